Background: an optimization exercise with open tools, aiming at small area, a short achievable clock period and few clock cycles per item. Do not read the settings as production practice.
Only simulation tests tie the RTL to the original design; equivalence was not proved.
Order is by start time. A run may have started before the one above it ended, and the first run may already hold edits.
Not every run is shown, and edits may drop behaviour that the tests do not exercise.

==> flow/design.v <==
module zig_tables (
    input  wire [6:0]  idx,
    output reg  [63:0] w_out,
    output reg  [31:0] k_out,
    output reg  [63:0] f_out
);
    always @(*) begin
        case (idx)
            7'd0: begin w_out = 64'h3e8db4668fe7e4a4; k_out = 32'h00ed5a44; f_out = 64'h3ff0000000000000; end
            7'd1: begin w_out = 64'h3e516db47e193e1a; k_out = 32'h00000000; f_out = 64'h3feed5cf060d53bb; end
            7'd2: begin w_out = 64'h3e573949184db9df; k_out = 32'h00c01e36; f_out = 64'h3fedf6071934c096; end
            7'd3: begin w_out = 64'h3e5b4c8fece48e83; k_out = 32'h00d9c88f; f_out = 64'h3fed37a74ffb7e3f; end
            7'd4: begin w_out = 64'h3e5e8e576e43fbef; k_out = 32'h00e4b68d; f_out = 64'h3fec8d923f9e066e; end
            7'd5: begin w_out = 64'h3e60a936da5e55ad; k_out = 32'h00eac00a; f_out = 64'h3febf19b6810e602; end
            7'd6: begin w_out = 64'h3e61e0ce6b5969b3; k_out = 32'h00ee9243; f_out = 64'h3feb6042cf903cb5; end
            7'd7: begin w_out = 64'h3e62f98d6bb4f41f; k_out = 32'h00f1344b; f_out = 64'h3fead750b7255a18; end
            7'd8: begin w_out = 64'h3e63fabee1911cd7; k_out = 32'h00f3208b; f_out = 64'h3fea55418110d29f; end
            7'd9: begin w_out = 64'h3e64e94c08c0bab7; k_out = 32'h00f4979c; f_out = 64'h3fe9d8fdfaec7bea; end
            7'd10: begin w_out = 64'h3e65c8afdbf0217b; k_out = 32'h00f5bec5; f_out = 64'h3fe961b4c1afe57a; end
            7'd11: begin w_out = 64'h3e669b7b213f3f69; k_out = 32'h00f6ad05; f_out = 64'h3fe8eec3c5bbfb34; end
            7'd12: begin w_out = 64'h3e6763a1600eec74; k_out = 32'h00f77151; f_out = 64'h3fe87faa61a739e6; end
            7'd13: begin w_out = 64'h3e6822a858af0e7d; k_out = 32'h00f815ce; f_out = 64'h3fe814005219cc6e; end
            7'd14: begin w_out = 64'h3e68d9c6a9d35e3d; k_out = 32'h00f8a199; f_out = 64'h3fe7ab6f9c656c14; end
            7'd15: begin w_out = 64'h3e6989f85c753b2c; k_out = 32'h00f919d8; f_out = 64'h3fe745b04d027f1c; end
            7'd16: begin w_out = 64'h3e6a340d1baf5b18; k_out = 32'h00f98259; f_out = 64'h3fe6e2856a006c14; end
            7'd17: begin w_out = 64'h3e6ad8b2506a137c; k_out = 32'h00f9ddfd; f_out = 64'h3fe681bab4ebdc18; end
            7'd18: begin w_out = 64'h3e6b787a7c516f3b; k_out = 32'h00fa2efc; f_out = 64'h3fe62322fc593a59; end
            7'd19: begin w_out = 64'h3e6c13e2b014e85c; k_out = 32'h00fa7711; f_out = 64'h3fe5c696d348e881; end
            7'd20: begin w_out = 64'h3e6cab56ac6a38d3; k_out = 32'h00fab79c; f_out = 64'h3fe56bf39249a236; end
            7'd21: begin w_out = 64'h3e6d3f340dda611c; k_out = 32'h00faf1ba; f_out = 64'h3fe5131a8efe6179; end
            7'd22: begin w_out = 64'h3e6dcfccc51c59f0; k_out = 32'h00fb2651; f_out = 64'h3fe4bbf07c6c217d; end
            7'd23: begin w_out = 64'h3e6e5d6909f51b6a; k_out = 32'h00fb561c; f_out = 64'h3fe4665cea500fb2; end
            7'd24: begin w_out = 64'h3e6ee848e956826f; k_out = 32'h00fb81ba; f_out = 64'h3fe41249dc646445; end
            7'd25: begin w_out = 64'h3e6f70a5866c8f46; k_out = 32'h00fba9ad; f_out = 64'h3fe3bfa374538788; end
            7'd26: begin w_out = 64'h3e6ff6b21fffe31a; k_out = 32'h00fbce63; f_out = 64'h3fe36e57aa698262; end
            7'd27: begin w_out = 64'h3e703d4e7391c5b7; k_out = 32'h00fbf039; f_out = 64'h3fe31e5612065cfc; end
            7'd28: begin w_out = 64'h3e707e47d87a40f6; k_out = 32'h00fc0f81; f_out = 64'h3fe2cf8fa78591b5; end
            7'd29: begin w_out = 64'h3e70be58456ff4ae; k_out = 32'h00fc2c7d; f_out = 64'h3fe281f6a5d2446a; end
            7'd30: begin w_out = 64'h3e70fd911b97f236; k_out = 32'h00fc476b; f_out = 64'h3fe2357e62428f89; end
            7'd31: begin w_out = 64'h3e713c024b2c7ec6; k_out = 32'h00fc607b; f_out = 64'h3fe1ea1b2d9efcb5; end
            7'd32: begin w_out = 64'h3e7179ba80463fec; k_out = 32'h00fc77dd; f_out = 64'h3fe19fc239747fab; end
            7'd33: begin w_out = 64'h3e71b6c7492c9735; k_out = 32'h00fc8db6; f_out = 64'h3fe1566980fb8bac; end
            7'd34: begin w_out = 64'h3e71f335374a10f8; k_out = 32'h00fca22a; f_out = 64'h3fe10e07b5015e52; end
            7'd35: begin w_out = 64'h3e722f0ffbaa1e55; k_out = 32'h00fcb557; f_out = 64'h3fe0c6942a5bbca5; end
            7'd36: begin w_out = 64'h3e726a627fb9d120; k_out = 32'h00fcc757; f_out = 64'h3fe08006ca84dde0; end
            7'd37: begin w_out = 64'h3e72a536fae30e33; k_out = 32'h00fcd844; f_out = 64'h3fe03a58060e667c; end
            7'd38: begin w_out = 64'h3e72df97057e7efb; k_out = 32'h00fce832; f_out = 64'h3fdfeb0191503b06; end
            7'd39: begin w_out = 64'h3e73198ba982d911; k_out = 32'h00fcf734; f_out = 64'h3fdf62f4dd04549d; end
            7'd40: begin w_out = 64'h3e73531d7146a43e; k_out = 32'h00fd055b; f_out = 64'h3fdedc7d75b77106; end
            7'd41: begin w_out = 64'h3e738c54749b9033; k_out = 32'h00fd12b8; f_out = 64'h3fde578f9f2c936c; end
            7'd42: begin w_out = 64'h3e73c538647ef792; k_out = 32'h00fd1f58; f_out = 64'h3fddd4204b58297e; end
            7'd43: begin w_out = 64'h3e73fdd09591d2a4; k_out = 32'h00fd2b47; f_out = 64'h3fdd52250cd9b948; end
            7'd44: begin w_out = 64'h3e7436240982ad9d; k_out = 32'h00fd3692; f_out = 64'h3fdcd1940ad1b140; end
            7'd45: begin w_out = 64'h3e746e39778de063; k_out = 32'h00fd4141; f_out = 64'h3fdc5263f5e989c0; end
            7'd46: begin w_out = 64'h3e74a617543306cc; k_out = 32'h00fd4b60; f_out = 64'h3fdbd48bfe6a41df; end
            7'd47: begin w_out = 64'h3e74ddc3d83a5b84; k_out = 32'h00fd54f5; f_out = 64'h3fdb5803cb422f1d; end
            7'd48: begin w_out = 64'h3e7515450720f455; k_out = 32'h00fd5e09; f_out = 64'h3fdadcc371df4166; end
            7'd49: begin w_out = 64'h3e754ca0b4ffd349; k_out = 32'h00fd66a4; f_out = 64'h3fda62c36ec664da; end
            7'd50: begin w_out = 64'h3e7583dc8bff3219; k_out = 32'h00fd6ecb; f_out = 64'h3fd9e9fc9ed3ad0a; end
            7'd51: begin w_out = 64'h3e75bafe11654817; k_out = 32'h00fd7684; f_out = 64'h3fd97268391186b6; end
            7'd52: begin w_out = 64'h3e75f20aaa4dfc1a; k_out = 32'h00fd7dd5; f_out = 64'h3fd8fbffc917614c; end
            7'd53: begin w_out = 64'h3e762907a0176ebf; k_out = 32'h00fd84c4; f_out = 64'h3fd886bd29e22628; end
            7'd54: begin w_out = 64'h3e765ffa248e016d; k_out = 32'h00fd8b53; f_out = 64'h3fd8129a811a7651; end
            7'd55: begin w_out = 64'h3e7696e755e16b84; k_out = 32'h00fd9188; f_out = 64'h3fd79f923abe1175; end
            7'd56: begin w_out = 64'h3e76cdd4426b88a5; k_out = 32'h00fd9766; f_out = 64'h3fd72d9f05230366; end
            7'd57: begin w_out = 64'h3e7704c5ec50cb81; k_out = 32'h00fd9cf1; f_out = 64'h3fd6bcbbcd4c4723; end
            7'd58: begin w_out = 64'h3e773bc14d01a2c9; k_out = 32'h00fda22c; f_out = 64'h3fd64ce3bb887d89; end
            7'd59: begin w_out = 64'h3e7772cb58a39dd6; k_out = 32'h00fda71a; f_out = 64'h3fd5de12305426e6; end
            7'd60: begin w_out = 64'h3e77a9e90168b8ee; k_out = 32'h00fdabbe; f_out = 64'h3fd57042c17986d6; end
            7'd61: begin w_out = 64'h3e77e11f3adaeb92; k_out = 32'h00fdb019; f_out = 64'h3fd503713768fb3f; end
            7'd62: begin w_out = 64'h3e781872fd21db73; k_out = 32'h00fdb42e; f_out = 64'h3fd497998ac51ea1; end
            7'd63: begin w_out = 64'h3e784fe9484873b9; k_out = 32'h00fdb800; f_out = 64'h3fd42cb7e21e8c52; end
            7'd64: begin w_out = 64'h3e788787278810a6; k_out = 32'h00fdbb8f; f_out = 64'h3fd3c2c88fdb8dd0; end
            7'd65: begin w_out = 64'h3e78bf51b49ef337; k_out = 32'h00fdbedd; f_out = 64'h3fd359c810485cb7; end
            7'd66: begin w_out = 64'h3e78f74e1b37c6b8; k_out = 32'h00fdc1ec; f_out = 64'h3fd2f1b307ccfe9a; end
            7'd67: begin w_out = 64'h3e792f819c682bf5; k_out = 32'h00fdc4bd; f_out = 64'h3fd28a864146107e; end
            7'd68: begin w_out = 64'h3e7967f1924c7b06; k_out = 32'h00fdc751; f_out = 64'h3fd2243eac7e2068; end
            7'd69: begin w_out = 64'h3e79a0a373c73f21; k_out = 32'h00fdc9a8; f_out = 64'h3fd1bed95cc5751f; end
            7'd70: begin w_out = 64'h3e79d99cd86b58b4; k_out = 32'h00fdcbc4; f_out = 64'h3fd15a5387a66034; end
            7'd71: begin w_out = 64'h3e7a12e37c983369; k_out = 32'h00fdcda5; f_out = 64'h3fd0f6aa83b46cf7; end
            7'd72: begin w_out = 64'h3e7a4c7d45d01a31; k_out = 32'h00fdcf4c; f_out = 64'h3fd093dbc774f1a0; end
            7'd73: begin w_out = 64'h3e7a867047516e4f; k_out = 32'h00fdd0b8; f_out = 64'h3fd031e4e85fb6a1; end
            7'd74: begin w_out = 64'h3e7ac0c2c6fc6382; k_out = 32'h00fdd1e9; f_out = 64'h3fcfa18733ed2789; end
            7'd75: begin w_out = 64'h3e7afb7b428fe7a1; k_out = 32'h00fdd2e0; f_out = 64'h3fcee0eb59e61862; end
            7'd76: begin w_out = 64'h3e7b36a075498d64; k_out = 32'h00fdd39c; f_out = 64'h3fce21f21d12332e; end
            7'd77: begin w_out = 64'h3e7b72395df5b73b; k_out = 32'h00fdd41d; f_out = 64'h3fcd64978f7cf9d6; end
            7'd78: begin w_out = 64'h3e7bae4d457ee119; k_out = 32'h00fdd462; f_out = 64'h3fcca8d7f9ac2021; end
            7'd79: begin w_out = 64'h3e7beae3c60cd0e4; k_out = 32'h00fdd46a; f_out = 64'h3fcbeeafd99d710f; end
            7'd80: begin w_out = 64'h3e7c2804d2c6b16f; k_out = 32'h00fdd435; f_out = 64'h3fcb361be1eb801c; end
            7'd81: begin w_out = 64'h3e7c65b8c04dbac2; k_out = 32'h00fdd3c0; f_out = 64'h3fca7f18f918fb5c; end
            7'd82: begin w_out = 64'h3e7ca4084e091e34; k_out = 32'h00fdd30c; f_out = 64'h3fc9c9a43902c0f3; end
            7'd83: begin w_out = 64'h3e7ce2fcb05f8c34; k_out = 32'h00fdd215; f_out = 64'h3fc915baee792bf0; end
            7'd84: begin w_out = 64'h3e7d229f9bfeefdb; k_out = 32'h00fdd0da; f_out = 64'h3fc8635a99016373; end
            7'd85: begin w_out = 64'h3e7d62fb52580b86; k_out = 32'h00fdcf58; f_out = 64'h3fc7b280eabfd4b9; end
            7'd86: begin w_out = 64'h3e7da41aaf79a344; k_out = 32'h00fdcd8e; f_out = 64'h3fc7032bc88d676a; end
            7'd87: begin w_out = 64'h3e7de609397e09b9; k_out = 32'h00fdcb79; f_out = 64'h3fc655594a396d54; end
            7'd88: begin w_out = 64'h3e7e28d331c6723c; k_out = 32'h00fdc914; f_out = 64'h3fc5a907baface5f; end
            7'd89: begin w_out = 64'h3e7e6c85a849b015; k_out = 32'h00fdc65d; f_out = 64'h3fc4fe359a138234; end
            7'd90: begin w_out = 64'h3e7eb12e91486bbc; k_out = 32'h00fdc350; f_out = 64'h3fc454e19baa0e72; end
            7'd91: begin w_out = 64'h3e7ef6dcddc7d392; k_out = 32'h00fdbfe8; f_out = 64'h3fc3ad0aa9dd7fa4; end
            7'd92: begin w_out = 64'h3e7f3da097460823; k_out = 32'h00fdbc1f; f_out = 64'h3fc306afe6193144; end
            7'd93: begin w_out = 64'h3e7f858aff31cbf0; k_out = 32'h00fdb7f1; f_out = 64'h3fc261d0aaaebe72; end
            7'd94: begin w_out = 64'h3e7fceaeb2ca5f17; k_out = 32'h00fdb357; f_out = 64'h3fc1be6c8cbda96f; end
            7'd95: begin w_out = 64'h3e800c8fea1720d4; k_out = 32'h00fdae49; f_out = 64'h3fc11c835e71b728; end
            7'd96: begin w_out = 64'h3e80327a1cc4cf5e; k_out = 32'h00fda8bf; f_out = 64'h3fc07c1531a2b49b; end
            7'd97: begin w_out = 64'h3e805921d1c4d769; k_out = 32'h00fda2b0; f_out = 64'h3fbfba44b5c4de8b; end
            7'd98: begin w_out = 64'h3e808093fe3e40e1; k_out = 32'h00fd9c12; f_out = 64'h3fbe7f56ea105fbc; end
            7'd99: begin w_out = 64'h3e80a8ded0ec371a; k_out = 32'h00fd94d9; f_out = 64'h3fbd4762ca983a5a; end
            7'd100: begin w_out = 64'h3e80d211dd28b00f; k_out = 32'h00fd8cf7; f_out = 64'h3fbc126ac011775f; end
            7'd101: begin w_out = 64'h3e80fc3e4d95f278; k_out = 32'h00fd845d; f_out = 64'h3fbae071dc7af28f; end
            7'd102: begin w_out = 64'h3e812777201834f3; k_out = 32'h00fd7afa; f_out = 64'h3fb9b17be7e63eeb; end
            7'd103: begin w_out = 64'h3e8153d16d45743d; k_out = 32'h00fd70b8; f_out = 64'h3fb8858d6f54ff30; end
            7'd104: begin w_out = 64'h3e818164be0c1c39; k_out = 32'h00fd6580; f_out = 64'h3fb75cabd60e5dbb; end
            7'd105: begin w_out = 64'h3e81b04b731f6bcc; k_out = 32'h00fd5938; f_out = 64'h3fb636dd69e8c211; end
            7'd106: begin w_out = 64'h3e81e0a342cf08f6; k_out = 32'h00fd4bbe; f_out = 64'h3fb514297b239a5b; end
            7'd107: begin w_out = 64'h3e82128dd36bdf09; k_out = 32'h00fd3ced; f_out = 64'h3fb3f4987896ad6a; end
            7'd108: begin w_out = 64'h3e8246317a6b53c0; k_out = 32'h00fd2c98; f_out = 64'h3fb2d8341133a33b; end
            7'd109: begin w_out = 64'h3e827bba2b5dbc92; k_out = 32'h00fd1a89; f_out = 64'h3fb1bf075c20a9fe; end
            7'd110: begin w_out = 64'h3e82b35aa5ebee3e; k_out = 32'h00fd0680; f_out = 64'h3fb0a91f09183c33; end
            7'd111: begin w_out = 64'h3e82ed4df8099571; k_out = 32'h00fcf02e; f_out = 64'h3faf2d13368bd127; end
            7'd112: begin w_out = 64'h3e8329d9725e32f7; k_out = 32'h00fcd732; f_out = 64'h3fad0eaf63395868; end
            7'd113: begin w_out = 64'h3e83694f3a3740d9; k_out = 32'h00fcbb14; f_out = 64'h3faaf738c17a5016; end
            7'd114: begin w_out = 64'h3e83ac11b8e206d6; k_out = 32'h00fc9b3b; f_out = 64'h3fa8e6db483bc1bb; end
            7'd115: begin w_out = 64'h3e83f29848d3b416; k_out = 32'h00fc76e6; f_out = 64'h3fa6ddc9dd1fe248; end
            7'd116: begin w_out = 64'h3e843d75b60bca1d; k_out = 32'h00fc4d18; f_out = 64'h3fa4dc3fcbd99702; end
            7'd117: begin w_out = 64'h3e848d61806d6010; k_out = 32'h00fc1c7f; f_out = 64'h3fa2e282b724adac; end
            7'd118: begin w_out = 64'h3e84e3456b0e3a1b; k_out = 32'h00fbe354; f_out = 64'h3fa0f0e539c89b76; end
            7'd119: begin w_out = 64'h3e854052012a04a4; k_out = 32'h00fb9f18; f_out = 64'h3f9e0f951d57e236; end
            7'd120: begin w_out = 64'h3e85a61edf7e8f32; k_out = 32'h00fb4c34; f_out = 64'h3f9a4f57a25d9cbd; end
            7'd121: begin w_out = 64'h3e8616dff7c8f54a; k_out = 32'h00fae541; f_out = 64'h3f96a23fa9d5f276; end
            7'd122: begin w_out = 64'h3e8695c2be68edc9; k_out = 32'h00fa61c1; f_out = 64'h3f9309cee4e09981; end
            7'd123: begin w_out = 64'h3e87279dd4ac3f9d; k_out = 32'h00f9b369; f_out = 64'h3f8f100847645165; end
            7'd124: begin w_out = 64'h3e87d45eb36eb842; k_out = 32'h00f8c01e; f_out = 64'h3f883f4bed19339a; end
            7'd125: begin w_out = 64'h3e88aa73e440ffbc; k_out = 32'h00f75217; f_out = 64'h3f81a9b6b3fc1937; end
            7'd126: begin w_out = 64'h3e89c8e0c7c8098f; k_out = 32'h00f4e442; f_out = 64'h3f76ba8b0ffb627e; end
            7'd127: begin w_out = 64'h3e8b8a7c476d2be8; k_out = 32'h00efacc9; f_out = 64'h3f65de9e33726f20; end
            default: begin w_out = 64'h0; k_out = 32'h0; f_out = 64'h0; end
        endcase
    end
endmodule
module fp64_mul (
    input  wire [63:0] a,
    input  wire [63:0] b,
    output reg  [63:0] y
);
    wire        sa = a[63];
    wire        sb = b[63];
    wire [10:0] ea = a[62:52];
    wire [10:0] eb = b[62:52];
    wire [51:0] fa = a[51:0];
    wire [51:0] fb = b[51:0];
    wire        sy = sa ^ sb;
    wire a_nan  = (ea == 11'h7FF) && (fa != 0);
    wire b_nan  = (eb == 11'h7FF) && (fb != 0);
    wire a_inf  = (ea == 11'h7FF) && (fa == 0);
    wire b_inf  = (eb == 11'h7FF) && (fb == 0);
    wire a_zero = (ea == 0) && (fa == 0);
    wire b_zero = (eb == 0) && (fb == 0);
    wire [52:0] ma = {(ea != 0), fa};
    wire [52:0] mb = {(eb != 0), fb};
    wire [11:0] ea_e = (ea == 0) ? 12'd1 : {1'b0, ea};
    wire [11:0] eb_e = (eb == 0) ? 12'd1 : {1'b0, eb};
    wire [105:0] prod = ma * mb;
    integer        i;
    reg  [6:0]     lz;
    reg  [105:0]   pn;         
    reg  signed [13:0] e;      
    reg  [6:0]     rs;         
    reg  [105:0]   ps;
    reg            sticky_lost;
    reg  [52:0]    mant;
    reg            g, s;
    reg  [10:0]    efield;
    reg  [62:0]    mag;
    reg            inc;
    always @(*) begin
        lz = 7'd0;
        for (i = 0; i <= 105; i = i + 1)
            if (prod[i]) lz = 7'd105 - i[6:0];
        pn = prod << lz;
        e  = $signed({2'b00, ea_e}) + $signed({2'b00, eb_e}) - 14'sd1022 - $signed({7'b0, lz});
        if (e < 1) begin
            if (e < -14'sd120) rs = 7'd121;
            else               rs = 7'd1 - e[6:0];
        end else begin
            rs = 7'd0;
        end
        ps          = pn >> rs;
        sticky_lost = ((pn & ~({106{1'b1}} << rs)) != 0);
        mant   = ps[105:53];
        g      = ps[52];
        s      = (ps[51:0] != 0) | sticky_lost;
        efield = (e < 1) ? 11'd0 : e[10:0];
        inc    = g & (s | mant[0]);
        mag    = {efield, mant[51:0]} + {62'd0, inc};
        if (a_nan || b_nan || (a_inf && b_zero) || (b_inf && a_zero))
            y = 64'h7FF8000000000000;
        else if (a_inf || b_inf)
            y = {sy, 11'h7FF, 52'd0};
        else if (a_zero || b_zero)
            y = {sy, 63'd0};
        else if (e > 14'sd2046 || mag[62:52] == 11'h7FF)
            y = {sy, 11'h7FF, 52'd0};
        else
            y = {sy, mag};
    end
endmodule
module fp64_add (
    input  wire [63:0] a,
    input  wire [63:0] b_in,
    input  wire        sub,
    output reg  [63:0] y
);
    wire [63:0] b = {b_in[63] ^ sub, b_in[62:0]};
    wire a_nan = (a[62:52] == 11'h7FF) && (a[51:0] != 0);
    wire b_nan = (b[62:52] == 11'h7FF) && (b[51:0] != 0);
    wire a_inf = (a[62:52] == 11'h7FF) && (a[51:0] == 0);
    wire b_inf = (b[62:52] == 11'h7FF) && (b[51:0] == 0);
    wire        swap = (b[62:0] > a[62:0]);
    wire [63:0] x = swap ? b : a;
    wire [63:0] z = swap ? a : b;
    wire        sx = x[63];
    wire        sz = z[63];
    wire [11:0] ex = (x[62:52] == 0) ? 12'd1 : {1'b0, x[62:52]};
    wire [11:0] ez = (z[62:52] == 0) ? 12'd1 : {1'b0, z[62:52]};
    wire [52:0] mx = {(x[62:52] != 0), x[51:0]};
    wire [52:0] mz = {(z[62:52] != 0), z[51:0]};
    wire [11:0] d  = ex - ez;
    integer      i;
    reg [56:0]   xa, za, zs, sum;
    reg          zst;
    reg [5:0]    lz;
    reg [11:0]   lim;
    reg [5:0]    sh;
    reg [56:0]   sn;
    reg [11:0]   e;
    reg [52:0]   mant;
    reg          g, s, inc;
    reg [10:0]   efield;
    reg [62:0]   mag;
    always @(*) begin
        xa = {1'b0, mx, 3'b000};
        za = {1'b0, mz, 3'b000};
        if (d > 12'd56) begin
            zs  = 57'd0;
            zst = (mz != 0);
        end else begin
            zs  = za >> d;
            zst = ((za & ~({57{1'b1}} << d)) != 0);
        end
        zs[0] = zs[0] | zst;
        if (sx == sz) sum = xa + zs;
        else          sum = xa - zs;
        if (sum[56]) begin
            sn = {1'b0, sum[56:2], sum[1] | sum[0]};
            e  = ex + 12'd1;
        end else begin
            lz = 6'd0;
            for (i = 0; i <= 55; i = i + 1)
                if (sum[i]) lz = 6'd55 - i[5:0];
            lim = ex - 12'd1;
            sh  = ({6'd0, lz} > lim) ? lim[5:0] : lz;
            sn  = sum << sh;
            e   = ex - {6'd0, sh};
        end
        mant   = sn[55:3];
        g      = sn[2];
        s      = sn[1] | sn[0];
        efield = sn[55] ? e[10:0] : 11'd0;
        inc    = g & (s | mant[0]);
        mag    = {efield, mant[51:0]} + {62'd0, inc};
        if (a_nan || b_nan || (a_inf && b_inf && (a[63] != b[63])))
            y = 64'h7FF8000000000000;
        else if (a_inf)
            y = a;
        else if (b_inf)
            y = b;
        else if (sum == 57'd0)
            y = {(sx & sz), 63'd0};
        else if (e > 12'd2046 || mag[62:52] == 11'h7FF)
            y = {sx, 11'h7FF, 52'd0};
        else
            y = {sx, mag};
    end
endmodule
module uniform_sampler_control_adapter (
    input  wire        ureq_valid,
    output wire        ureq_ready,
    input  wire [1:0]  ureq_kind,       
    input  wire [31:0] ureq_seed,
    output wire        ursp_valid,
    output wire [63:0] ursp_data,
    output wire        us_next32_req,
    input  wire        us_next32_ack,
    input  wire [31:0] us_next32_data,
    output wire        us_unit_req,
    input  wire        us_unit_ack,
    input  wire [63:0] us_unit_data,
    output wire        us_seed_req,
    input  wire        us_seed_ack,
    output wire [31:0] us_seed_val
);
    assign us_next32_req = ureq_valid && (ureq_kind == 2'd0);
    assign us_unit_req   = ureq_valid && (ureq_kind == 2'd1);
    assign us_seed_req   = ureq_valid && (ureq_kind == 2'd2);
    assign us_seed_val   = ureq_seed;
    assign ureq_ready = (us_next32_req && us_next32_ack) ||
                        (us_unit_req   && us_unit_ack)   ||
                        (us_seed_req   && us_seed_ack);
    assign ursp_valid = (us_next32_req && us_next32_ack) || (us_unit_req && us_unit_ack);
    assign ursp_data  = us_unit_req ? us_unit_data : {32'd0, us_next32_data};
endmodule
module ziggurat_rejection_engine #(
    parameter [31:0] RESET_SEED = 32'h5EED0001
) (
    input  wire        clk,
    input  wire        rst,
    input  wire        cmd_valid,
    output wire        cmd_ready,
    input  wire [32:0] cmd_word,
    output wire        res_valid,
    input  wire        res_ready,
    output wire [63:0] res_data,
    output wire        busy,
    output wire        fault,
    output wire [1:0]  fault_code,
    output reg         ureq_valid,
    input  wire        ureq_ready,
    output reg  [1:0]  ureq_kind,
    output reg  [31:0] ureq_seed,
    input  wire        ursp_valid,
    input  wire [63:0] ursp_data,
    output wire        icdf_req_valid,
    input  wire        icdf_req_ready,
    output wire [63:0] icdf_req_arg,
    input  wire        icdf_rsp_valid,
    output wire        icdf_rsp_ready,
    input  wire [63:0] icdf_rsp_val,
    output wire        exp_req_valid,
    input  wire        exp_req_ready,
    output wire [63:0] exp_req_arg,
    input  wire        exp_rsp_valid,
    output wire        exp_rsp_ready,
    input  wire [63:0] exp_rsp_val
);
    localparam [63:0] P_CONST   = 64'h3F32E0BF9C1E1FB4;    
    localparam [63:0] Q_CONST   = 64'h3FEFFDA3E80C7C3C;    
    localparam [63:0] ONE       = 64'h3FF0000000000000;
    localparam [63:0] MINUS_HALF = 64'hBFE0000000000000;
    localparam [4:0] S_INIT      = 5'd0,
                     S_IDLE      = 5'd1,
                     S_REQ_R     = 5'd2,
                     S_CALC_X    = 5'd3,
                     S_REQ_U     = 5'd4,
                     S_W_D       = 5'd5,
                     S_W_DU      = 5'd6,
                     S_W_Y       = 5'd7,
                     S_W_T1      = 5'd8,
                     S_W_T       = 5'd9,
                     S_REQ_EXP   = 5'd10,
                     S_WAIT_EXP  = 5'd11,
                     S_T_A1      = 5'd12,
                     S_T_A2      = 5'd13,
                     S_T_ARG     = 5'd14,
                     S_REQ_ICDF  = 5'd15,
                     S_WAIT_ICDF = 5'd16,
                     S_RESULT    = 5'd17,
                     S_REQ_SEED  = 5'd18;
    reg [4:0]  st;
    reg [31:0] r;         
    reg [63:0] u;         
    reg [63:0] x;         
    reg [63:0] acc;       
    reg [63:0] yv;        
    reg [63:0] res;
    reg [31:0] seedreg;
    wire        s_bit   = r[0];
    wire [6:0]  idx     = r[7:1];
    wire [23:0] j       = r[31:8];
    wire        is_base = (idx == 7'd0);
    wire [63:0] w_i, f_i, f_im1;
    wire [31:0] k_i;
    wire [63:0] unused_w;
    wire [31:0] unused_k;
    zig_tables u_tab      (.idx(idx),         .w_out(w_i),      .k_out(k_i),      .f_out(f_i));
    zig_tables u_tab_prev (.idx(idx - 7'd1),  .w_out(unused_w), .k_out(unused_k), .f_out(f_im1));
    wire lt   = ({8'd0, j} < k_i);
    wire fast = !is_base && lt;
    integer    n;
    reg [4:0]  jl;
    reg [63:0] j_f64;
    reg [52:0] j_sh;
    always @(*) begin
        jl = 5'd0;
        for (n = 0; n < 24; n = n + 1)
            if (j[n]) jl = n[4:0];
        j_sh  = {29'd0, j} << (6'd52 - {1'b0, jl});
        j_f64 = (j == 24'd0) ? 64'd0 : {1'b0, 11'd1023 + {6'd0, jl}, j_sh[51:0]};
    end
    reg  [63:0] mul_a, mul_b, add_a, add_b;
    reg         add_sub;
    wire [63:0] mul_y, add_y;
    fp64_mul u_mul (.a(mul_a), .b(mul_b), .y(mul_y));
    fp64_add u_add (.a(add_a), .b_in(add_b), .sub(add_sub), .y(add_y));
    always @(*) begin
        mul_a   = 64'd0;
        mul_b   = 64'd0;
        add_a   = 64'd0;
        add_b   = 64'd0;
        add_sub = 1'b0;
        case (st)
            S_CALC_X: begin mul_a = j_f64;      mul_b = w_i;    end
            S_W_D:    begin add_a = f_im1;      add_b = f_i;    add_sub = 1'b1; end
            S_W_DU:   begin mul_a = acc;        mul_b = u;      end
            S_W_Y:    begin add_a = acc;        add_b = f_i;    end
            S_W_T1:   begin mul_a = MINUS_HALF; mul_b = x;      end
            S_W_T:    begin mul_a = acc;        mul_b = x;      end
            S_T_A1:   begin mul_a = P_CONST;    mul_b = u;      end
            S_T_A2:   begin add_a = acc;        add_b = Q_CONST; end
            S_T_ARG:  begin add_a = ONE;        add_b = acc;    add_sub = 1'b1; end
            default: ;
        endcase
    end
    function automatic flt(input [63:0] a, input [63:0] b);
        reg a_nan, b_nan, both_zero;
        begin
            a_nan     = (a[62:52] == 11'h7FF) && (a[51:0] != 0);
            b_nan     = (b[62:52] == 11'h7FF) && (b[51:0] != 0);
            both_zero = (a[62:0] == 0) && (b[62:0] == 0);
            if (a_nan || b_nan || both_zero)
                flt = 1'b0;
            else if (a[63] != b[63])
                flt = a[63];
            else if (!a[63])
                flt = (a[62:0] < b[62:0]);
            else
                flt = (a[62:0] > b[62:0]);
        end
    endfunction
    always @(*) begin
        ureq_valid = 1'b0;
        ureq_kind  = 2'd0;
        ureq_seed  = 32'd0;
        case (st)
            S_INIT:     begin ureq_valid = 1'b1; ureq_kind = 2'd2; ureq_seed = RESET_SEED; end
            S_REQ_SEED: begin ureq_valid = 1'b1; ureq_kind = 2'd2; ureq_seed = seedreg;    end
            S_REQ_R:    begin ureq_valid = 1'b1; ureq_kind = 2'd0; end
            S_REQ_U:    begin ureq_valid = 1'b1; ureq_kind = 2'd1; end
            default: ;
        endcase
    end
    assign cmd_ready      = (st == S_IDLE);
    assign res_valid      = (st == S_RESULT);
    assign res_data       = res;
    assign busy           = (st != S_IDLE);
    assign fault          = 1'b0;
    assign fault_code     = 2'd0;
    assign icdf_req_valid = (st == S_REQ_ICDF);
    assign icdf_req_arg   = acc;
    assign icdf_rsp_ready = (st == S_WAIT_ICDF);
    assign exp_req_valid  = (st == S_REQ_EXP);
    assign exp_req_arg    = acc;
    assign exp_rsp_ready  = (st == S_WAIT_EXP);
    always @(posedge clk) begin
        if (rst) begin
            st <= S_INIT;
        end else begin
            case (st)
                S_INIT:
                    if (ureq_ready) st <= S_IDLE;
                S_IDLE:
                    if (cmd_valid) begin
                        if (cmd_word[32]) begin
                            seedreg <= cmd_word[31:0];
                            st      <= S_REQ_SEED;
                        end else begin
                            st <= S_REQ_R;
                        end
                    end
                S_REQ_SEED:
                    if (ureq_ready) st <= S_IDLE;
                S_REQ_R:
                    if (ursp_valid) begin
                        r  <= ursp_data[31:0];
                        st <= S_CALC_X;
                    end
                S_CALC_X: begin
                    x <= {mul_y[63] ^ s_bit, mul_y[62:0]};
                    if (fast) begin
                        res <= {mul_y[63] ^ s_bit, mul_y[62:0]};
                        st  <= S_RESULT;
                    end else begin
                        st <= S_REQ_U;
                    end
                end
                S_REQ_U:
                    if (ursp_valid) begin
                        u  <= ursp_data;
                        st <= is_base ? S_T_A1 : S_W_D;
                    end
                S_W_D:  begin acc <= add_y; st <= S_W_DU; end
                S_W_DU: begin acc <= mul_y; st <= S_W_Y;  end
                S_W_Y:  begin yv  <= add_y; st <= S_W_T1; end
                S_W_T1: begin acc <= mul_y; st <= S_W_T;  end
                S_W_T:  begin acc <= mul_y; st <= S_REQ_EXP; end
                S_REQ_EXP:
                    if (exp_req_ready) st <= S_WAIT_EXP;
                S_WAIT_EXP:
                    if (exp_rsp_valid) begin
                        if (flt(yv, exp_rsp_val)) begin
                            res <= x;
                            st  <= S_RESULT;
                        end else begin
                            st <= S_REQ_R;
                        end
                    end
                S_T_A1:  begin acc <= mul_y; st <= S_T_A2;  end
                S_T_A2:  begin acc <= add_y; st <= S_T_ARG; end
                S_T_ARG: begin acc <= add_y; st <= S_REQ_ICDF; end
                S_REQ_ICDF:
                    if (icdf_req_ready) st <= S_WAIT_ICDF;
                S_WAIT_ICDF:
                    if (icdf_rsp_valid) begin
                        res <= {icdf_rsp_val[63] ^ s_bit, icdf_rsp_val[62:0]};
                        st  <= S_RESULT;
                    end
                S_RESULT:
                    if (res_ready) st <= S_IDLE;
                default:
                    st <= S_INIT;
            endcase
        end
    end
endmodule
module ziggurat_sampler (
    input  wire        clk,
    input  wire        rst,
    input  wire        cmd_valid,
    output wire        cmd_ready,
    input  wire [32:0] cmd_word,
    output wire        res_valid,
    input  wire        res_ready,
    output wire [63:0] res_data,
    output wire        busy,
    output wire        fault,
    output wire [1:0]  fault_code,
    output wire        us_next32_req,
    input  wire        us_next32_ack,
    input  wire [31:0] us_next32_data,
    output wire        us_unit_req,
    input  wire        us_unit_ack,
    input  wire [63:0] us_unit_data,
    output wire        us_seed_req,
    input  wire        us_seed_ack,
    output wire [31:0] us_seed_val,
    output wire        icdf_req_valid,
    input  wire        icdf_req_ready,
    output wire [63:0] icdf_req_arg,
    input  wire        icdf_rsp_valid,
    output wire        icdf_rsp_ready,
    input  wire [63:0] icdf_rsp_val,
    output wire        exp_req_valid,
    input  wire        exp_req_ready,
    output wire [63:0] exp_req_arg,
    input  wire        exp_rsp_valid,
    output wire        exp_rsp_ready,
    input  wire [63:0] exp_rsp_val
);
    wire        ureq_valid, ureq_ready, ursp_valid;
    wire [1:0]  ureq_kind;
    wire [31:0] ureq_seed;
    wire [63:0] ursp_data;
    ziggurat_rejection_engine u_engine (
        .clk(clk), .rst(rst),
        .cmd_valid(cmd_valid), .cmd_ready(cmd_ready), .cmd_word(cmd_word),
        .res_valid(res_valid), .res_ready(res_ready), .res_data(res_data),
        .busy(busy), .fault(fault), .fault_code(fault_code),
        .ureq_valid(ureq_valid), .ureq_ready(ureq_ready), .ureq_kind(ureq_kind), .ureq_seed(ureq_seed),
        .ursp_valid(ursp_valid), .ursp_data(ursp_data),
        .icdf_req_valid(icdf_req_valid), .icdf_req_ready(icdf_req_ready), .icdf_req_arg(icdf_req_arg),
        .icdf_rsp_valid(icdf_rsp_valid), .icdf_rsp_ready(icdf_rsp_ready), .icdf_rsp_val(icdf_rsp_val),
        .exp_req_valid(exp_req_valid), .exp_req_ready(exp_req_ready), .exp_req_arg(exp_req_arg),
        .exp_rsp_valid(exp_rsp_valid), .exp_rsp_ready(exp_rsp_ready), .exp_rsp_val(exp_rsp_val)
    );
    uniform_sampler_control_adapter u_adapter (
        .ureq_valid(ureq_valid), .ureq_ready(ureq_ready), .ureq_kind(ureq_kind), .ureq_seed(ureq_seed),
        .ursp_valid(ursp_valid), .ursp_data(ursp_data),
        .us_next32_req(us_next32_req), .us_next32_ack(us_next32_ack), .us_next32_data(us_next32_data),
        .us_unit_req(us_unit_req), .us_unit_ack(us_unit_ack), .us_unit_data(us_unit_data),
        .us_seed_req(us_seed_req), .us_seed_ack(us_seed_ack), .us_seed_val(us_seed_val)
    );
endmodule
==> flow/run.sh <==
#!/bin/bash
# synth_recipe.tcl (not shown) runs the flow's synth.tcl, then flattens the netlist and writes it again
# the make line also repeats each setting of config.mk as NAME=value (left out here)
make -C /OpenROAD-flow-scripts/flow DESIGN_CONFIG=/design/flow/config.mk WORK_HOME=/design/flow/orfs CLKGATE_MAP_FILE= SYNTH_SCRIPT=/design/flow/synth_recipe.tcl finish
==> flow/config.mk <==
export PLATFORM = sky130hd
export DESIGN_NAME = ziggurat_sampler
export DESIGN_NICKNAME = ziggurat_sampler
export VERILOG_FILES = /design/flow/design.v
export SDC_FILE = /design/flow/constraint.sdc
export NUM_CORES = 4
export LEC_CHECK = 0
export CAP_MARGIN = 40
export CORE_MARGIN = 2
export CORE_UTILIZATION = 18
export PLACE_DENSITY = 0.28
export SLEW_MARGIN = 40
export SYNTH_MEMORY_MAX_BITS = 65536
==> flow/constraint.sdc <==
create_clock -name core_clock -period 32.0 [get_ports {clk}]
set_input_delay 6.4000 -clock core_clock [delete_from_list [all_inputs] [get_ports {clk}]]
set_output_delay 6.4000 -clock core_clock [all_outputs]
set_load 0.01 [all_outputs]
==> impl_metrics.yaml, run 1 <==
status:
  status: "no timing/DRC/antenna violations"
worst_setup_path:
  cp_slowest_stage_delay_ns: 0.86
  critPathKind: "flop to flop"
  cp-start-kind: "flop"
  arrival_ns: 29.94
  cp_max_fo: 49
  cp_common_cell: "buf_4"
  cp-end-kind: "flop"
  crit_required_ns: 32.43
  slowest_stage: "ha_4"
placement:
  portBuffers: 501
  dpl.cell_count: 40020
  dp_hpwl_microns: 1436000
  gp_congestion: 1.048
cts:
  clock_latency_ns: 0.74
  clockRootBuffer: "clkbuf_16"
  cts_num_sinks: 524
  cts.repair.resized: 0
  htree_levels: 3
  cts_made_buffers: 72
  clk_pin_slew_ns: 0.06
  cts_setup_buffers: 0
  cts_tree: "done"
  clockBufferDepth: 3
  cts_hold_repair.buffers: 0
drt:
  drc: 0
  firstDrtPassIters: 8
  postRouteWirelength_microns: 1781000
  vias: 223300
  dr.first_iter.drc_count: 30110
  drtAntennaViolNets: 0
  routed_via_density: 5.532
  wire_per_inst_microns: 44.13
finish:
  layout_common_cells: "nor2_1, inv_1, fa_1"
  final_layout_size_suffix_gt1_frac: 0.1361
  instances_no_fill: 40370
  nets: 29800
  layout_commonest_cell: "nor2_1"
  syn_to_final_growth_pct: 21.11
  fill_cells: 118300
timing:
  worst_slew_pin_slew_ns: 1.129
  max_freq_ghz: 0.03388
  setup_viol: 0
  finalHoldViolations: 0
  tns_ns: 0
  period_needed_ns: 29.52
  fin_crit_sh: 0.9224
  finalMaxSlewViolations: 0
  relSlewSlack: 0.2438
  worst_clock_skew_ns: 0.07108
  rsz0062_at_grt: "false"
floorplanning:
  ios: 505
  die_w_microns: 1031
  die_height_microns: 1031
  start_util: 0.1805
  rows: 377
  dieArea_sq_um: 1064000
  coreArea_sq_um: 1053000
yosys:
  yosysWarnings: 4
  ys_async_sr_fraction: 0
  synth_cell_types: 152
  ys_ff_latch: 524
  avgSynthCellArea_sq_um: 7.511
  synth_area_sq_um: 190000
  netlist_instances: 25300
  synth_edf_count: 384
  synthFlopType: "edfxtp_1"
  synth-seq-area-share: 0.07543
global_routing:
  use_met3: 0.07358
  grt_pass1_wl_microns: 2306000
  grt.busiest_layer: "met2"
  use_met2: 0.4615
  groute.layer.met1.usage: 0.4562
  grt_max_degree: 133
  grt-ovfl-total: 0
  antenna_found_initial: 291
  grt_pass1_vias: 218600
  track_usage: 0.3226
job:
  cap_violations: 0
worst_hold_path:
  hold_path.class: "flop to flop"
worst max-delay path, delay by kind of cell, from the launching register on:
| family | cells | cell delay, ns |
|---|---|---|
| simple gates | 28 | 8.53 |
| fa+ha+maj | 7 | 2.94 |
| xor+xnor | 2 | 0.83 |
| buf+inv | 19 | 4.57 |
| compound gates | 46 | 11.78 |
| flops | 1 | 0.35 |
cell families after synthesis:
| logic type | share of synthesized area |
|---|---|
| simple gates | 0.2195 |
| other cells | 0.00001973 |
| flops | 0.07543 |
| compound gates | 0.2395 |
| xor+xnor | 0.01424 |
| mux | 0.02177 |
| buf+inv | 0.09921 |
| fa+ha+maj | 0.3303 |
flip-flops by register name (all words and copies together), names as in the netlist:
| register | cells |
|---|---|
| u_engine.acc | 64 |
| u_engine.res | 64 |
| u_engine.u | 64 |
| u_engine.x | 64 |
| u_engine.yv | 64 |
| u_engine.f_i | 56 |
| u_engine.w_i | 56 |
| u_engine.r | 32 |
| u_engine.seedreg | 32 |
| u_engine.k_i | 23 |
| u_engine.st | 5 |
layout make-up:
class                      count  area [sq um]  area share
sequential                   524         14340     0.06230
inverter                    2746         10310     0.04481
tap                        14020         17550     0.07624
timing repair buffer        2758         23580      0.1025
clock buffer                  86          1864    0.008101
clock inverter                47         621.8    0.002702
antenna                      208         520.5    0.002262
multi-input combinational  19980        161400      0.7011
through the flow:
stage	hold WS (ns)	instance area [sq um]	setup slack, ns	util
global route	0.6276	229800	1.346	0.2183
floorplan	0.5329	190000	7.191	-
global placement	0.5785	224600	2.553	0.2133
finish	0.6151	230100	2.484	0.2186
CTS	0.6028	229300	2.973	0.2178
detailed placement	0.5852	226800	3.125	0.2154
worst paths after layout:
path | start | to | slack [ns] | cells after the start
worst max-delay path | u_engine.r[2] | u_engine.acc[38] | 2.48 | 102
worst min-delay path | u_engine.x[54] | u_engine.res[54] | 0.62 | 1
worst max register to register | u_engine.r[2] | u_engine.acc[38] | 2.48 | 102
worst min register to register | u_engine.x[54] | u_engine.res[54] | 0.62 | 1
synth_stat cells, types with 110 or more instances:
cell | n | area, sq um
clkbuf_1 | 1533 | 5754
a311oi_1 | 114 | 998.5
xnor2_1 | 188 | 1647
and3_1 | 166 | 1039
a22oi_1 | 188 | 1411
inv_1 | 2730 | 10250
fa_1 | 2607 | 52190
o21a_1 | 110 | 825.8
nand3_1 | 602 | 3013
and2_1 | 179 | 1120
o22ai_1 | 261 | 1633
buf_1 | 149 | 559.3
a21o_1 | 227 | 1704
or2_2 | 152 | 950.9
ha_1 | 845 | 10570
or3_1 | 133 | 832.1
edfxtp_1 | 384 | 11530
dfxtp_1 | 140 | 2803
nor2_1 | 4202 | 15770
a21oi_1 | 1588 | 7948
o21ai_0 | 1265 | 6331
o31ai_1 | 166 | 1246
xor2_1 | 114 | 998.5
o221ai_1 | 127 | 1112
a2111oi_0 | 122 | 1069
buf_2 | 241 | 1206
mux2i_1 | 278 | 2783
buf_4 | 111 | 833.3
a31oi_1 | 288 | 1802
nand2_1 | 1781 | 6685
nor3_1 | 633 | 3168
nor4_1 | 272 | 1702
a211oi_1 | 341 | 2560
o211ai_1 | 276 | 2072
a221oi_1 | 170 | 1489
nand4_1 | 255 | 1595
nand2b_1 | 350 | 2190
per-layer routing:
layer / wire [microns] / vias to the layer above / share of wire
met4: 99270 / 70 / 0.056
met1: 810900 / 118600 / 0.46
met5: 466 / - / 0.00026
li1: - / 89670 / -
met2: 723300 / 12630 / 0.41
met3: 147500 / 2342 / 0.083
Testbench counts, summed over its fixed seeds: cycles 68,726, items 15,992.
Power of run 1 is left out: the tool's default activity adds up to more than one toggle a clock period on the data nets, which glitch-free logic cannot reach.
==> inputs of run 2 (changes only) <==
==> flow/design.v (replaced) <==
module zig_tab_fast (
    input  wire [6:0]  idx,
    output reg  [51:0] wfrac,
    output reg  [1:0]  wexp,
    output reg  [23:0] k
);
    always @(*) begin
        case (idx)
            7'd0: begin wfrac = 52'hdb4668fe7e4a4; wexp = 2'd3; k = 24'hed5a44; end
            7'd1: begin wfrac = 52'h16db47e193e1a; wexp = 2'd0; k = 24'h000000; end
            7'd2: begin wfrac = 52'h73949184db9df; wexp = 2'd0; k = 24'hc01e36; end
            7'd3: begin wfrac = 52'hb4c8fece48e83; wexp = 2'd0; k = 24'hd9c88f; end
            7'd4: begin wfrac = 52'he8e576e43fbef; wexp = 2'd0; k = 24'he4b68d; end
            7'd5: begin wfrac = 52'h0a936da5e55ad; wexp = 2'd1; k = 24'heac00a; end
            7'd6: begin wfrac = 52'h1e0ce6b5969b3; wexp = 2'd1; k = 24'hee9243; end
            7'd7: begin wfrac = 52'h2f98d6bb4f41f; wexp = 2'd1; k = 24'hf1344b; end
            7'd8: begin wfrac = 52'h3fabee1911cd7; wexp = 2'd1; k = 24'hf3208b; end
            7'd9: begin wfrac = 52'h4e94c08c0bab7; wexp = 2'd1; k = 24'hf4979c; end
            7'd10: begin wfrac = 52'h5c8afdbf0217b; wexp = 2'd1; k = 24'hf5bec5; end
            7'd11: begin wfrac = 52'h69b7b213f3f69; wexp = 2'd1; k = 24'hf6ad05; end
            7'd12: begin wfrac = 52'h763a1600eec74; wexp = 2'd1; k = 24'hf77151; end
            7'd13: begin wfrac = 52'h822a858af0e7d; wexp = 2'd1; k = 24'hf815ce; end
            7'd14: begin wfrac = 52'h8d9c6a9d35e3d; wexp = 2'd1; k = 24'hf8a199; end
            7'd15: begin wfrac = 52'h989f85c753b2c; wexp = 2'd1; k = 24'hf919d8; end
            7'd16: begin wfrac = 52'ha340d1baf5b18; wexp = 2'd1; k = 24'hf98259; end
            7'd17: begin wfrac = 52'had8b2506a137c; wexp = 2'd1; k = 24'hf9ddfd; end
            7'd18: begin wfrac = 52'hb787a7c516f3b; wexp = 2'd1; k = 24'hfa2efc; end
            7'd19: begin wfrac = 52'hc13e2b014e85c; wexp = 2'd1; k = 24'hfa7711; end
            7'd20: begin wfrac = 52'hcab56ac6a38d3; wexp = 2'd1; k = 24'hfab79c; end
            7'd21: begin wfrac = 52'hd3f340dda611c; wexp = 2'd1; k = 24'hfaf1ba; end
            7'd22: begin wfrac = 52'hdcfccc51c59f0; wexp = 2'd1; k = 24'hfb2651; end
            7'd23: begin wfrac = 52'he5d6909f51b6a; wexp = 2'd1; k = 24'hfb561c; end
            7'd24: begin wfrac = 52'hee848e956826f; wexp = 2'd1; k = 24'hfb81ba; end
            7'd25: begin wfrac = 52'hf70a5866c8f46; wexp = 2'd1; k = 24'hfba9ad; end
            7'd26: begin wfrac = 52'hff6b21fffe31a; wexp = 2'd1; k = 24'hfbce63; end
            7'd27: begin wfrac = 52'h03d4e7391c5b7; wexp = 2'd2; k = 24'hfbf039; end
            7'd28: begin wfrac = 52'h07e47d87a40f6; wexp = 2'd2; k = 24'hfc0f81; end
            7'd29: begin wfrac = 52'h0be58456ff4ae; wexp = 2'd2; k = 24'hfc2c7d; end
            7'd30: begin wfrac = 52'h0fd911b97f236; wexp = 2'd2; k = 24'hfc476b; end
            7'd31: begin wfrac = 52'h13c024b2c7ec6; wexp = 2'd2; k = 24'hfc607b; end
            7'd32: begin wfrac = 52'h179ba80463fec; wexp = 2'd2; k = 24'hfc77dd; end
            7'd33: begin wfrac = 52'h1b6c7492c9735; wexp = 2'd2; k = 24'hfc8db6; end
            7'd34: begin wfrac = 52'h1f335374a10f8; wexp = 2'd2; k = 24'hfca22a; end
            7'd35: begin wfrac = 52'h22f0ffbaa1e55; wexp = 2'd2; k = 24'hfcb557; end
            7'd36: begin wfrac = 52'h26a627fb9d120; wexp = 2'd2; k = 24'hfcc757; end
            7'd37: begin wfrac = 52'h2a536fae30e33; wexp = 2'd2; k = 24'hfcd844; end
            7'd38: begin wfrac = 52'h2df97057e7efb; wexp = 2'd2; k = 24'hfce832; end
            7'd39: begin wfrac = 52'h3198ba982d911; wexp = 2'd2; k = 24'hfcf734; end
            7'd40: begin wfrac = 52'h3531d7146a43e; wexp = 2'd2; k = 24'hfd055b; end
            7'd41: begin wfrac = 52'h38c54749b9033; wexp = 2'd2; k = 24'hfd12b8; end
            7'd42: begin wfrac = 52'h3c538647ef792; wexp = 2'd2; k = 24'hfd1f58; end
            7'd43: begin wfrac = 52'h3fdd09591d2a4; wexp = 2'd2; k = 24'hfd2b47; end
            7'd44: begin wfrac = 52'h436240982ad9d; wexp = 2'd2; k = 24'hfd3692; end
            7'd45: begin wfrac = 52'h46e39778de063; wexp = 2'd2; k = 24'hfd4141; end
            7'd46: begin wfrac = 52'h4a617543306cc; wexp = 2'd2; k = 24'hfd4b60; end
            7'd47: begin wfrac = 52'h4ddc3d83a5b84; wexp = 2'd2; k = 24'hfd54f5; end
            7'd48: begin wfrac = 52'h515450720f455; wexp = 2'd2; k = 24'hfd5e09; end
            7'd49: begin wfrac = 52'h54ca0b4ffd349; wexp = 2'd2; k = 24'hfd66a4; end
            7'd50: begin wfrac = 52'h583dc8bff3219; wexp = 2'd2; k = 24'hfd6ecb; end
            7'd51: begin wfrac = 52'h5bafe11654817; wexp = 2'd2; k = 24'hfd7684; end
            7'd52: begin wfrac = 52'h5f20aaa4dfc1a; wexp = 2'd2; k = 24'hfd7dd5; end
            7'd53: begin wfrac = 52'h62907a0176ebf; wexp = 2'd2; k = 24'hfd84c4; end
            7'd54: begin wfrac = 52'h65ffa248e016d; wexp = 2'd2; k = 24'hfd8b53; end
            7'd55: begin wfrac = 52'h696e755e16b84; wexp = 2'd2; k = 24'hfd9188; end
            7'd56: begin wfrac = 52'h6cdd4426b88a5; wexp = 2'd2; k = 24'hfd9766; end
            7'd57: begin wfrac = 52'h704c5ec50cb81; wexp = 2'd2; k = 24'hfd9cf1; end
            7'd58: begin wfrac = 52'h73bc14d01a2c9; wexp = 2'd2; k = 24'hfda22c; end
            7'd59: begin wfrac = 52'h772cb58a39dd6; wexp = 2'd2; k = 24'hfda71a; end
            7'd60: begin wfrac = 52'h7a9e90168b8ee; wexp = 2'd2; k = 24'hfdabbe; end
            7'd61: begin wfrac = 52'h7e11f3adaeb92; wexp = 2'd2; k = 24'hfdb019; end
            7'd62: begin wfrac = 52'h81872fd21db73; wexp = 2'd2; k = 24'hfdb42e; end
            7'd63: begin wfrac = 52'h84fe9484873b9; wexp = 2'd2; k = 24'hfdb800; end
            7'd64: begin wfrac = 52'h88787278810a6; wexp = 2'd2; k = 24'hfdbb8f; end
            7'd65: begin wfrac = 52'h8bf51b49ef337; wexp = 2'd2; k = 24'hfdbedd; end
            7'd66: begin wfrac = 52'h8f74e1b37c6b8; wexp = 2'd2; k = 24'hfdc1ec; end
            7'd67: begin wfrac = 52'h92f819c682bf5; wexp = 2'd2; k = 24'hfdc4bd; end
            7'd68: begin wfrac = 52'h967f1924c7b06; wexp = 2'd2; k = 24'hfdc751; end
            7'd69: begin wfrac = 52'h9a0a373c73f21; wexp = 2'd2; k = 24'hfdc9a8; end
            7'd70: begin wfrac = 52'h9d99cd86b58b4; wexp = 2'd2; k = 24'hfdcbc4; end
            7'd71: begin wfrac = 52'ha12e37c983369; wexp = 2'd2; k = 24'hfdcda5; end
            7'd72: begin wfrac = 52'ha4c7d45d01a31; wexp = 2'd2; k = 24'hfdcf4c; end
            7'd73: begin wfrac = 52'ha867047516e4f; wexp = 2'd2; k = 24'hfdd0b8; end
            7'd74: begin wfrac = 52'hac0c2c6fc6382; wexp = 2'd2; k = 24'hfdd1e9; end
            7'd75: begin wfrac = 52'hafb7b428fe7a1; wexp = 2'd2; k = 24'hfdd2e0; end
            7'd76: begin wfrac = 52'hb36a075498d64; wexp = 2'd2; k = 24'hfdd39c; end
            7'd77: begin wfrac = 52'hb72395df5b73b; wexp = 2'd2; k = 24'hfdd41d; end
            7'd78: begin wfrac = 52'hbae4d457ee119; wexp = 2'd2; k = 24'hfdd462; end
            7'd79: begin wfrac = 52'hbeae3c60cd0e4; wexp = 2'd2; k = 24'hfdd46a; end
            7'd80: begin wfrac = 52'hc2804d2c6b16f; wexp = 2'd2; k = 24'hfdd435; end
            7'd81: begin wfrac = 52'hc65b8c04dbac2; wexp = 2'd2; k = 24'hfdd3c0; end
            7'd82: begin wfrac = 52'hca4084e091e34; wexp = 2'd2; k = 24'hfdd30c; end
            7'd83: begin wfrac = 52'hce2fcb05f8c34; wexp = 2'd2; k = 24'hfdd215; end
            7'd84: begin wfrac = 52'hd229f9bfeefdb; wexp = 2'd2; k = 24'hfdd0da; end
            7'd85: begin wfrac = 52'hd62fb52580b86; wexp = 2'd2; k = 24'hfdcf58; end
            7'd86: begin wfrac = 52'hda41aaf79a344; wexp = 2'd2; k = 24'hfdcd8e; end
            7'd87: begin wfrac = 52'hde609397e09b9; wexp = 2'd2; k = 24'hfdcb79; end
            7'd88: begin wfrac = 52'he28d331c6723c; wexp = 2'd2; k = 24'hfdc914; end
            7'd89: begin wfrac = 52'he6c85a849b015; wexp = 2'd2; k = 24'hfdc65d; end
            7'd90: begin wfrac = 52'heb12e91486bbc; wexp = 2'd2; k = 24'hfdc350; end
            7'd91: begin wfrac = 52'hef6dcddc7d392; wexp = 2'd2; k = 24'hfdbfe8; end
            7'd92: begin wfrac = 52'hf3da097460823; wexp = 2'd2; k = 24'hfdbc1f; end
            7'd93: begin wfrac = 52'hf858aff31cbf0; wexp = 2'd2; k = 24'hfdb7f1; end
            7'd94: begin wfrac = 52'hfceaeb2ca5f17; wexp = 2'd2; k = 24'hfdb357; end
            7'd95: begin wfrac = 52'h00c8fea1720d4; wexp = 2'd3; k = 24'hfdae49; end
            7'd96: begin wfrac = 52'h0327a1cc4cf5e; wexp = 2'd3; k = 24'hfda8bf; end
            7'd97: begin wfrac = 52'h05921d1c4d769; wexp = 2'd3; k = 24'hfda2b0; end
            7'd98: begin wfrac = 52'h08093fe3e40e1; wexp = 2'd3; k = 24'hfd9c12; end
            7'd99: begin wfrac = 52'h0a8ded0ec371a; wexp = 2'd3; k = 24'hfd94d9; end
            7'd100: begin wfrac = 52'h0d211dd28b00f; wexp = 2'd3; k = 24'hfd8cf7; end
            7'd101: begin wfrac = 52'h0fc3e4d95f278; wexp = 2'd3; k = 24'hfd845d; end
            7'd102: begin wfrac = 52'h12777201834f3; wexp = 2'd3; k = 24'hfd7afa; end
            7'd103: begin wfrac = 52'h153d16d45743d; wexp = 2'd3; k = 24'hfd70b8; end
            7'd104: begin wfrac = 52'h18164be0c1c39; wexp = 2'd3; k = 24'hfd6580; end
            7'd105: begin wfrac = 52'h1b04b731f6bcc; wexp = 2'd3; k = 24'hfd5938; end
            7'd106: begin wfrac = 52'h1e0a342cf08f6; wexp = 2'd3; k = 24'hfd4bbe; end
            7'd107: begin wfrac = 52'h2128dd36bdf09; wexp = 2'd3; k = 24'hfd3ced; end
            7'd108: begin wfrac = 52'h246317a6b53c0; wexp = 2'd3; k = 24'hfd2c98; end
            7'd109: begin wfrac = 52'h27bba2b5dbc92; wexp = 2'd3; k = 24'hfd1a89; end
            7'd110: begin wfrac = 52'h2b35aa5ebee3e; wexp = 2'd3; k = 24'hfd0680; end
            7'd111: begin wfrac = 52'h2ed4df8099571; wexp = 2'd3; k = 24'hfcf02e; end
            7'd112: begin wfrac = 52'h329d9725e32f7; wexp = 2'd3; k = 24'hfcd732; end
            7'd113: begin wfrac = 52'h3694f3a3740d9; wexp = 2'd3; k = 24'hfcbb14; end
            7'd114: begin wfrac = 52'h3ac11b8e206d6; wexp = 2'd3; k = 24'hfc9b3b; end
            7'd115: begin wfrac = 52'h3f29848d3b416; wexp = 2'd3; k = 24'hfc76e6; end
            7'd116: begin wfrac = 52'h43d75b60bca1d; wexp = 2'd3; k = 24'hfc4d18; end
            7'd117: begin wfrac = 52'h48d61806d6010; wexp = 2'd3; k = 24'hfc1c7f; end
            7'd118: begin wfrac = 52'h4e3456b0e3a1b; wexp = 2'd3; k = 24'hfbe354; end
            7'd119: begin wfrac = 52'h54052012a04a4; wexp = 2'd3; k = 24'hfb9f18; end
            7'd120: begin wfrac = 52'h5a61edf7e8f32; wexp = 2'd3; k = 24'hfb4c34; end
            7'd121: begin wfrac = 52'h616dff7c8f54a; wexp = 2'd3; k = 24'hfae541; end
            7'd122: begin wfrac = 52'h695c2be68edc9; wexp = 2'd3; k = 24'hfa61c1; end
            7'd123: begin wfrac = 52'h7279dd4ac3f9d; wexp = 2'd3; k = 24'hf9b369; end
            7'd124: begin wfrac = 52'h7d45eb36eb842; wexp = 2'd3; k = 24'hf8c01e; end
            7'd125: begin wfrac = 52'h8aa73e440ffbc; wexp = 2'd3; k = 24'hf75217; end
            7'd126: begin wfrac = 52'h9c8e0c7c8098f; wexp = 2'd3; k = 24'hf4e442; end
            7'd127: begin wfrac = 52'hb8a7c476d2be8; wexp = 2'd3; k = 24'hefacc9; end
            default: begin wfrac = 52'h0; wexp = 2'd0; k = 24'h0; end
        endcase
    end
endmodule
module zig_tab_slow (
    input  wire [6:0]  idx,
    output reg  [51:0] ffrac,
    output reg  [3:0]  fexp,
    output reg  [51:0] dfrac,
    output reg  [2:0]  dexp
);
    always @(*) begin
        case (idx)
            7'd0: begin ffrac = 52'h0000000000000; fexp = 4'd15; dfrac = 52'h2a30f9f2ac450; dexp = 3'd4; end
            7'd1: begin ffrac = 52'hed5cf060d53bb; fexp = 4'd14; dfrac = 52'h2a30f9f2ac450; dexp = 3'd4; end
            7'd2: begin ffrac = 52'hdf6071934c096; fexp = 4'd14; dfrac = 52'hbf8fd9b1264a0; dexp = 3'd3; end
            7'd3: begin ffrac = 52'hd37a74ffb7e3f; fexp = 4'd14; dfrac = 52'h7cbf927284ae0; dexp = 3'd3; end
            7'd4: begin ffrac = 52'hc8d923f9e066e; fexp = 4'd14; dfrac = 52'h542a20baefa20; dexp = 3'd3; end
            7'd5: begin ffrac = 52'hbf19b6810e602; fexp = 4'd14; dfrac = 52'h37edaf1a40d80; dexp = 3'd3; end
            7'd6: begin ffrac = 52'hb6042cf903cb5; fexp = 4'd14; dfrac = 52'h22b13101529a0; dexp = 3'd3; end
            7'd7: begin ffrac = 52'had750b7255a18; fexp = 4'd14; dfrac = 52'h11e430d5c53a0; dexp = 3'd3; end
            7'd8: begin ffrac = 52'ha55418110d29f; fexp = 4'd14; dfrac = 52'h041e6c290ef20; dexp = 3'd3; end
            7'd9: begin ffrac = 52'h9d8fdfaec7bea; fexp = 4'd14; dfrac = 52'hf10e18915ad40; dexp = 3'd2; end
            7'd10: begin ffrac = 52'h961b4c1afe57a; fexp = 4'd14; dfrac = 52'hdd24e4f259c00; dexp = 3'd2; end
            7'd11: begin ffrac = 52'h8eec3c5bbfb34; fexp = 4'd14; dfrac = 52'hcbc3efcfa9180; dexp = 3'd2; end
            7'd12: begin ffrac = 52'h87faa61a739e6; fexp = 4'd14; dfrac = 52'hbc65905305380; dexp = 3'd2; end
            7'd13: begin ffrac = 52'h814005219cc6e; fexp = 4'd14; dfrac = 52'haea83e35b5e00; dexp = 3'd2; end
            7'd14: begin ffrac = 52'h7ab6f9c656c14; fexp = 4'd14; dfrac = 52'ha242d6d181680; dexp = 3'd2; end
            7'd15: begin ffrac = 52'h745b04d027f1c; fexp = 4'd14; dfrac = 52'h96fd3d8bb3e00; dexp = 3'd2; end
            7'd16: begin ffrac = 52'h6e2856a006c14; fexp = 4'd14; dfrac = 52'h8cab8c084c200; dexp = 3'd2; end
            7'd17: begin ffrac = 52'h681bab4ebdc18; fexp = 4'd14; dfrac = 52'h832ad4523ff00; dexp = 3'd2; end
            7'd18: begin ffrac = 52'h62322fc593a59; fexp = 4'd14; dfrac = 52'h7a5ee24a86fc0; dexp = 3'd2; end
            7'd19: begin ffrac = 52'h5c696d348e881; fexp = 4'd14; dfrac = 52'h7230a44147600; dexp = 3'd2; end
            7'd20: begin ffrac = 52'h56bf39249a236; fexp = 4'd14; dfrac = 52'h6a8d03fd192c0; dexp = 3'd2; end
            7'd21: begin ffrac = 52'h5131a8efe6179; fexp = 4'd14; dfrac = 52'h63640d2d02f40; dexp = 3'd2; end
            7'd22: begin ffrac = 52'h4bbf07c6c217d; fexp = 4'd14; dfrac = 52'h5ca84a48fff00; dexp = 3'd2; end
            7'd23: begin ffrac = 52'h4665cea500fb2; fexp = 4'd14; dfrac = 52'h564e4870472c0; dexp = 3'd2; end
            7'd24: begin ffrac = 52'h41249dc646445; fexp = 4'd14; dfrac = 52'h504c37aeadb40; dexp = 3'd2; end
            7'd25: begin ffrac = 52'h3bfa374538788; fexp = 4'd14; dfrac = 52'h4a99a04372f40; dexp = 3'd2; end
            7'd26: begin ffrac = 52'h36e57aa698262; fexp = 4'd14; dfrac = 52'h452f27a814980; dexp = 3'd2; end
            7'd27: begin ffrac = 52'h31e5612065cfc; fexp = 4'd14; dfrac = 52'h4006618c95980; dexp = 3'd2; end
            7'd28: begin ffrac = 52'h2cf8fa78591b5; fexp = 4'd14; dfrac = 52'h3b19aa032d1c0; dexp = 3'd2; end
            7'd29: begin ffrac = 52'h281f6a5d2446a; fexp = 4'd14; dfrac = 52'h366406cd352c0; dexp = 3'd2; end
            7'd30: begin ffrac = 52'h2357e62428f89; fexp = 4'd14; dfrac = 52'h31e10e3ed3840; dexp = 3'd2; end
            7'd31: begin ffrac = 52'h1ea1b2d9efcb5; fexp = 4'd14; dfrac = 52'h2d8cd28e4b500; dexp = 3'd2; end
            7'd32: begin ffrac = 52'h19fc239747fab; fexp = 4'd14; dfrac = 52'h2963d0a9f4280; dexp = 3'd2; end
            7'd33: begin ffrac = 52'h1566980fb8bac; fexp = 4'd14; dfrac = 52'h2562e1e3cffc0; dexp = 3'd2; end
            7'd34: begin ffrac = 52'h10e07b5015e52; fexp = 4'd14; dfrac = 52'h21872fe8b5680; dexp = 3'd2; end
            7'd35: begin ffrac = 52'h0c6942a5bbca5; fexp = 4'd14; dfrac = 52'h1dce2a9686b40; dexp = 3'd2; end
            7'd36: begin ffrac = 52'h08006ca84dde0; fexp = 4'd14; dfrac = 52'h1a357f5b7b140; dexp = 3'd2; end
            7'd37: begin ffrac = 52'h03a58060e667c; fexp = 4'd14; dfrac = 52'h16bb11d9dd900; dexp = 3'd2; end
            7'd38: begin ffrac = 52'hfeb0191503b06; fexp = 4'd13; dfrac = 52'h135cf59923e40; dexp = 3'd2; end
            7'd39: begin ffrac = 52'hf62f4dd04549d; fexp = 4'd13; dfrac = 52'h10196897ccd20; dexp = 3'd2; end
            7'd40: begin ffrac = 52'hedc7d75b77106; fexp = 4'd13; dfrac = 52'h0ceece99c72e0; dexp = 3'd2; end
            7'd41: begin ffrac = 52'he578f9f2c936c; fexp = 4'd13; dfrac = 52'h09dbad15bb340; dexp = 3'd2; end
            7'd42: begin ffrac = 52'hdd4204b58297e; fexp = 4'd13; dfrac = 52'h06dea7a8d3dc0; dexp = 3'd2; end
            7'd43: begin ffrac = 52'hd52250cd9b948; fexp = 4'd13; dfrac = 52'h03f67cfce06c0; dexp = 3'd2; end
            7'd44: begin ffrac = 52'hcd1940ad1b140; fexp = 4'd13; dfrac = 52'h0122041010100; dexp = 3'd2; end
            7'd45: begin ffrac = 52'hc5263f5e989c0; fexp = 4'd13; dfrac = 52'hfcc053a09e000; dexp = 3'd1; end
            7'd46: begin ffrac = 52'hbd48bfe6a41df; fexp = 4'd13; dfrac = 52'hf75fddfd1f840; dexp = 3'd1; end
            7'd47: begin ffrac = 52'hb5803cb422f1d; fexp = 4'd13; dfrac = 52'hf220cca04b080; dexp = 3'd1; end
            7'd48: begin ffrac = 52'hadcc371df4166; fexp = 4'd13; dfrac = 52'hed01658bb6dc0; dexp = 3'd1; end
            7'd49: begin ffrac = 52'ha62c36ec664da; fexp = 4'd13; dfrac = 52'he8000c6372300; dexp = 3'd1; end
            7'd50: begin ffrac = 52'h9e9fc9ed3ad0a; fexp = 4'd13; dfrac = 52'he31b3fcadf400; dexp = 3'd1; end
            7'd51: begin ffrac = 52'h97268391186b6; fexp = 4'd13; dfrac = 52'hde51970899500; dexp = 3'd1; end
            7'd52: begin ffrac = 52'h8fbffc917614c; fexp = 4'd13; dfrac = 52'hd9a1bfe895a80; dexp = 3'd1; end
            7'd53: begin ffrac = 52'h886bd29e22628; fexp = 4'd13; dfrac = 52'hd50a7cd4ec900; dexp = 3'd1; end
            7'd54: begin ffrac = 52'h8129a811a7651; fexp = 4'd13; dfrac = 52'hd08aa31ebf5c0; dexp = 3'd1; end
            7'd55: begin ffrac = 52'h79f923abe1175; fexp = 4'd13; dfrac = 52'hcc21197193700; dexp = 3'd1; end
            7'd56: begin ffrac = 52'h72d9f05230366; fexp = 4'd13; dfrac = 52'hc7ccd66c383c0; dexp = 3'd1; end
            7'd57: begin ffrac = 52'h6bcbbcd4c4723; fexp = 4'd13; dfrac = 52'hc38cdf5af10c0; dexp = 3'd1; end
            7'd58: begin ffrac = 52'h64ce3bb887d89; fexp = 4'd13; dfrac = 52'hbf60470f26680; dexp = 3'd1; end
            7'd59: begin ffrac = 52'h5de12305426e6; fexp = 4'd13; dfrac = 52'hbb462cd15a8c0; dexp = 3'd1; end
            7'd60: begin ffrac = 52'h57042c17986d6; fexp = 4'd13; dfrac = 52'hb73dbb6a80400; dexp = 3'd1; end
            7'd61: begin ffrac = 52'h503713768fb3f; fexp = 4'd13; dfrac = 52'hb34628422e5c0; dexp = 3'd1; end
            7'd62: begin ffrac = 52'h497998ac51ea1; fexp = 4'd13; dfrac = 52'haf5eb28f72780; dexp = 3'd1; end
            7'd63: begin ffrac = 52'h42cb7e21e8c52; fexp = 4'd13; dfrac = 52'hab86a29a493c0; dexp = 3'd1; end
            7'd64: begin ffrac = 52'h3c2c88fdb8dd0; fexp = 4'd13; dfrac = 52'ha7bd490bfa080; dexp = 3'd1; end
            7'd65: begin ffrac = 52'h359c810485cb7; fexp = 4'd13; dfrac = 52'ha401fe4cc4640; dexp = 3'd1; end
            7'd66: begin ffrac = 52'h2f1b307ccfe9a; fexp = 4'd13; dfrac = 52'ha05421ed78740; dexp = 3'd1; end
            7'd67: begin ffrac = 52'h28a864146107e; fexp = 4'd13; dfrac = 52'h9cb31a1bb8700; dexp = 3'd1; end
            7'd68: begin ffrac = 52'h2243eac7e2068; fexp = 4'd13; dfrac = 52'h991e531fc0580; dexp = 3'd1; end
            7'd69: begin ffrac = 52'h1bed95cc5751f; fexp = 4'd13; dfrac = 52'h95953ee2ad240; dexp = 3'd1; end
            7'd70: begin ffrac = 52'h15a5387a66034; fexp = 4'd13; dfrac = 52'h9217547c53ac0; dexp = 3'd1; end
            7'd71: begin ffrac = 52'h0f6aa83b46cf7; fexp = 4'd13; dfrac = 52'h8ea40fc7ccf40; dexp = 3'd1; end
            7'd72: begin ffrac = 52'h093dbc774f1a0; fexp = 4'd13; dfrac = 52'h8b3af0fded5c0; dexp = 3'd1; end
            7'd73: begin ffrac = 52'h031e4e85fb6a1; fexp = 4'd13; dfrac = 52'h87db7c54ebfc0; dexp = 3'd1; end
            7'd74: begin ffrac = 52'hfa18733ed2789; fexp = 4'd12; dfrac = 52'h848539a48b720; dexp = 3'd1; end
            7'd75: begin ffrac = 52'hee0eb59e61862; fexp = 4'd12; dfrac = 52'h8137b40e1e4e0; dexp = 3'd1; end
            7'd76: begin ffrac = 52'he21f21d12332e; fexp = 4'd12; dfrac = 52'h7df279a7ca680; dexp = 3'd1; end
            7'd77: begin ffrac = 52'hd64978f7cf9d6; fexp = 4'd12; dfrac = 52'h7ab51b2a72b00; dexp = 3'd1; end
            7'd78: begin ffrac = 52'hca8d7f9ac2021; fexp = 4'd12; dfrac = 52'h777f2ba1b36a0; dexp = 3'd1; end
            7'd79: begin ffrac = 52'hbeeafd99d710f; fexp = 4'd12; dfrac = 52'h7450401d5e240; dexp = 3'd1; end
            7'd80: begin ffrac = 52'hb361be1eb801c; fexp = 4'd12; dfrac = 52'h7127ef63e1e60; dexp = 3'd1; end
            7'd81: begin ffrac = 52'ha7f18f918fb5c; fexp = 4'd12; dfrac = 52'h6e05d1a509800; dexp = 3'd1; end
            7'd82: begin ffrac = 52'h9c9a43902c0f3; fexp = 4'd12; dfrac = 52'h6ae9802c74d20; dexp = 3'd1; end
            7'd83: begin ffrac = 52'h915baee792bf0; fexp = 4'd12; dfrac = 52'h67d295132a060; dexp = 3'd1; end
            7'd84: begin ffrac = 52'h8635a99016373; fexp = 4'd12; dfrac = 52'h64c0aaef90fa0; dexp = 3'd1; end
            7'd85: begin ffrac = 52'h7b280eabfd4b9; fexp = 4'd12; dfrac = 52'h61b35c831d740; dexp = 3'd1; end
            7'd86: begin ffrac = 52'h7032bc88d676a; fexp = 4'd12; dfrac = 52'h5eaa4464da9e0; dexp = 3'd1; end
            7'd87: begin ffrac = 52'h655594a396d54; fexp = 4'd12; dfrac = 52'h5ba4fca7f42c0; dexp = 3'd1; end
            7'd88: begin ffrac = 52'h5a907baface5f; fexp = 4'd12; dfrac = 52'h58a31e7d3dea0; dexp = 3'd1; end
            7'd89: begin ffrac = 52'h4fe359a138234; fexp = 4'd12; dfrac = 52'h55a441ce98560; dexp = 3'd1; end
            7'd90: begin ffrac = 52'h454e19baa0e72; fexp = 4'd12; dfrac = 52'h52a7fcd2e7840; dexp = 3'd1; end
            7'd91: begin ffrac = 52'h3ad0aa9dd7fa4; fexp = 4'd12; dfrac = 52'h4fade3991d9c0; dexp = 3'd1; end
            7'd92: begin ffrac = 52'h306afe6193144; fexp = 4'd12; dfrac = 52'h4cb587889cc00; dexp = 3'd1; end
            7'd93: begin ffrac = 52'h261d0aaaebe72; fexp = 4'd12; dfrac = 52'h49be76d4e5a40; dexp = 3'd1; end
            7'd94: begin ffrac = 52'h1be6c8cbda96f; fexp = 4'd12; dfrac = 52'h46c83be22a060; dexp = 3'd1; end
            7'd95: begin ffrac = 52'h11c835e71b728; fexp = 4'd12; dfrac = 52'h43d25c97e48e0; dexp = 3'd1; end
            7'd96: begin ffrac = 52'h07c1531a2b49b; fexp = 4'd12; dfrac = 52'h40dc599e051a0; dexp = 3'd1; end
            7'd97: begin ffrac = 52'hfba44b5c4de8b; fexp = 4'd11; dfrac = 52'h3de5ad808aab0; dexp = 3'd1; end
            7'd98: begin ffrac = 52'he7f56ea105fbc; fexp = 4'd11; dfrac = 52'h3aedcbb47ecf0; dexp = 3'd1; end
            7'd99: begin ffrac = 52'hd4762ca983a5a; fexp = 4'd11; dfrac = 52'h37f41f7825620; dexp = 3'd1; end
            7'd100: begin ffrac = 52'hc126ac011775f; fexp = 4'd11; dfrac = 52'h34f80a86c2fb0; dexp = 3'd1; end
            7'd101: begin ffrac = 52'hae071dc7af28f; fexp = 4'd11; dfrac = 52'h31f8e39684d00; dexp = 3'd1; end
            7'd102: begin ffrac = 52'h9b17be7e63eeb; fexp = 4'd11; dfrac = 52'h2ef5f494b3a40; dexp = 3'd1; end
            7'd103: begin ffrac = 52'h8858d6f54ff30; fexp = 4'd11; dfrac = 52'h2bee78913fbb0; dexp = 3'd1; end
            7'd104: begin ffrac = 52'h75cabd60e5dbb; fexp = 4'd11; dfrac = 52'h28e19946a1750; dexp = 3'd1; end
            7'd105: begin ffrac = 52'h636dd69e8c211; fexp = 4'd11; dfrac = 52'h25ce6c259baa0; dexp = 3'd1; end
            7'd106: begin ffrac = 52'h514297b239a5b; fexp = 4'd11; dfrac = 52'h22b3eec527b60; dexp = 3'd1; end
            7'd107: begin ffrac = 52'h3f4987896ad6a; fexp = 4'd11; dfrac = 52'h1f91028cecf10; dexp = 3'd1; end
            7'd108: begin ffrac = 52'h2d8341133a33b; fexp = 4'd11; dfrac = 52'h1c6467630a2f0; dexp = 3'd1; end
            7'd109: begin ffrac = 52'h1bf075c20a9fe; fexp = 4'd11; dfrac = 52'h192cb512f93d0; dexp = 3'd1; end
            7'd110: begin ffrac = 52'h0a91f09183c33; fexp = 4'd11; dfrac = 52'h15e853086dcb0; dexp = 3'd1; end
            7'd111: begin ffrac = 52'hf2d13368bd127; fexp = 4'd10; dfrac = 52'h12956dd2539f8; dexp = 3'd1; end
            7'd112: begin ffrac = 52'hd0eaf63395868; fexp = 4'd10; dfrac = 52'h0f31e9a93c5f8; dexp = 3'd1; end
            7'd113: begin ffrac = 52'haf738c17a5016; fexp = 4'd10; dfrac = 52'h0bbb50df84290; dexp = 3'd1; end
            7'd114: begin ffrac = 52'h8e6db483bc1bb; fexp = 4'd10; dfrac = 52'h082ebc9f472d8; dexp = 3'd1; end
            7'd115: begin ffrac = 52'h6ddc9dd1fe248; fexp = 4'd10; dfrac = 52'h0488b58defb98; dexp = 3'd1; end
            7'd116: begin ffrac = 52'h4dc3fcbd99702; fexp = 4'd10; dfrac = 52'h00c508a325a30; dexp = 3'd1; end
            7'd117: begin ffrac = 52'h2e282b724adac; fexp = 4'd10; dfrac = 52'hf9bd14b4e9560; dexp = 3'd0; end
            7'd118: begin ffrac = 52'h0f0e539c89b76; fexp = 4'd10; dfrac = 52'hf19d7d5c12360; dexp = 3'd0; end
            7'd119: begin ffrac = 52'he0f951d57e236; fexp = 4'd9; dfrac = 52'he91aab1caa5b0; dexp = 3'd0; end
            7'd120: begin ffrac = 52'ha4f57a25d9cbd; fexp = 4'd9; dfrac = 52'he01ebd7d22bc8; dexp = 3'd0; end
            7'd121: begin ffrac = 52'h6a23fa9d5f276; fexp = 4'd9; dfrac = 52'hd68bfc43d5238; dexp = 3'd0; end
            7'd122: begin ffrac = 52'h309cee4e09981; fexp = 4'd9; dfrac = 52'hcc38627aac7a8; dexp = 3'd0; end
            7'd123: begin ffrac = 52'hf100847645165; fexp = 4'd8; dfrac = 52'hc0e5609738674; dexp = 3'd0; end
            7'd124: begin ffrac = 52'h83f4bed19339a; fexp = 4'd8; dfrac = 52'hb42f1692c772c; dexp = 3'd0; end
            7'd125: begin ffrac = 52'h1a9b6b3fc1937; fexp = 4'd8; dfrac = 52'ha5654e474698c; dexp = 3'd0; end
            7'd126: begin ffrac = 52'h6ba8b0ffb627e; fexp = 4'd7; dfrac = 52'h931c4aff99fe0; dexp = 3'd0; end
            7'd127: begin ffrac = 52'h5de9e33726f20; fexp = 4'd6; dfrac = 52'h79677ec8455dc; dexp = 3'd0; end
            default: begin ffrac = 52'h0; fexp = 4'd0; dfrac = 52'h0; dexp = 3'd0; end
        endcase
    end
endmodule
module zig_mul (
    input  wire [26:0] a,
    input  wire [52:0] b,
    input  wire [52:0] c,
    output wire [79:0] s
);
    assign s = a * b + c;
endmodule
module zig_add (
    input  wire [63:0] v,
    input  wire [63:0] c,
    output wire [53:0] m,
    output wire        st,
    output wire [10:0] e,
    output wire        sg,
    output wire        spec,
    output wire [63:0] spec_val
);
    wire v_nan = (v[62:52] == 11'h7FF) && (v[51:0] != 0);
    wire v_inf = (v[62:52] == 11'h7FF) && (v[51:0] == 0);
    wire        swap = (v[62:0] > c[62:0]);
    wire [62:0] x = swap ? v[62:0] : c[62:0];
    wire [62:0] z = swap ? c[62:0] : v[62:0];
    wire        sx = swap & v[63];
    wire        eff_sub = v[63];
    wire [10:0] ex = x[62:52];                                  
    wire [10:0] ez = (z[62:52] == 0) ? 11'd1 : z[62:52];
    wire [52:0] mx = {1'b1, x[51:0]};
    wire [52:0] mz = {(z[62:52] != 0), z[51:0]};
    wire [10:0] d  = ex - ez;
    wire [56:0] za = {1'b0, mz, 3'b000};
    reg  [5:0]  tzz;
    integer k;
    always @(*) begin
        tzz = 6'd63;
        for (k = 52; k >= 0; k = k - 1)
            if (mz[k]) tzz = k[5:0] + 6'd3;
    end
    wire        zst = ({1'b0, d} > {6'd0, tzz});
    wire [56:0] zsh = (d > 11'd56) ? 57'd0 : (za >> d[5:0]);
    wire [56:0] zs  = {zsh[56:1], zsh[0] | zst};
    wire [56:0] xa  = {1'b0, mx, 3'b000};
    wire [56:0] sum = xa + (zs ^ {57{eff_sub}}) + {56'd0, eff_sub};
    reg [56:0] sn;
    reg [10:0] en;
    reg [5:0]  lz;
    always @(*) begin
        if (sum[56]) begin
            sn = {1'b0, sum[56:2], sum[1] | sum[0]};
            en = ex + 11'd1;
        end else begin
            sn = sum;
            lz = 6'd0;
            if (sn[55:24] == 0) begin sn = sn << 32; lz = lz + 6'd32; end
            if (sn[55:40] == 0) begin sn = sn << 16; lz = lz + 6'd16; end
            if (sn[55:48] == 0) begin sn = sn << 8;  lz = lz + 6'd8;  end
            if (sn[55:52] == 0) begin sn = sn << 4;  lz = lz + 6'd4;  end
            if (sn[55:54] == 0) begin sn = sn << 2;  lz = lz + 6'd2;  end
            if (sn[55]    == 0) begin sn = sn << 1;  lz = lz + 6'd1;  end
            en = ex - {5'd0, lz};
        end
    end
    assign m  = sn[55:2];
    assign st = sn[1] | sn[0];
    assign e  = en;
    assign sg = sx;
    wire zero = (sum == 57'd0);
    assign spec     = v_nan | v_inf | zero;
    assign spec_val = v_nan ? 64'h7FF8000000000000 : v_inf ? v : 64'd0;
endmodule
module uniform_sampler_control_adapter (
    input  wire        n32_req_in,
    input  wire        unit_req_in,
    input  wire        seed_req_in,
    input  wire [31:0] seed_val_in,
    output wire        us_next32_req,
    output wire        us_unit_req,
    output wire        us_seed_req,
    output wire [31:0] us_seed_val
);
    assign us_next32_req = n32_req_in;
    assign us_unit_req   = unit_req_in;
    assign us_seed_req   = seed_req_in;
    assign us_seed_val   = seed_val_in;
endmodule
module ziggurat_rejection_engine #(
    parameter [31:0] RESET_SEED = 32'h5EED0001
) (
    input  wire        clk,
    input  wire        rst,
    input  wire        cmd_valid,
    output wire        cmd_ready,
    input  wire [32:0] cmd_word,
    output wire        res_valid,
    input  wire        res_ready,
    output wire [63:0] res_data,
    output wire        busy,
    output wire        fault,
    output wire [1:0]  fault_code,
    output wire        n32_req,
    input  wire        n32_ack,
    input  wire [31:0] n32_data,
    output wire        unit_req,
    input  wire        unit_ack,
    input  wire [63:0] unit_data,
    output wire        seed_req,
    input  wire        seed_ack,
    output wire [31:0] seed_val,
    output wire        icdf_req_valid,
    input  wire        icdf_req_ready,
    output wire [63:0] icdf_req_arg,
    input  wire        icdf_rsp_valid,
    output wire        icdf_rsp_ready,
    input  wire [63:0] icdf_rsp_val,
    output wire        exp_req_valid,
    input  wire        exp_req_ready,
    output wire [63:0] exp_req_arg,
    input  wire        exp_rsp_valid,
    output wire        exp_rsp_ready,
    input  wire [63:0] exp_rsp_val
);
    localparam [51:0] P_FRAC = 52'h2E0BF9C1E1FB4;         
    localparam [10:0] P_EXP  = 11'h3F3;
    localparam [63:0] Q_CONST = 64'h3FEFFDA3E80C7C3C;      
    localparam [63:0] ONE     = 64'h3FF0000000000000;
    localparam [4:0] S_INIT = 5'd0,  S_IDLE = 5'd1,  S_SEED = 5'd2,  S_REQR = 5'd3,
                     S_RES  = 5'd4,
                     S_WU   = 5'd5,  S_WT   = 5'd6,  S_WE   = 5'd7,  S_WP   = 5'd8,
                     S_WY   = 5'd9,
                     S_TU   = 5'd10, S_T0   = 5'd11, S_T1   = 5'd12, S_TA   = 5'd13,
                     S_TR   = 5'd14, S_TW   = 5'd15, S_DN   = 5'd16, S_WX   = 5'd17,
                     S_TB   = 5'd18, S_RT   = 5'd19, S_WC   = 5'd20, S_WD   = 5'd21;
    reg [4:0]  st;
    reg [6:0]  ir;        
    reg        sr;        
    reg [23:0] jr;        
    reg [4:0]  lzr;       
    reg [51:0] wr;        
    reg [1:0]  wer;       
    reg        stk25, stk26;   
    reg        m_fast, m_x0, m_x1, m_d0, m_d1, m_p0, m_p1;
    reg [63:0] u;         
    reg [1:0]  uehi;      
    reg [2:0]  ucls;      
    reg [63:0] rt;        
    reg [53:0] acc;       
    reg        acc_st;
    reg [6:0]  cnt;
    wire st_idle = (st == S_IDLE);
    wire st_wd   = (st == S_WD);
    wire wd_acc;          
    wire st_res  = (st == S_RES) | (st == S_RT) | (st_wd & wd_acc);
    wire take_ok = st_idle | (st_res & res_ready);
    wire take    = take_ok & cmd_valid;
    assign cmd_ready  = take_ok;
    assign busy       = ~take_ok;
    assign res_valid  = st_res;
    assign fault      = 1'b0;
    assign fault_code = 2'd0;
    assign n32_req  = (st == S_REQR) | (st_wd & ~wd_acc) | (take & ~cmd_word[32]);
    assign unit_req = (st == S_WX) | (st == S_TU);
    assign seed_req = (st == S_INIT) | (st == S_SEED);
    assign seed_val = (st == S_INIT) ? RESET_SEED : rt[31:0];
    wire n32_fire   = n32_req & n32_ack;
    wire [23:0] j_in = n32_data[31:8];
    wire [6:0]  i_in = n32_data[7:1];
    wire        s_in = n32_data[0];
    wire [51:0] wfrac;
    wire [1:0]  wexp;
    wire [23:0] k_in;
    zig_tab_fast u_tf (.idx(i_in), .wfrac(wfrac), .wexp(wexp), .k(k_in));
    wire fast_ok = (i_in != 7'd0) && (j_in < k_in);
    reg [23:0] jn;
    reg [4:0]  lzj;
    always @(*) begin
        jn = j_in; lzj = 5'd0;
        if (jn[23:8]  == 0) begin jn = jn << 16; lzj[4] = 1'b1; end
        if (jn[23:16] == 0) begin jn = jn << 8;  lzj[3] = 1'b1; end
        if (jn[23:20] == 0) begin jn = jn << 4;  lzj[2] = 1'b1; end
        if (jn[23:22] == 0) begin jn = jn << 2;  lzj[1] = 1'b1; end
        if (jn[23]    == 0) begin jn = jn << 1;  lzj[0] = 1'b1; end
    end
    wire j_zero = ~jr[23];
    reg [4:0] tzj;
    reg [5:0] tzw;
    integer q;
    always @(*) begin
        tzj = 5'd24;
        for (q = 23; q >= 0; q = q - 1)
            if (jn[q]) tzj = q[4:0];
        tzw = 6'd52;
        for (q = 51; q >= 0; q = q - 1)
            if (wfrac[q]) tzw = q[5:0];
    end
    wire [6:0] tzp = {2'b00, tzj} + {1'b0, tzw} + 7'd3;
    wire [51:0] ffrac_in, dfrac_in;
    wire [3:0]  fexp_in;
    wire [2:0]  dexp_in;
    zig_tab_slow u_ts (.idx(i_in), .ffrac(ffrac_in), .fexp(fexp_in), .dfrac(dfrac_in), .dexp(dexp_in));
    reg  [51:0] ffrac, dfrac;
    reg  [3:0]  fexp;
    reg  [2:0]  dexp;
    wire [10:0] eu    = unit_data[62:52];
    wire        u_nan_in  = (eu == 11'h7FF) && (unit_data[51:0] != 0);
    wire        u_inf_in  = (eu == 11'h7FF) && (unit_data[51:0] == 0);
    wire        u_zero_in = (unit_data[62:0] == 0);
    reg  [52:0] un;
    reg  [5:0]  lzu;
    always @(*) begin
        un = {(eu != 0), unit_data[51:0]}; lzu = 6'd0;
        if (un[52:21] == 0) begin un = un << 32; lzu[5] = 1'b1; end
        if (un[52:37] == 0) begin un = un << 16; lzu[4] = 1'b1; end
        if (un[52:45] == 0) begin un = un << 8;  lzu[3] = 1'b1; end
        if (un[52:49] == 0) begin un = un << 4;  lzu[2] = 1'b1; end
        if (un[52:51] == 0) begin un = un << 2;  lzu[1] = 1'b1; end
        if (un[52]    == 0) begin un = un << 1;  lzu[0] = 1'b1; end
    end
    wire signed [12:0] eu_eff_in = $signed({2'b00, (eu == 0) ? 11'd1 : eu}) - $signed({7'd0, lzu});
    wire signed [12:0] eu_eff = $signed({uehi, u[62:52]});
    wire        u_nan  = ucls[2];
    wire        u_inf  = ucls[1];
    wire        u_zero = ucls[0];
    wire [52:0] um = {1'b1, u[51:0]};
    wire [52:0] xm = {1'b1, rt[51:0]};
    wire m_u0 = m_d0 | m_p0;
    wire m_u1 = m_d1 | m_p1;
    wire m_pass0 = m_x0 | m_u0;
    wire m_pass1 = m_x1 | m_u1;
    wire [26:0] ma = ({27{m_fast}} & {jr, 3'b000})
                   | ({27{m_u0}}   & {1'b0, um[25:0]})
                   | ({27{m_u1}}   & um[52:26])
                   | ({27{m_x0}}   & {1'b0, xm[25:0]})
                   | ({27{m_x1}}   & xm[52:26]);
    wire [52:0] mb = ({53{m_fast}}         & {1'b1, wr})
                   | ({53{m_d0 | m_d1}}    & {1'b1, dfrac})
                   | ({53{m_p0 | m_p1}}    & {1'b1, P_FRAC})
                   | ({53{m_x0 | m_x1}}    & xm);
    wire [52:0] mc = {53{m_pass1}} & acc[52:0];
    wire [79:0] ms;
    zig_mul u_mul (.a(ma), .b(mb), .c(mc), .s(ms));
    wire        mtop = ms[79];
    wire [53:0] nm   = mtop ? ms[79:26] : ms[78:25];
    wire        nst  = (|ms[24:0]) | (mtop & ms[25]) | (m_pass1 & acc_st);
    wire [10:0] e_fast = 11'd1020 + {9'd0, wer} - {6'd0, lzr} + {10'd0, mtop};
    wire [10:0] ex_x   = rt[62:52];
    wire signed [12:0] e_alpha = m_x1 ? $signed({2'b00, ex_x}) - 13'sd1 : eu_eff;
    wire signed [12:0] e_beta  = m_x1 ? $signed({2'b00, ex_x})
                               : m_d1 ? $signed({2'b00, 11'd1014 + {8'd0, dexp}})
                               :        $signed({2'b00, P_EXP});
    wire signed [12:0] e_slow  = e_alpha + e_beta - 13'sd1023 + $signed({12'd0, mtop});
    wire u_spec = u_nan | u_inf | u_zero;
    wire subn   = m_u1 & ~u_spec & (e_slow < 13'sd1);
    wire a_w = (st == S_WY);
    wire a_q = (st == S_TA);
    wire a_r = (st == S_TB);
    wire [63:0] av = {u[63] ^ a_r, u[62:0]};
    wire [63:0] ac = a_w ? {1'b0, 11'd1008 + {7'd0, fexp}, ffrac} : a_q ? Q_CONST : ONE;
    wire [53:0] am;
    wire        ast, asg, aspec;
    wire [10:0] ae;
    wire [63:0] aspec_val;
    zig_add u_add (.v(av), .c(ac), .m(am), .st(ast), .e(ae), .sg(asg), .spec(aspec), .spec_val(aspec_val));
    wire src_add = a_w | a_q | a_r;
    wire src_acc = (st == S_DN);
    wire        fst  = mtop ? stk26 : stk25;
    wire        finc = nm[0] & (fst | nm[1]);
    wire [62:0] fmag = {e_fast, nm[52:1]} + {62'd0, finc};
    wire [63:0] fval = (st == S_RT) ? rt : j_zero ? {sr, 63'd0} : {sr, fmag};
    assign res_data = fval;
    reg  [53:0] rm;
    reg         rs, rsg, spec;
    reg  [10:0] re;
    reg  [63:0] spec_val;
    always @(*) begin
        if (src_add) begin
            rm = am; rs = ast; re = ae; rsg = asg;
            spec = aspec; spec_val = aspec_val;
        end else if (src_acc) begin
            rm = acc; rs = acc_st; re = 11'd0; rsg = u[63];
            spec = 1'b0; spec_val = 64'd0;
        end else if (m_x1) begin
            rm = nm; rs = nst; re = e_slow[10:0]; rsg = 1'b1;
            spec = (rt[62:0] == 0); spec_val = 64'h8000000000000000;
        end else begin
            rm = nm; rs = nst; re = e_slow[10:0]; rsg = u[63];
            spec = u_spec;
            spec_val = u_nan ? 64'h7FF8000000000000 : {u[63], u_inf ? 11'h7FF : 11'h000, 52'd0};
        end
    end
    wire        rinc = rm[0] & (rs | rm[1]);
    wire [62:0] rmag = {re, rm[52:1]} + {62'd0, rinc};
    wire [63:0] rval = spec ? spec_val : {rsg, rmag};
    function automatic flt(input [63:0] a, input [63:0] b);
        reg a_nan, b_nan, both_zero;
        begin
            a_nan     = (a[62:52] == 11'h7FF) && (a[51:0] != 0);
            b_nan     = (b[62:52] == 11'h7FF) && (b[51:0] != 0);
            both_zero = (a[62:0] == 0) && (b[62:0] == 0);
            if (a_nan || b_nan || both_zero)
                flt = 1'b0;
            else if (a[63] != b[63])
                flt = a[63];
            else if (!a[63])
                flt = (a[62:0] < b[62:0]);
            else
                flt = (a[62:0] > b[62:0]);
        end
    endfunction
    assign exp_req_valid  = (st == S_WE);
    assign exp_req_arg    = rt;
    assign exp_rsp_ready  = a_w | (st == S_WC);
    assign wd_acc = flt(rt, u);
    assign icdf_req_valid = (st == S_TR);
    assign icdf_req_arg   = rt;
    assign icdf_rsp_ready = (st == S_TW);
    always @(posedge clk) begin
        if (take & cmd_word[32])
            rt[31:0] <= cmd_word[31:0];
        if (n32_fire) begin
            stk25 <= (tzp < 7'd25);
            stk26 <= (tzp < 7'd26);
            jr  <= jn;
            lzr <= lzj;
            wr  <= wfrac;
            wer <= wexp;
            ffrac <= ffrac_in;
            fexp  <= fexp_in;
            dfrac <= dfrac_in;
            dexp  <= dexp_in;
            ir  <= i_in;
            sr  <= s_in;
        end
        if (st == S_WX)
            rt <= fval;
        if ((st == S_TW) & icdf_rsp_valid)
            rt <= {icdf_rsp_val[63] ^ sr, icdf_rsp_val[62:0]};
        if (m_x1 | a_r | a_w)
            rt <= rval;
        if (unit_req & unit_ack) begin
            u    <= {unit_data[63], eu_eff_in[10:0], un[51:0]};
            uehi <= eu_eff_in[12:11];
            ucls <= {u_nan_in, u_inf_in, u_zero_in};
        end
        if ((m_u1 & ~subn) | a_q | (src_acc & (cnt == 7'd0)))
            u <= rval;
        if (a_w & exp_rsp_valid)
            u <= exp_rsp_val;
        if (m_pass0) begin
            acc    <= {1'b0, ms[78:26]};
            acc_st <= |ms[25:0];
        end
        if (subn) begin
            acc    <= nm;
            acc_st <= nst;
            cnt    <= 7'd1 - e_slow[6:0];
        end
        if (src_acc & (cnt != 7'd0)) begin
            acc    <= {1'b0, acc[53:1]};
            acc_st <= acc_st | acc[0];
            cnt    <= cnt - 7'd1;
        end
    end
    wire [4:0] st_after_x = fast_ok ? S_RES : (i_in == 7'd0) ? S_TU : S_WX;
    reg [4:0] nx;
    always @(*) begin
        nx = st;
        if (rst) begin
            nx = S_INIT;
        end else begin
            case (st)
                S_INIT: if (seed_ack) nx = S_IDLE;
                S_IDLE, S_RES, S_RT:
                    if (take) begin
                        if (cmd_word[32])  nx = S_SEED;
                        else if (n32_ack)  nx = st_after_x;
                        else               nx = S_REQR;
                    end else if (st_res & res_ready) begin
                        nx = S_IDLE;
                    end
                S_SEED: if (seed_ack) nx = S_IDLE;
                S_REQR: if (n32_ack) nx = st_after_x;
                S_WX: if (unit_ack) nx = S_WU;
                S_WU: nx = S_WT;
                S_WT: nx = S_WE;
                S_WE: if (exp_req_ready) nx = S_WP;
                S_WP: nx = subn ? S_DN : S_WY;
                S_WY: nx = exp_rsp_valid ? S_WD : S_WC;
                S_WD:
                    if (wd_acc) begin
                        if (take) begin
                            if (cmd_word[32])  nx = S_SEED;
                            else if (n32_ack)  nx = st_after_x;
                            else               nx = S_REQR;
                        end else if (res_ready) begin
                            nx = S_IDLE;
                        end else begin
                            nx = S_RES;
                        end
                    end else begin
                        nx = n32_ack ? st_after_x : S_REQR;
                    end
                S_WC: if (exp_rsp_valid) nx = flt(rt, exp_rsp_val) ? S_RES : S_REQR;
                S_TU: if (unit_ack) nx = S_T0;
                S_T0: nx = S_T1;
                S_T1: nx = subn ? S_DN : S_TA;
                S_TA: nx = S_TB;
                S_TB: nx = S_TR;
                S_TR: if (icdf_req_ready) nx = S_TW;
                S_TW: if (icdf_rsp_valid) nx = S_RT;
                S_DN: if (cnt == 7'd0) nx = (ir == 7'd0) ? S_TA : S_WY;
                default: nx = S_INIT;
            endcase
        end
    end
    always @(posedge clk) begin
        st     <= nx;
        m_x0   <= (nx == S_WU);
        m_x1   <= (nx == S_WT);
        m_d0   <= (nx == S_WE);
        m_d1   <= (nx == S_WP);
        m_p0   <= (nx == S_T0);
        m_p1   <= (nx == S_T1);
        m_fast <= ~((nx == S_WU) | (nx == S_WT) | (nx == S_WE) | (nx == S_WP) | (nx == S_T0) | (nx == S_T1));
    end
endmodule
module ziggurat_sampler (
    input  wire        clk,
    input  wire        rst,
    input  wire        cmd_valid,
    output wire        cmd_ready,
    input  wire [32:0] cmd_word,
    output wire        res_valid,
    input  wire        res_ready,
    output wire [63:0] res_data,
    output wire        busy,
    output wire        fault,
    output wire [1:0]  fault_code,
    output wire        us_next32_req,
    input  wire        us_next32_ack,
    input  wire [31:0] us_next32_data,
    output wire        us_unit_req,
    input  wire        us_unit_ack,
    input  wire [63:0] us_unit_data,
    output wire        us_seed_req,
    input  wire        us_seed_ack,
    output wire [31:0] us_seed_val,
    output wire        icdf_req_valid,
    input  wire        icdf_req_ready,
    output wire [63:0] icdf_req_arg,
    input  wire        icdf_rsp_valid,
    output wire        icdf_rsp_ready,
    input  wire [63:0] icdf_rsp_val,
    output wire        exp_req_valid,
    input  wire        exp_req_ready,
    output wire [63:0] exp_req_arg,
    input  wire        exp_rsp_valid,
    output wire        exp_rsp_ready,
    input  wire [63:0] exp_rsp_val
);
    wire        n32_req, unit_req, seed_req;
    wire [31:0] seed_val;
    ziggurat_rejection_engine u_engine (
        .clk(clk), .rst(rst),
        .cmd_valid(cmd_valid), .cmd_ready(cmd_ready), .cmd_word(cmd_word),
        .res_valid(res_valid), .res_ready(res_ready), .res_data(res_data),
        .busy(busy), .fault(fault), .fault_code(fault_code),
        .n32_req(n32_req), .n32_ack(us_next32_ack), .n32_data(us_next32_data),
        .unit_req(unit_req), .unit_ack(us_unit_ack), .unit_data(us_unit_data),
        .seed_req(seed_req), .seed_ack(us_seed_ack), .seed_val(seed_val),
        .icdf_req_valid(icdf_req_valid), .icdf_req_ready(icdf_req_ready), .icdf_req_arg(icdf_req_arg),
        .icdf_rsp_valid(icdf_rsp_valid), .icdf_rsp_ready(icdf_rsp_ready), .icdf_rsp_val(icdf_rsp_val),
        .exp_req_valid(exp_req_valid), .exp_req_ready(exp_req_ready), .exp_req_arg(exp_req_arg),
        .exp_rsp_valid(exp_rsp_valid), .exp_rsp_ready(exp_rsp_ready), .exp_rsp_val(exp_rsp_val)
    );
    uniform_sampler_control_adapter u_adapter (
        .n32_req_in(n32_req), .unit_req_in(unit_req), .seed_req_in(seed_req), .seed_val_in(seed_val),
        .us_next32_req(us_next32_req), .us_unit_req(us_unit_req),
        .us_seed_req(us_seed_req), .us_seed_val(us_seed_val)
    );
endmodule
--- a/flow/config.mk
+++ b/flow/config.mk
@@ -7,7 +7,8 @@
 export LEC_CHECK = 0
-export CAP_MARGIN = 40
+export ABC_AREA = 1
+export CAP_MARGIN = 15
 export CORE_MARGIN = 2
-export CORE_UTILIZATION = 18
-export PLACE_DENSITY = 0.28
-export SLEW_MARGIN = 40
+export CORE_UTILIZATION = 50
+export PLACE_DENSITY = 0.62
+export SLEW_MARGIN = 15
 export SYNTH_MEMORY_MAX_BITS = 65536
==> impl_metrics.yaml, run 2 <==
yosys:
  ys_ff_latch: 408
  synth_area_sq_um: 115100
  synth_most_common_cell: "nand2_1"
  synth_top_area_cell: "fa_1"
  netlist_instances: 17600
  ys_async_sr_fraction: 0
  yosysWarnings: 4
  synth_top_cells_by_count: "nand2_1, inv_1, nor2_1, o21ai_0, fa_1"
  synth-seq-area-share: 0.1053
  yosysTopAreaCellShare: 0.2321
  synth_cell_types: 83
  synth_area_leaders: "fa_1, nand2_1, edfxtp_1"
  synthFlopType: "edfxtp_1"
  avgSynthCellArea_sq_um: 6.540
  synth_edf_count: 395
placement:
  dpl-instance-area_sq_um: 124800
  gp_congestion: 1.576
  portBuffers: 501
  dp_hpwl_microns: 690700
floorplanning:
  die_w_microns: 483.8
  ios: 505
  die_height_microns: 483.8
  rows: 176
  start_util: 0.5017
cts:
  cts_setup_buffers: 0
  htree_levels: 2
  clockBufferDepth: 3
  cts_made_buffers: 53
  cts_num_sinks: 408
  cts.repair.resized: 0
  cts_hold_repair.buffers: 0
  clockRootBuffer: "clkbuf_16"
global_routing:
  grt_pass1_vias: 159500
  grt_max_degree: 114
  track_usage: 0.8820
  grt-ovfl-total: 4132
  grt_pass1_wl_microns: 1486000
status:
  error: "[ERROR GRT-0116] Global routing finished with congestion. Check the congestion regions in the DRC Viewer."
  lastStage: "5_1_grt"
  status: "stopped before the end"
## run 2: through the flow
stage          instances  worst slack, ns    util
4_1_cts            20840            8.675  0.5522
3_3_place_gp       20740            9.715  0.5438
2_1_floorplan      17610            13.39       -
3_5_place_dp       20740            9.485  0.5439
## run 2: kinds of logic after synthesis
logic type	Yosys count	share of synthesized area
other	1	0.00003257
buffers and inverters	4165	0.1397
adder cells (fa/ha/maj)	1949	0.2989
AND/OR/NAND/NOR	7531	0.2691
AO/OA/AOI/OAI	3323	0.1696
multiplexers	5	0.0004348
XOR/XNOR	221	0.01688
flip-flops	408	0.1053
## run 2: worst max path at each step
stage / from / to / slack, ns / cells after the start
floorplan: u_engine.m_p1 / res_data[60] / 13.39 / 63
global placement: u_engine.m_p0 / res_data[62] / 9.72 / 64
detailed placement: u_engine.m_p1 / res_data[62] / 9.48 / 65
CTS: u_engine.m_p1 / res_data[60] / 8.68 / 65
## run 2: routing by layer
metal	GRT overflow	global-route usage
met5	45	0.5777
met4	1251	0.8443
met3	256	0.7982
met2	2335	0.9922
met1	245	0.8834
Testbench counts for the RTL of run 2, summed over its fixed seeds: cycles 19,769, items 15,992.
==> inputs of run 3 (changes only) <==
--- a/flow/design.v
+++ b/flow/design.v
@@ -412,3 +412,4 @@
                      S_TR   = 5'd14, S_TW   = 5'd15, S_DN   = 5'd16, S_WX   = 5'd17,
-                     S_TB   = 5'd18, S_RT   = 5'd19, S_WC   = 5'd20, S_WD   = 5'd21;
+                     S_TB   = 5'd18, S_RT   = 5'd19, S_WC   = 5'd20, S_WD   = 5'd21,
+                     S_UN   = 5'd22;
     reg [4:0]  st;
@@ -487,14 +488,6 @@
     wire        u_zero_in = (unit_data[62:0] == 0);
-    reg  [52:0] un;
-    reg  [5:0]  lzu;
-    always @(*) begin
-        un = {(eu != 0), unit_data[51:0]}; lzu = 6'd0;
-        if (un[52:21] == 0) begin un = un << 32; lzu[5] = 1'b1; end
-        if (un[52:37] == 0) begin un = un << 16; lzu[4] = 1'b1; end
-        if (un[52:45] == 0) begin un = un << 8;  lzu[3] = 1'b1; end
-        if (un[52:49] == 0) begin un = un << 4;  lzu[2] = 1'b1; end
-        if (un[52:51] == 0) begin un = un << 2;  lzu[1] = 1'b1; end
-        if (un[52]    == 0) begin un = un << 1;  lzu[0] = 1'b1; end
-    end
-    wire signed [12:0] eu_eff_in = $signed({2'b00, (eu == 0) ? 11'd1 : eu}) - $signed({7'd0, lzu});
+    wire [10:0] eu_eff_in = (eu == 0) ? 11'd1 : eu;
+    wire        u_sub_in  = (eu == 0) & ~u_zero_in;    
+    reg         uh;                                    
+    wire [12:0] eu_dec = {uehi, u[62:52]} - 13'd1;
     wire signed [12:0] eu_eff = $signed({uehi, u[62:52]});
@@ -620,4 +613,5 @@
         if (unit_req & unit_ack) begin
-            u    <= {unit_data[63], eu_eff_in[10:0], un[51:0]};
-            uehi <= eu_eff_in[12:11];
+            u    <= {unit_data[63], eu_eff_in, unit_data[51:0]};
+            uehi <= 2'b00;
+            uh   <= ~u_sub_in;
             ucls <= {u_nan_in, u_inf_in, u_zero_in};
@@ -626,4 +620,8 @@
             u <= rval;
-        if (a_w & exp_rsp_valid)
+        if ((a_w | (st == S_WC)) & exp_rsp_valid)
             u <= exp_rsp_val;
+        if ((st == S_UN) & ~uh) begin
+            {uh, u[51:0]} <= {u[51:0], 1'b0};
+            {uehi, u[62:52]} <= eu_dec;
+        end
         if (m_pass0) begin
@@ -662,3 +660,3 @@
                 S_REQR: if (n32_ack) nx = st_after_x;
-                S_WX: if (unit_ack) nx = S_WU;
+                S_WX: if (unit_ack) nx = u_sub_in ? S_UN : S_WU;
                 S_WU: nx = S_WT;
@@ -682,4 +680,5 @@
                     end
-                S_WC: if (exp_rsp_valid) nx = flt(rt, exp_rsp_val) ? S_RES : S_REQR;
-                S_TU: if (unit_ack) nx = S_T0;
+                S_WC: if (exp_rsp_valid) nx = S_WD;
+                S_UN: if (uh) nx = (ir == 7'd0) ? S_T0 : S_WU;
+                S_TU: if (unit_ack) nx = u_sub_in ? S_UN : S_T0;
                 S_T0: nx = S_T1;
--- a/flow/config.mk
+++ b/flow/config.mk
@@ -8,7 +8,7 @@
 export ABC_AREA = 1
-export CAP_MARGIN = 15
+export CAP_MARGIN = 20
 export CORE_MARGIN = 2
-export CORE_UTILIZATION = 50
-export PLACE_DENSITY = 0.62
-export SLEW_MARGIN = 15
+export CORE_UTILIZATION = 40
+export PLACE_DENSITY = 0.55
+export SLEW_MARGIN = 20
 export SYNTH_MEMORY_MAX_BITS = 65536
==> impl_metrics.yaml, run 3 <==
cts:
  cts_setup_buffers: 0
  cts.repair.resized: 0
  clockBufferDepth: 3
  cts_num_sinks: 410
  cts_hold_repair.buffers: 0
  cts_made_buffers: 53
  htree_levels: 2
  clockRootBuffer: "clkbuf_16"
yosys:
  ys_async_sr_fraction: 0
  synth_top_area_cell: "fa_1"
  yosysTopAreaCellShare: 0.2409
  yosysWarnings: 4
  ys_ff_latch: 410
  avgSynthCellArea_sq_um: 6.668
  synth_most_common_cell: "nand2_1"
  synthFlopType: "edfxtp_1"
  netlist_instances: 16620
  synth-seq-area-share: 0.1098
  synth_area_sq_um: 110900
  synth_edf_count: 396
  synth_cell_types: 89
  synth_top_cells_by_count: "nand2_1, inv_1, nor2_1, fa_1, o21ai_0"
  synth_area_leaders: "fa_1, nand2_1, edfxtp_1"
floorplanning:
  ios: 505
  rows: 193
  die_w_microns: 530.4
  die_height_microns: 530.4
  start_util: 0.4016
global_routing:
  grt_pass1_wl_microns: 1496000
  grt_max_degree: 100
  track_usage: 0.7665
  grt_pass1_vias: 149700
  grt-ovfl-total: 1318
status:
  status: "stopped before the end"
  error: "[ERROR GRT-0116] Global routing finished with congestion. Check the congestion regions in the DRC Viewer."
  lastStage: "5_1_grt"
placement:
  dp_hpwl_microns: 747800
  portBuffers: 501
  gp_congestion: 1.429
[run 3: cell types whose count changed after synthesis, moves of 80 or more]
cell / before / now
a21oi_1: 841 / 755
clkbuf_1: 661 / 568
inv_1: 3116 / 2940
nand2_1: 4262 / 4036
nor2_1: 1737 / 1617
o21ai_0: 1349 / 1102
o221ai_1: 86 / 166
[run 3: cell families after synthesis]
family          synth area share
buf+inv                   0.1391
xor+xnor                 0.01902
flops                     0.1098
compound gates            0.1656
mux                     0.001174
other cells           0.00003383
fa+ha+maj                 0.3026
simple gates              0.2627
[run 3: routing by layer]
layer	track usage	overflow
met1	0.8158	75
met5	0.3434	9
met4	0.6741	424
met3	0.6449	77
met2	0.8848	733
[run 3: how the worst min path moves through the flow]
stage | startpoint | end | slack [ns] | cells after the start
floorplan | u_engine.acc[53] | u_engine.acc[53] | 0.46 | 2
global placement | u_engine.acc[53] | u_engine.acc[53] | 0.50 | 2
detailed placement | u_engine.acc[53] | u_engine.acc[53] | 0.48 | 2
CTS | u_engine.acc[53] | u_engine.acc[53] | 0.49 | 2
[run 3: through the flow]
stage	utilization	worst slack, ns	area [sq um]	std cells	hold WS [ns]
after floorplan	-	12.46	110900	16630	0.4617
after global placement	0.4417	9.118	121900	20560	0.4958
after detailed placement	0.4419	9.214	122000	20560	0.4786
after CTS	0.4487	8.432	123800	20660	0.4917
Testbench counts for the RTL of run 3, summed over its fixed seeds: cycles 19,769, items 15,992.
--- run 4: outline of the changes from run 3 ---
flow/design.v: 760 -> 4908 lines; modules unchanged: 5
  zig_mul: edited, 8 -> 4145 lines, shown in part
  ziggurat_rejection_engine: edited, 339 -> 350 lines
==> module zig_mul, changes in run 4, first 62 of 4145 lines <==
@@ -4,5 +4,4142 @@
     input  wire [52:0] c,
-    output wire [79:0] s
+    output wire [79:0] r0,
+    output wire [79:0] r1
 );
-    assign s = a * b + c;
+    wire t1 = a[0] & b[0];
+    wire t2 = a[0] & b[1];
+    wire t3 = a[0] & b[2];
+    wire t4 = a[0] & b[3];
+    wire t5 = a[0] & b[4];
+    wire t6 = a[0] & b[5];
+    wire t7 = a[0] & b[6];
+    wire t8 = a[0] & b[7];
+    wire t9 = a[0] & b[8];
+    wire t10 = a[0] & b[9];
+    wire t11 = a[0] & b[10];
+    wire t12 = a[0] & b[11];
+    wire t13 = a[0] & b[12];
+    wire t14 = a[0] & b[13];
+    wire t15 = a[0] & b[14];
+    wire t16 = a[0] & b[15];
+    wire t17 = a[0] & b[16];
+    wire t18 = a[0] & b[17];
+    wire t19 = a[0] & b[18];
+    wire t20 = a[0] & b[19];
+    wire t21 = a[0] & b[20];
+    wire t22 = a[0] & b[21];
+    wire t23 = a[0] & b[22];
+    wire t24 = a[0] & b[23];
+    wire t25 = a[0] & b[24];
+    wire t26 = a[0] & b[25];
+    wire t27 = a[0] & b[26];
+    wire t28 = a[0] & b[27];
+    wire t29 = a[0] & b[28];
+    wire t30 = a[0] & b[29];
+    wire t31 = a[0] & b[30];
+    wire t32 = a[0] & b[31];
+    wire t33 = a[0] & b[32];
+    wire t34 = a[0] & b[33];
+    wire t35 = a[0] & b[34];
+    wire t36 = a[0] & b[35];
+    wire t37 = a[0] & b[36];
+    wire t38 = a[0] & b[37];
+    wire t39 = a[0] & b[38];
+    wire t40 = a[0] & b[39];
+    wire t41 = a[0] & b[40];
+    wire t42 = a[0] & b[41];
+    wire t43 = a[0] & b[42];
+    wire t44 = a[0] & b[43];
+    wire t45 = a[0] & b[44];
+    wire t46 = a[0] & b[45];
+    wire t47 = a[0] & b[46];
+    wire t48 = a[0] & b[47];
+    wire t49 = a[0] & b[48];
+    wire t50 = a[0] & b[49];
+    wire t51 = a[0] & b[50];
+    wire t52 = a[0] & b[51];
+    wire t53 = a[0] & b[52];
+    wire t54 = a[1] & b[0];
+    wire t55 = a[1] & b[1];
==> module ziggurat_rejection_engine, changes in run 4 <==
@@ -52,7 +52,7 @@
     reg [23:0] jr;        
-    reg [4:0]  lzr;       
     reg [51:0] wr;        
-    reg [1:0]  wer;       
+    reg [10:0] ebr;       
     reg        stk25, stk26;   
     reg        m_fast, m_x0, m_x1, m_d0, m_d1, m_p0, m_p1;
+    reg        sa_u0, sa_u1, sb_d, sb_p, sb_x, sc_p1;      
     reg [63:0] u;         
@@ -137,4 +137,4 @@
     wire [26:0] ma = ({27{m_fast}} & {jr, 3'b000})
-                   | ({27{m_u0}}   & {1'b0, um[25:0]})
-                   | ({27{m_u1}}   & um[52:26])
+                   | ({27{sa_u0}}  & {1'b0, um[25:0]})
+                   | ({27{sa_u1}}  & um[52:26])
                    | ({27{m_x0}}   & {1'b0, xm[25:0]})
@@ -142,8 +142,13 @@
     wire [52:0] mb = ({53{m_fast}}         & {1'b1, wr})
-                   | ({53{m_d0 | m_d1}}    & {1'b1, dfrac})
-                   | ({53{m_p0 | m_p1}}    & {1'b1, P_FRAC})
-                   | ({53{m_x0 | m_x1}}    & xm);
-    wire [52:0] mc = {53{m_pass1}} & acc[52:0];
-    wire [79:0] ms;
-    zig_mul u_mul (.a(ma), .b(mb), .c(mc), .s(ms));
+                   | ({53{sb_d}}           & {1'b1, dfrac})
+                   | ({53{sb_p}}           & {1'b1, P_FRAC})
+                   | ({53{sb_x}}           & xm);
+    wire [52:0] mc = {53{sc_p1}} & acc[52:0];
+    wire [79:0] mr0, mr1;
+    zig_mul u_mul (.a(ma), .b(mb), .c(mc), .r0(mr0), .r1(mr1));
+    wire [79:0] ms = mr0 + mr1;
+    wire [25:0] ms_lo25 = {1'b0, mr0[24:0]} + {1'b0, mr1[24:0]};
+    wire [26:0] ms_lo26 = {1'b0, mr0[25:0]} + {1'b0, mr1[25:0]};
+    wire [79:25] ms_g25 = mr0[79:25] + mr1[79:25] + {54'd0, ms_lo25[25]} + 55'd1;
+    wire [79:26] ms_g26 = mr0[79:26] + mr1[79:26] + {53'd0, ms_lo26[26]} + 54'd1;
     wire        mtop = ms[79];
@@ -151,3 +156,3 @@
     wire        nst  = (|ms[24:0]) | (mtop & ms[25]) | (m_pass1 & acc_st);
-    wire [10:0] e_fast = 11'd1020 + {9'd0, wer} - {6'd0, lzr} + {10'd0, mtop};
+    wire [10:0] e_fast = ebr + {10'd0, mtop};
     wire [10:0] ex_x   = rt[62:52];
@@ -172,5 +177,6 @@
     wire src_acc = (st == S_DN);
-    wire        fst  = mtop ? stk26 : stk25;
-    wire        finc = nm[0] & (fst | nm[1]);
-    wire [62:0] fmag = {e_fast, nm[52:1]} + {62'd0, finc};
+    wire        ftie = mtop ? (ms[26] & ~stk26) : (ms[25] & ~stk25);
+    wire [51:0] ffr  = mtop ? ms_g26[78:27] : ms_g25[77:26];
+    wire [10:0] fex  = ebr + {10'd0, mtop | ms_g25[79]};
+    wire [62:0] fmag = {fex, ffr[51:1], ffr[0] & ~ftie};
     wire [63:0] fval = (st == S_RT) ? rt : j_zero ? {sr, 63'd0} : {sr, fmag};
@@ -230,5 +236,4 @@
             jr  <= jn;
-            lzr <= lzj;
+            ebr <= 11'd1020 + {9'd0, wexp} - {6'd0, lzj};
             wr  <= wfrac;
-            wer <= wexp;
             ffrac <= ffrac_in;
@@ -336,2 +341,8 @@
         m_p1   <= (nx == S_T1);
+        sa_u0  <= (nx == S_WE) | (nx == S_T0);
+        sa_u1  <= (nx == S_WP) | (nx == S_T1);
+        sb_d   <= (nx == S_WE) | (nx == S_WP);
+        sb_p   <= (nx == S_T0) | (nx == S_T1);
+        sb_x   <= (nx == S_WU) | (nx == S_WT);
+        sc_p1  <= (nx == S_WT) | (nx == S_WP) | (nx == S_T1);
         m_fast <= ~((nx == S_WU) | (nx == S_WT) | (nx == S_WE) | (nx == S_WP) | (nx == S_T0) | (nx == S_T1));
==> impl_metrics.yaml, run 4 <==
yosys:
  ys_ff_latch: 415
  synth_area_leaders: "fa_1, nand2_1, edfxtp_1"
  synth_top_cells_by_count: "nand2_1, inv_1, nor2_1, fa_1, o21ai_0"
  synth_area_sq_um: 114300
  ys_async_sr_fraction: 0
  synth_top_area_cell: "fa_1"
  synth-seq-area-share: 0.1073
  yosysTopAreaCellShare: 0.2434
  avgSynthCellArea_sq_um: 6.559
  synth_most_common_cell: "nand2_1"
  netlist_instances: 17430
  synth_edf_count: 395
  yosysWarnings: 4
  synthFlopType: "edfxtp_1"
  synth_cell_types: 84
floorplanning:
  start_util: 0.4015
  die_height_microns: 538.6
  rows: 196
  die_w_microns: 538.6
  ios: 505
placement:
  gp_congestion: 1.364
  portBuffers: 501
  dp_hpwl_microns: 839300
status:
  status: "stopped before the end"
  lastStage: "5_1_grt"
  error: "[ERROR GRT-0116] Global routing finished with congestion. Check the congestion regions in the DRC Viewer."
cts:
  htree_levels: 2
  clockBufferDepth: 3
  cts.repair.resized: 0
  cts_made_buffers: 56
  cts_num_sinks: 415
  cts_hold_repair.buffers: 0
  cts_setup_buffers: 0
  clockRootBuffer: "clkbuf_16"
global_routing:
  grt_max_degree: 119
[run 4: stage by stage]
step	util	area [sq um]	setup slack [ns]	cells	hold slack (ns)
2_1_floorplan	-	114300	14.50	17430	0.4577
3_3_place_gp	0.4419	125800	11.86	21450	0.4892
3_5_place_dp	0.4422	125900	12.12	21450	0.5048
4_1_cts	0.4489	127800	11.32	21560	0.5205
[run 4: logic make-up after synthesis]
logic type      synth area share
simple gates              0.2677
compound gates            0.1675
fa+ha+maj                 0.2950
buf+inv                   0.1395
other cells           0.00003281
xor+xnor                 0.02198
mux                    0.0009851
flops                     0.1073
[run 4: worst max path at each step]
stage	from	cells past startpoint	end	slack, ns
floorplan	res_ready	8	u_engine.dexp[0]	14.50
global placement	u_engine.m_fast	44	res_data[60]	11.86
detailed placement	u_engine.m_fast	40	res_data[62]	12.12
CTS	u_engine.m_x1	49	res_data[62]	11.32
Testbench counts for the RTL of run 4, summed over its fixed seeds: cycles 19,769, items 15,992.

what the ideal ports hide:
The flow's constraints put no driver on any port. The routed layout listed below was extracted and timed again, unchanged, in two steps. Step 1 (the two cells are an assumption about what drives the block):
set clk [get_ports {clk}]
set_driving_cell -lib_cell sky130_fd_sc_hd__clkbuf_16 $clk
set_driving_cell -lib_cell sky130_fd_sc_hd__buf_2 [delete_from_list [all_inputs] $clk]
Step 2 moves the port delays by t, midway between the first and last clock arrival at a register: inputs arrive t later, outputs are due t later. That takes back most of the time a late clock gives input paths. Slacks: no drivers / after step 1 / after step 2; pairs: no drivers / after step 1.
run: run 1
shift t [ns]: 0.815
slack for setup (ns): 2.484 / 2.484 / 2.484
hold slack, ns: 0.615 / 0.615 / 0.615
After both steps run 1 still meets setup and hold. The setup slack of run 1 moves by 0.000 ns with the drivers and by 0.000 ns with both steps.
